Context: an optimization exercise on an open-source flow, tuned for small area, a short achievable clock period and few clock cycles. The choices shown serve that exercise and are no tape-out recipe. In this exercise RTL edits were held to simulation tests only and were not proved equivalent to the original. Order is by start time. A run may have started before the one above it ended, and the first run may already hold edits. Not every run is shown, and edits may drop behaviour that the tests do not exercise. Power figures rest on the tool's default switching activity, not on a simulated workload.

==> flow/design.v <==
module fau_modmul (
    input  wire         clk,
    input  wire         rst_n,
    input  wire         start,
    input  wire [255:0] x,
    input  wire [255:0] y,
    output reg          done,
    output wire [255:0] p
);
    localparam [256:0] P = 257'h030644e72e131a029b85045b68181585d2833e84879b9709143e1f593f0000001;
    reg         run;
    reg [7:0]   cnt;
    reg [255:0] acc;
    reg [255:0] xr;
    reg [255:0] yr;
    wire [256:0] dbl     = {acc, 1'b0};
    wire [256:0] dbl_red = (dbl >= P) ? dbl - P : dbl;
    wire [256:0] sum     = dbl_red + (yr[255] ? {1'b0, xr} : 257'd0);
    wire [256:0] sum_red = (sum >= P) ? sum - P : sum;
    assign p = acc;
    always @(posedge clk) begin
        if (!rst_n) begin
            run  <= 1'b0;
            done <= 1'b0;
            cnt  <= 8'd0;
        end else begin
            done <= 1'b0;
            if (start) begin
                run <= 1'b1;
                cnt <= 8'd0;
            end else if (run) begin
                cnt <= cnt + 8'd1;
                if (cnt == 8'd255) begin
                    run  <= 1'b0;
                    done <= 1'b1;
                end
            end
        end
    end
    always @(posedge clk) begin
        if (start) begin
            acc <= 256'd0;
            xr  <= x;
            yr  <= y;
        end else if (run) begin
            acc <= sum_red[255:0];
            yr  <= {yr[254:0], 1'b0};
        end
    end
endmodule
module fau_alu (
    input  wire         clk,
    input  wire         rst_n,
    input  wire         in_valid,
    output wire         in_ready,
    input  wire [2:0]   in_op,
    input  wire [255:0] in_a,
    input  wire [255:0] in_b,
    output wire         out_valid,
    input  wire         out_ready,
    output wire [255:0] out_y,
    output wire [2:0]   out_code
);
    localparam [256:0] P = 257'h030644e72e131a029b85045b68181585d2833e84879b9709143e1f593f0000001;
    localparam [253:0] E = 254'h30644e72e131a029b85045b68181585d2833e84879b9709143e1f593efffffff;
    localparam [2:0] OP_ADD = 3'd0, OP_SUB = 3'd1, OP_MUL = 3'd2,
                     OP_NEG = 3'd3, OP_INV = 3'd4, OP_CHK = 3'd5;
    localparam [2:0] C_OK = 3'd0, C_ILLEGAL = 3'd1, C_ARITH = 3'd3, C_REJECT = 3'd4;
    localparam [2:0] S_IDLE = 3'd0, S_EXEC = 3'd1, S_MUL = 3'd2,
                     S_INV = 3'd3, S_DONE = 3'd4;
    reg [2:0]   state;
    reg [2:0]   op_r;
    reg [255:0] a_r;
    reg [255:0] b_r;
    reg [255:0] y_r;
    reg [2:0]   code_r;
    reg [7:0]   ebit;       
    reg         inv_mula;   
    wire [256:0] add_s   = {1'b0, a_r} + {1'b0, b_r};
    wire [255:0] add_res = (add_s >= P) ? add_s[255:0] - P[255:0] : add_s[255:0];
    wire [255:0] sub_d   = a_r - b_r;
    wire [255:0] sub_res = (a_r >= b_r) ? sub_d : sub_d + P[255:0];
    wire [255:0] neg_res = (a_r == 256'd0) ? 256'd0 : P[255:0] - a_r;
    reg          mul_start;
    reg  [255:0] mul_x;
    reg  [255:0] mul_y;
    wire         mul_done;
    wire [255:0] mul_p;
    fau_modmul u_mul (
        .clk   (clk),
        .rst_n (rst_n),
        .start (mul_start),
        .x     (mul_x),
        .y     (mul_y),
        .done  (mul_done),
        .p     (mul_p)
    );
    wire inv_do_mula = !inv_mula && E[ebit];
    wire inv_last    = (ebit == 8'd0);
    always @(*) begin
        mul_start = 1'b0;
        mul_x     = a_r;
        mul_y     = b_r;
        if (state == S_EXEC && op_r == OP_MUL) begin
            mul_start = 1'b1;
        end else if (state == S_EXEC && op_r == OP_INV && a_r != 256'd0) begin
            mul_start = 1'b1;
            mul_y     = a_r;
        end else if (state == S_INV && mul_done) begin
            if (inv_do_mula) begin
                mul_start = 1'b1;
                mul_x     = mul_p;
                mul_y     = a_r;
            end else if (!inv_last) begin
                mul_start = 1'b1;
                mul_x     = mul_p;
                mul_y     = mul_p;
            end
        end
    end
    always @(posedge clk) begin
        if (!rst_n) begin
            state <= S_IDLE;
        end else begin
            case (state)
                S_IDLE: begin
                    if (in_valid) begin
                        op_r  <= in_op;
                        a_r   <= in_a;
                        b_r   <= in_b;
                        state <= S_EXEC;
                    end
                end
                S_EXEC: begin
                    code_r <= C_OK;
                    case (op_r)
                        OP_ADD: begin y_r <= add_res; state <= S_DONE; end
                        OP_SUB: begin y_r <= sub_res; state <= S_DONE; end
                        OP_NEG: begin y_r <= neg_res; state <= S_DONE; end
                        OP_MUL: state <= S_MUL;
                        OP_INV: begin
                            if (a_r == 256'd0) begin
                                y_r    <= 256'd0;
                                code_r <= C_ARITH;
                                state  <= S_DONE;
                            end else begin
                                ebit     <= 8'd252;
                                inv_mula <= 1'b0;
                                state    <= S_INV;
                            end
                        end
                        OP_CHK: begin
                            y_r    <= 256'd0;
                            code_r <= (a_r == b_r) ? C_OK : C_REJECT;
                            state  <= S_DONE;
                        end
                        default: begin
                            y_r    <= 256'd0;
                            code_r <= C_ILLEGAL;
                            state  <= S_DONE;
                        end
                    endcase
                end
                S_MUL: begin
                    if (mul_done) begin
                        y_r   <= mul_p;
                        state <= S_DONE;
                    end
                end
                S_INV: begin
                    if (mul_done) begin
                        if (inv_do_mula) begin
                            inv_mula <= 1'b1;
                        end else if (inv_last) begin
                            y_r   <= mul_p;
                            state <= S_DONE;
                        end else begin
                            inv_mula <= 1'b0;
                            ebit     <= ebit - 8'd1;
                        end
                    end
                end
                S_DONE: begin
                    if (out_ready) state <= S_IDLE;
                end
                default: state <= S_IDLE;
            endcase
        end
    end
    assign in_ready  = (state == S_IDLE);
    assign out_valid = (state == S_DONE);
    assign out_y     = y_r;
    assign out_code  = code_r;
endmodule
==> flow/run.sh <==
#!/bin/bash
# synth_recipe.tcl (not shown) runs the flow's synth.tcl, then flattens the netlist and writes it again
# the make line also repeats each setting of config.mk as NAME=value (left out here)
make -C /OpenROAD-flow-scripts/flow DESIGN_CONFIG=/design/flow/config.mk WORK_HOME=/design/flow/orfs CLKGATE_MAP_FILE= SYNTH_SCRIPT=/design/flow/synth_recipe.tcl finish
==> flow/config.mk <==
export PLATFORM = sky130hd
export DESIGN_NAME = fau_alu
export DESIGN_NICKNAME = fau_alu
export VERILOG_FILES = /design/flow/design.v
export SDC_FILE = /design/flow/constraint.sdc
export NUM_CORES = 8
export LEC_CHECK = 0
export CAP_MARGIN = 20
export CORE_MARGIN = 2
export CORE_UTILIZATION = 30
export PLACE_DENSITY = 0.35
export SLEW_MARGIN = 20
==> flow/constraint.sdc <==
create_clock -name core_clock -period 14.0 [get_ports {clk}]
set_input_delay 2.8000 -clock core_clock [delete_from_list [all_inputs] [get_ports {clk}]]
set_output_delay 2.8000 -clock core_clock [all_outputs]
set_load 0.01 [all_outputs]
==> run summary, run 1 <==
static leakage 78.3 nW; routed length per instance 41.9 um; number of flip-flops and latches in the synthesized netlist 1,564; Async SR Flop Fraction 0%; Max rail drop VDD 215 uV; worst reg-to-reg path cell count 51; launch instance of the worst register-to-register path u_mul.acc[20]; count of standard-cell rows 283; hold wc startpoint u_mul.yr[230]; max-slew violations 0; source-to-sink clock delay at the later pin of the worst-skew pair 1010 ps; share of final-layout standard cells stronger than drive strength 1 11.2%; Max-cap violations 0; pin count of the biggest net entering global routing 132; number of top-level pins 780; run status finished clean; count of port buffers added during placement 779; power per unit of standard cell area 243 nW/um2; area post-placement 206,000 um2; part of the total power dissipated in combinational logic 77.4%; number of enable flip-flop cells after synthesis 1,295; overall fraction of global-route tracks in use 44.9%; slowest cell on the critical path or4b_2; number of placed instances, taps included 33,600; post-DR vias/cell 6.59; Yosys warning count 2; width of the die 776 um; total CTS buffers 197; final std cell area, no fill 214,000 um2; required time of the critical path 14,870 ps; final count of hold timing violations 0; Congestion Overflow GR 0; Syn Std Cell Area 179,000 um2; layout overhead on the synthesized area 19.8%; maximum clock frequency 0.0730 GHz; Crit Path Category reg2reg; cell at the root of the clock tree clkbuf_16; Met3 Wirelength 233,000 um; CTS Hold Buffers Added 0; ratio of final minimum period to clock period 97.9%; area inside the core boundary 594,000 um2; post-detailed-route DRC marker count 0; Hold/Removal Path Class reg2reg; Max-slew headroom 7.53%; switching part of the total power 57.3%; switching component of the power 29.7 mW; most frequent cell on the critical path buf_4; post-layout total power 51.9 mW; Crit path arrival time 14,570 ps; setup slack on the worst flop-to-flop path 300 ps; htree depth 4; number of optimization iterations in the first detailed-route pass 9; DIE HEIGHT 776 um; effective utilization at floorplan 30.1%; met2 routed WL 496,000 um; count of clock tree sinks 1,564; clock tree from TritonCTS built; launch point of the critical path u_mul.acc[20]; top layer in use met5; Worst-path clk slew 60 ps; Min-Delay Path Depth 2; Top FF cell, synth edfxtp_1; Setup Viol. Count Final 0; wire length of the first global-routing pass 1,860,000 um; end point of the worst hold path u_mul.yr[231]; setup skew after layout 113 ps; final critical-path required period 13,700 ps; Die Area 602,000 um2; initial detailed-routing violation count 40,300; Filler Cell Count 64,200; clock share of power 10.3%; Min Hold Slack 463 ps; final weighted congestion in routability-driven placement 1.13; sequential fraction of design power 12.3%; post-synth cell types 146; CP Max Fanout 28; detailed-route wire length 1,430,000 um; worst-margin pin slew 1380 ps; Critical Path End Type flop; routed via count 225,000; NumNets Final 27,300; via count of the first global-routing pass 200,000; number of nets with antenna violations after routing 0; Syn Inst Count 24,500; Bufs on Longest Clock Path 4; Crit Reg-Reg Endpoint u_mul.acc[250]; cell-internal power 22.2 mW; Final Non-Filler Cells 34,100; portion of the post-synthesis area used by sequential elements 24.8%; Post-Synthesis Mean Instance Area 7.31 um2; kind of launch point of the worst setup path flop; critical path's largest stage delay 700 ps; antenna violations before repair 203; DP HPWL 1,220,000 um; metal1 wirelength 629,000 um
==> cell type report <==
| cell class | count | area [um2] | area share (%) |
|---|---|---|---|
| Inverter | 815 | 3080 | 1.44 |
| Multi-Input combinational cell | 20600 | 127000 | 59.2 |
| Sequential cell | 1564 | 44300 | 20.7 |
| Clock inverter | 125 | 1300 | 0.607 |
| Timing Repair Buffer | 2788 | 23300 | 10.9 |
| Tap cell | 7837 | 9810 | 4.58 |
| Antenna cell | 165 | 413 | 0.193 |
| Clock buffer | 235 | 5130 | 2.40 |
==> worst max-delay path: cells and delay by family (launching register included) <==
family                   cells  cell delay, ps
AND/OR/NAND/NOR             21            6050
buffers and inverters        7            1450
adder cells (fa/ha/maj)      1             510
flip-flops                   1             310
AO/OA/AOI/OAI               19            4610
XOR/XNOR                     3             580
==> cells in the mapped netlist (91+ instances only) <==
cell      number  area share [%]
dfxtp_1      269             3.0
a21oi_1     2018             5.7
o21ai_0     1790             5.0
a21boi_0     134            0.56
buf_2        148            0.41
clkbuf_1    1204             2.5
a221oi_1     303             1.5
xnor2_1     1181             5.8
o211ai_1     199            0.84
a211oi_1     208            0.87
edfxtp_1    1295              22
xor2_1       619             3.0
and2_1       487             1.7
or2_2        149            0.52
ha_1         785             5.5
o31ai_1      280             1.2
nor4_1       482             1.7
or4_1        110            0.46
nand2_1     3112             6.5
mux2i_1      163            0.91
a21o_1       343             1.4
o21a_1       193            0.81
and3_1       199            0.70
o21ai_1      126            0.35
a31oi_1      233            0.82
nor2_1      2831             5.9
nor3_1       695             1.9
buf_1         91            0.19
nor2b_1      203            0.71
a22oi_1      223            0.94
o22ai_1      205            0.72
inv_1        786             1.7
o21bai_1     253             1.1
nand2b_1     179            0.63
nand3_1      578             1.6
nand4_1      624             2.2
or3_1        246            0.86
==> registers in the layout, indices dropped and copies added, names as in the netlist <==
register / flops
u_mul.run: 1
u_mul.done: 1
op_r: 3
a_r: 256
u_mul.cnt: 8
u_mul.xr: 256
state: 3
b_r: 256
u_mul.acc: 256
y_r: 256
code_r: 3
inv_mula: 1
u_mul.yr: 256
ebit: 8
==> cell families after synthesis <==
logic type / count (synthesis) / synth area share [%]
buffers and inverters: 2297 / 5.02
xor gates and xnor gates: 1806 / 8.88
DFF: 1564 / 24.8
and+or+nand+nor: 10300 / 27.6
adders and majority gates: 788 / 5.53
AOI/OAI and AO/OA: 7508 / 27.2
muxes: 175 / 0.995
==> stage by stage <==
step | setup WS (ps) | TNS (ps) | util, %
finish | 296 | 0 | 36.0
global placement | -1170 | -219160 | 34.7
floorplan | 1990 | 0 | -
global route | -21.2 | -71.1 | 36.0
CTS | 24.5 | 0 | 35.9
detailed placement | -1130 | -213850 | 34.8
==> layout by cell type, fill, tap and decap left out, drive strengths merged, types with 709 or more instances in the layout <==
cell type and instances:
nor3 709, buf 2008, nor2 2833, a21oi 2030, xnor2 1187, ha 785
o21ai 1920, clkdlybuf4s50 779, inv 809, nand2 3113, edfxtp 1295
==> worst max-delay path by stage <==
stage                endpoint  cells past startpoint
6_report       u_mul.acc[250]                     51
5_1_grt        u_mul.acc[131]                     58
4_1_cts        u_mul.acc[131]                     54
3_5_place_dp   u_mul.acc[248]                     52
3_3_place_gp   u_mul.acc[248]                     52
2_1_floorplan          y_r[0]                     12
==> routing by layer <==
layer  global-route usage (%)  vias up
met5                     1.79        -
met4                     17.9      114
met3                     21.9     2026
met2                     54.2    16900
met1                     65.3   113000
li1                         -    93300
==> power by group through the flow <==
| stage | sequential (mW) | combinational, mW | clock (mW) |
|---|---|---|---|
| global route | 6.40 | 41.4 | 5.56 |
| floorplan | 6.13 | 19.9 | 0 |
| global placement | 6.43 | 37.9 | 0 |
| CTS | 6.33 | 37.8 | 5.42 |
| detailed placement | 6.42 | 37.5 | 0 |
| finish | 6.39 | 40.2 | 5.34 |
==> repair_timing <==
| action | 4_1_cts | 5_1_grt |
|---|---|---|
| resized for setup | 20 | 93 |
| setup buffers | 1 | 6 |
| cloned | 0 | 0 |
| setup endpoints to repair | 256 | 256 |
| pin swaps | 1 | 8 |
Testbench counts, summed over its fixed seeds: cycles 1,787,154.
--- run 2: outline of the changes from run 1 ---
flow/design.v: 194 -> 6441 lines; modules unchanged: 0
  fau_modmul: edited, 50 -> 3670 lines, shown in part
  fau_fa: new, 4 lines
  fau_fa1: new, 4 lines
  fau_ha: new, 4 lines
  fau_addh: new, 53 lines
  fau_add257: new, 2315 lines, not shown
  fau_alu: edited, 144 -> 377 lines
  fau_booth: new, 14 lines
==> module fau_modmul, changes in run 2, first 52 of 3715 lines <==
@@ -1,50 +1,3670 @@
 module fau_modmul (
-    input  wire         clk,
-    input  wire         rst_n,
-    input  wire         start,
+    input  wire [264:0] s,
+    input  wire [264:0] c,
     input  wire [255:0] x,
-    input  wire [255:0] y,
-    output reg          done,
-    output wire [255:0] p
+    input  wire [11:0] bsel_lo,
+    input  wire [11:0] bsel_hi,
+    output wire [264:0] cs,
+    output wire [264:0] cc
 );
-    localparam [256:0] P = 257'h030644e72e131a029b85045b68181585d2833e84879b9709143e1f593f0000001;
-    reg         run;
-    reg [7:0]   cnt;
-    reg [255:0] acc;
-    reg [255:0] xr;
-    reg [255:0] yr;
-    wire [256:0] dbl     = {acc, 1'b0};
-    wire [256:0] dbl_red = (dbl >= P) ? dbl - P : dbl;
-    wire [256:0] sum     = dbl_red + (yr[255] ? {1'b0, xr} : 257'd0);
-    wire [256:0] sum_red = (sum >= P) ? sum - P : sum;
-    assign p = acc;
-    always @(posedge clk) begin
-        if (!rst_n) begin
-            run  <= 1'b0;
-            done <= 1'b0;
-            cnt  <= 8'd0;
-        end else begin
-            done <= 1'b0;
-            if (start) begin
-                run <= 1'b1;
-                cnt <= 8'd0;
-            end else if (run) begin
-                cnt <= cnt + 8'd1;
-                if (cnt == 8'd255) begin
-                    run  <= 1'b0;
-                    done <= 1'b1;
-                end
-            end
-        end
+    wire [10:0] h;
+    fau_addh u_addh (.a(s[264:254]), .b(c[264:254]), .cin(1'b0), .s(h));
+    reg [264:0] rom0;
+    always @(*) begin
+        case (h[3:0])
+            4'd0: rom0 = 265'h186644e72e131a029b85045b68181585d2833e84879b9709143e1f593f000000100;
+            4'd1: rom0 = 265'h1960000000000000000000000000000000000000000000000000000000000000000;
==> module fau_fa as of run 2 <==
module fau_fa (input wire a, input wire b, input wire c, output wire s, output wire co);
    assign s  = a ^ b ^ c;
    assign co = (a & b) | (a & c) | (b & c);
endmodule
==> module fau_fa1 as of run 2 <==
module fau_fa1 (input wire a, input wire b, output wire s, output wire co);
    assign s  = ~(a ^ b);
    assign co = a | b;
endmodule
==> module fau_ha as of run 2 <==
module fau_ha (input wire a, input wire b, output wire s, output wire co);
    assign s  = a ^ b;
    assign co = a & b;
endmodule
==> module fau_addh as of run 2 <==
module fau_addh(input [10:0] a, input [10:0] b, input cin, output [10:0] s);
  wire [10:0] p0 = a ^ b;
  wire [10:0] g0 = a & b;
  wire gc0 = g0[0] | (p0[0] & cin);
  wire G0 = g0[1] | (p0[1] & gc0);
  wire P0 = p0[1] & p0[0];
  wire G1 = g0[3] | (p0[3] & g0[2]);
  wire P1 = p0[3] & p0[2];
  wire G2 = g0[5] | (p0[5] & g0[4]);
  wire P2 = p0[5] & p0[4];
  wire G3 = g0[7] | (p0[7] & g0[6]);
  wire P3 = p0[7] & p0[6];
  wire G4 = g0[9] | (p0[9] & g0[8]);
  wire P4 = p0[9] & p0[8];
  wire G5 = g0[2] | (p0[2] & G0);
  wire P5 = p0[2] & P0;
  wire G6 = G1 | (P1 & G0);
  wire P6 = P1 & P0;
  wire G7 = g0[6] | (p0[6] & G2);
  wire P7 = p0[6] & P2;
  wire G8 = G3 | (P3 & G2);
  wire P8 = P3 & P2;
  wire G9 = g0[10] | (p0[10] & G4);
  wire P9 = p0[10] & P4;
  wire G10 = g0[4] | (p0[4] & G6);
  wire P10 = p0[4] & P6;
  wire G11 = G2 | (P2 & G6);
  wire P11 = P2 & P6;
  wire G12 = G7 | (P7 & G6);
  wire P12 = P7 & P6;
  wire G13 = G8 | (P8 & G6);
  wire P13 = P8 & P6;
  wire G14 = g0[8] | (p0[8] & G13);
  wire P14 = p0[8] & P13;
  wire G15 = G4 | (P4 & G13);
  wire P15 = P4 & P13;
  wire G16 = G9 | (P9 & G13);
  wire P16 = P9 & P13;
  wire [11:0] c;
  assign c[0] = cin;
  assign c[1] = gc0;
  assign c[2] = G0;
  assign c[3] = G5;
  assign c[4] = G6;
  assign c[5] = G10;
  assign c[6] = G11;
  assign c[7] = G12;
  assign c[8] = G13;
  assign c[9] = G14;
  assign c[10] = G15;
  assign c[11] = G16;
  assign s = p0 ^ c[10:0];
endmodule
==> module fau_alu as of run 2 <==
module fau_alu (
    input  wire         clk,
    input  wire         rst_n,
    input  wire         in_valid,
    output wire         in_ready,
    input  wire [2:0]   in_op,
    input  wire [255:0] in_a,
    input  wire [255:0] in_b,
    output wire         out_valid,
    input  wire         out_ready,
    output wire [255:0] out_y,
    output wire [2:0]   out_code
);
    localparam NW = 265;
    localparam [256:0] NEGP = 257'h1cf9bb18d1ece5fd647afba497e7ea7a2d7cc17b786468f6ebc1e0a6c0fffffff;
    localparam [2:0] OP_ADD = 3'd0, OP_SUB = 3'd1, OP_MUL = 3'd2,
                     OP_NEG = 3'd3, OP_INV = 3'd4, OP_CHK = 3'd5;
    localparam IDLE = 0, SETUP = 1, ITER = 2, F1 = 4, FQ = 5,
               FSEL = 6, FNEG = 7, FA = 8, GCD = 9, ACC = 10, DONE = 11;
    reg [11:0]  st;
    reg [2:0]   opr;
    reg [2:0]   code_r;
    reg         ycn;        
    reg [8:0]   k;
    reg [6:0]   cnt;
    reg         sub2e;
    reg         px_sh, px_xw, pw_sh, pw_xw;    
    reg [NW-1:0] S, C;
    reg          rdy;
    reg [255:0]  X, W;
    reg          X256, W256;    
    wire is_neg = (opr == OP_NEG);
    wire is_inv = (opr == OP_INV);
    wire is_chk = (opr == OP_CHK);
    wire is_add = (opr == OP_ADD);
    wire is_sub = (opr == OP_SUB);
    wire [8:0] bdd = (st[IDLE] | st[DONE]) ? in_b[255:247] : st[GCD] ? W_n[255:247] : W[247:239];
    wire [11:0] bsel_lo, bsel_hi;
    fau_booth u_bs_lo (.clk(clk), .dd(bdd), .q(bsel_lo));
    fau_booth u_bs_hi (.clk(clk), .dd(bdd), .q(bsel_hi));
    wire [NW-1:0] cs, cc;
    fau_modmul u_mul (
        .s    (S),
        .c    (C),
        .x    (X),
        .bsel_lo (bsel_lo),
        .bsel_hi (bsel_hi),
        .cs   (cs),
        .cc   (cc)
    );
    wire [256:0] sx0;
    fau_add257 u_addx (.a(S[NW-1:8]), .b(C[NW-1:8]), .cin(ycn), .s(sx0));
    wire sx_neg = sx0[256];
    wire [256:0] xw;
    fau_add257 u_addw (.a({X256, X}), .b({sub2e | W256, W ^ {256{sub2e}}}), .cin(sub2e), .s(xw));
    wire xw_neg = xw[256];
    wire xw_zero = &(X ~^ W);
    wire [6:0] tq = S[264:258] + C[264:258];
    reg [2:0] qv;
    always @(*) begin
        case (tq)
            7'd0: qv = 3'd0;
            7'd1: qv = 3'd0;
            7'd2: qv = 3'd0;
            7'd3: qv = 3'd0;
            7'd4: qv = 3'd0;
            7'd5: qv = 3'd0;
            7'd6: qv = 3'd0;
            7'd7: qv = 3'd0;
            7'd8: qv = 3'd0;
            7'd9: qv = 3'd0;
            7'd10: qv = 3'd0;
            7'd11: qv = 3'd0;
            7'd12: qv = 3'd0;
            7'd13: qv = 3'd1;
            7'd14: qv = 3'd1;
            7'd15: qv = 3'd1;
            7'd16: qv = 3'd1;
            7'd17: qv = 3'd1;
            7'd18: qv = 3'd1;
            7'd19: qv = 3'd1;
            7'd20: qv = 3'd1;
            7'd21: qv = 3'd1;
            7'd22: qv = 3'd1;
            7'd23: qv = 3'd1;
            7'd24: qv = 3'd1;
            7'd25: qv = 3'd2;
            7'd26: qv = 3'd2;
            7'd27: qv = 3'd2;
            7'd28: qv = 3'd2;
            7'd29: qv = 3'd2;
            7'd30: qv = 3'd2;
            7'd31: qv = 3'd2;
            7'd32: qv = 3'd2;
            7'd33: qv = 3'd2;
            7'd34: qv = 3'd2;
            7'd35: qv = 3'd2;
            7'd36: qv = 3'd2;
            7'd37: qv = 3'd3;
            7'd38: qv = 3'd3;
            7'd39: qv = 3'd3;
            7'd40: qv = 3'd3;
            7'd41: qv = 3'd3;
            7'd42: qv = 3'd3;
            7'd43: qv = 3'd3;
            7'd44: qv = 3'd3;
            7'd45: qv = 3'd3;
            7'd46: qv = 3'd3;
            7'd47: qv = 3'd3;
            7'd48: qv = 3'd3;
            7'd49: qv = 3'd4;
            7'd50: qv = 3'd4;
            7'd51: qv = 3'd4;
            7'd52: qv = 3'd4;
            7'd53: qv = 3'd4;
            7'd54: qv = 3'd4;
            7'd55: qv = 3'd4;
            7'd56: qv = 3'd4;
            7'd57: qv = 3'd4;
            7'd58: qv = 3'd4;
            7'd59: qv = 3'd4;
            7'd60: qv = 3'd4;
            7'd61: qv = 3'd5;
            7'd62: qv = 3'd5;
            7'd63: qv = 3'd5;
            7'd64: qv = 3'd5;
            7'd65: qv = 3'd5;
            7'd66: qv = 3'd5;
            7'd67: qv = 3'd5;
            7'd68: qv = 3'd5;
            7'd69: qv = 3'd5;
            7'd70: qv = 3'd5;
            7'd71: qv = 3'd5;
            7'd72: qv = 3'd5;
            7'd73: qv = 3'd6;
            7'd74: qv = 3'd6;
            7'd75: qv = 3'd6;
            7'd76: qv = 3'd6;
            7'd77: qv = 3'd6;
            7'd78: qv = 3'd6;
            7'd79: qv = 3'd6;
            7'd80: qv = 3'd6;
            7'd81: qv = 3'd6;
            7'd82: qv = 3'd6;
            7'd83: qv = 3'd6;
            7'd84: qv = 3'd6;
            7'd85: qv = 3'd6;
            7'd86: qv = 3'd6;
            7'd87: qv = 3'd6;
            7'd88: qv = 3'd6;
            7'd89: qv = 3'd6;
            7'd90: qv = 3'd6;
            7'd91: qv = 3'd6;
            7'd92: qv = 3'd6;
            7'd93: qv = 3'd6;
            7'd94: qv = 3'd6;
            7'd95: qv = 3'd6;
            7'd96: qv = 3'd6;
            7'd97: qv = 3'd6;
            7'd98: qv = 3'd6;
            7'd99: qv = 3'd6;
            7'd100: qv = 3'd6;
            7'd101: qv = 3'd6;
            7'd102: qv = 3'd6;
            7'd103: qv = 3'd6;
            7'd104: qv = 3'd6;
            7'd105: qv = 3'd6;
            7'd106: qv = 3'd6;
            7'd107: qv = 3'd6;
            7'd108: qv = 3'd6;
            7'd109: qv = 3'd6;
            7'd110: qv = 3'd6;
            7'd111: qv = 3'd6;
            7'd112: qv = 3'd6;
            7'd113: qv = 3'd6;
            7'd114: qv = 3'd6;
            7'd115: qv = 3'd6;
            7'd116: qv = 3'd6;
            7'd117: qv = 3'd6;
            7'd118: qv = 3'd6;
            7'd119: qv = 3'd6;
            7'd120: qv = 3'd6;
            7'd121: qv = 3'd6;
            7'd122: qv = 3'd6;
            7'd123: qv = 3'd6;
            7'd124: qv = 3'd6;
            7'd125: qv = 3'd6;
            7'd126: qv = 3'd6;
            7'd127: qv = 3'd6;
            default: qv = 3'd6;
        endcase
    end
    wire [3-1:0] dsel = -k[3-1:0];
    reg [255:0] cdv;
    always @(*) begin
        case (dsel)
            3'd0: cdv = 256'h1d8e56fcfcfb3d0ad7ea51d307df6a71d54165d7c62b4c6895cf3b121c38eeb9;
            3'd1: cdv = 256'hab85f8718c4d9ebf7845def8e3d7c86824ee367129d283fe7bc80904871dd71;
            3'd2: cdv = 256'h1570bf0e3189b3d7ef08bbdf1c7af90d049dc6ce253a507fcf79012090e3bae2;
            3'd3: cdv = 256'h2ae17e1c631367afde1177be38f5f21a093b8d9c4a74a0ff9ef2024121c775c4;
            3'd4: cdv = 256'h255eadc5e4f52f3603d2a9c5f06a8bd6ea4332f01b2fd16dfa020eee538eeb87;
            3'd5: cdv = 256'h1a590d18e8b8be424f550dd55f53bf50ac527d97bca6324ab0222848b71dd70d;
            3'd6: cdv = 256'h44dcbbef03fdc5ae659d5f43d262644307112e6ff92f4041c625afd7e3bae19;
            3'd7: cdv = 256'h89b977de07fb8b5ccb3abe87a4c4c8860e225cdff25e80838c4b5fafc775c32;
            default: cdv = 256'd0;
        endcase
    end
    wire [8:0] kceil = (k + 9'd7) >> 3;
    wire u_even = ~S[8];
    wire v_even = ~C[8];
    wire c_zero = ~|C[NW-1:8];
    wire ld    = st[IDLE] | (st[DONE] & out_ready);
    wire gstep = st[GCD] & ~c_zero;
    wire g_ue  = gstep & u_even;                       
    wire g_ve  = gstep & ~u_even & v_even;             
    wire g_oo  = gstep & ~u_even & ~v_even;            
    wire g_un  = g_oo & sx_neg;                        
    wire g_vn  = g_oo & ~sx_neg;                       
    wire s_cs   = st[ITER];
    wire s_sx   = st[F1] | (st[FQ] & xw_neg) | (st[FNEG] & S[NW-1]) | (st[FSEL] & ~sx_neg);
    wire s_sxh  = g_un;
    wire s_hl   = (st[FSEL] & sx_neg) | g_vn | g_ve;
    wire s_sh   = g_ue;
    wire s_xw   = (st[FA] & ~is_chk) | (st[FQ] & ~xw_neg);
    wire s_negp = st[SETUP] & is_inv;
    wire s_he   = (st[DONE] & ~out_ready) | (st[SETUP] & ~is_inv) | st[ACC] | (st[FNEG] & ~S[NW-1]);
    wire c_cs   = st[ITER];
    wire c_sxh  = g_vn;
    wire c_hl   = g_un | g_ue;
    wire c_ch   = g_ve;
    wire c_x    = st[SETUP];
    wire [7:1] c_k;
    assign c_k[1] = (st[F1] & ~is_neg & (qv == 3'd1)) | (st[FA] & is_add);
    assign c_k[2] = st[F1] & ~is_neg & (qv == 3'd2);
    assign c_k[3] = st[F1] & ~is_neg & (qv == 3'd3);
    assign c_k[4] = st[F1] & ~is_neg & (qv == 3'd4);
    assign c_k[5] = st[F1] & ~is_neg & (qv == 3'd5);
    assign c_k[6] = st[F1] & ~is_neg & (qv == 3'd6);
    assign c_k[7] = (st[F1] & is_neg) | (st[FA] & is_sub);
    wire x_in   = st[IDLE] | st[DONE];
    wire x_one  = st[SETUP] & is_inv;
    wire x_cdv  = st[GCD] & c_zero;
    wire x_sh   = px_sh & ~x_cdv;
    wire x_xw   = px_xw & ~x_cdv;
    wire x_sx   = st[F1] & ~is_neg;
    wire x_hold = ~(x_in | x_one | x_cdv | x_sh | x_xw | x_sx);
    wire [7:1] w_k;
    assign w_k[1] = x_sx & (qv == 3'd0);
    assign w_k[2] = x_sx & (qv == 3'd1);
    assign w_k[3] = x_sx & (qv == 3'd2);
    assign w_k[4] = x_sx & (qv == 3'd3);
    assign w_k[5] = x_sx & (qv == 3'd4);
    assign w_k[6] = x_sx & (qv == 3'd5);
    assign w_k[7] = x_sx & (qv == 3'd6);
    wire w_in   = st[IDLE] | st[DONE];
    wire w_sh8  = st[ITER];
    wire w_zero = st[SETUP] & is_inv;
    wire w_hold = ~(w_in | w_sh8 | w_zero | pw_sh | pw_xw | x_sx);
    wire [NW-1:0] S_e = ({NW{s_sh}}   & {S[NW-1], S[NW-1:9], 8'd0}) |
                        ({NW{s_negp}} & {NEGP, 8'd0}) |
                        ({NW{s_he}}   & S);
    wire [NW-1:0] S_n = ({NW{s_cs}}   & cs) |
                        ({NW{s_sx}}   & {sx0, 8'd0}) |
                        ({NW{s_sxh}}  & {sx0[256], sx0[256:1], 8'd0}) |
                        ({NW{s_xw}}   & {xw, 8'd0}) |
                        ({NW{s_hl}}   & S) | S_e;
    wire [NW-1:0] C_e = ({NW{c_ch}}   & {1'b0, C[NW-1:9], 8'd0}) |
                        ({NW{c_x}}    & {{1'b0, X} ^ {257{is_neg}}, 8'd0}) |
                        ({NW{c_k[1]}} & {257'h1cf9bb18d1ece5fd647afba497e7ea7a2d7cc17b786468f6ebc1e0a6c0fffffff, 8'd0}) |
                        ({NW{c_k[2]}} & {257'h19f37631a3d9cbfac8f5f7492fcfd4f45af982f6f0c8d1edd783c14d81ffffffe, 8'd0}) |
                        ({NW{c_k[3]}} & {257'h16ed314a75c6b1f82d70f2edc7b7bf6e88764472692d3ae4c345a1f442ffffffd, 8'd0}) |
                        ({NW{c_k[4]}} & {257'h13e6ec6347b397f591ebee925f9fa9e8b5f305ede191a3dbaf07829b03ffffffc, 8'd0}) |
                        ({NW{c_k[5]}} & {257'h10e0a77c19a07df2f666ea36f7879462e36fc76959f60cd29ac96341c4ffffffb, 8'd0}) |
                        ({NW{c_k[6]}} & {257'hdda6294eb8d63f05ae1e5db8f6f7edd10ec88e4d25a75c9868b43e885ffffffa, 8'd0}) |
                        ({NW{c_k[7]}} & {257'h30644e72e131a029b85045b68181585d2833e84879b9709143e1f593f0000001, 8'd0});
    wire [NW-1:0] C_n = ({NW{c_cs}}   & cc) |
                        ({NW{c_sxh}}  & {1'b0, sx0[256:1], 8'd0}) |
                        ({NW{c_hl}}   & C) | C_e;
    wire [255:0] X_n = ({256{x_in}}   & in_a) |
                       ({256{x_sh}}   & {X[254:0], 1'b0}) |
                       ({256{x_xw}}   & xw[255:0]) |
                       ({256{x_one}}  & 256'd1) |
                       ({256{x_cdv}}  & cdv) |
                       ({256{x_sx}}   & sx0[255:0]) |
                       ({256{x_hold}} & X);
    wire [255:0] W_n = ({256{w_in}}   & in_b) |
                       ({256{w_sh8}}  & {W[255-8:0], 8'd0}) |
                       ({256{pw_sh}}  & {W[254:0], 1'b0}) |
                       ({256{pw_xw}}  & xw[255:0]) |
                       ({256{w_k[1]}} & 256'hcf9bb18d1ece5fd647afba497e7ea7a2d7cc17b786468f6ebc1e0a6c0fffffff) |
                       ({256{w_k[2]}} & 256'h9f37631a3d9cbfac8f5f7492fcfd4f45af982f6f0c8d1edd783c14d81ffffffe) |
                       ({256{w_k[3]}} & 256'h6ed314a75c6b1f82d70f2edc7b7bf6e88764472692d3ae4c345a1f442ffffffd) |
                       ({256{w_k[4]}} & 256'h3e6ec6347b397f591ebee925f9fa9e8b5f305ede191a3dbaf07829b03ffffffc) |
                       ({256{w_k[5]}} & 256'he0a77c19a07df2f666ea36f7879462e36fc76959f60cd29ac96341c4ffffffb) |
                       ({256{w_k[6]}} & 256'hdda6294eb8d63f05ae1e5db8f6f7edd10ec88e4d25a75c9868b43e885ffffffa) |
                       ({256{w_k[7]}} & 256'had41dadbd7a49edbf5ce180275769573e694a604abedec0724d248f46ffffff9) |
                       ({256{w_hold}} & W);
    always @(posedge clk) begin
        S <= S_n;
        C <= C_n;
        X <= X_n;
        W <= W_n;
        X256 <= x_sx & sx0[256];
        W256 <= w_k[1] | w_k[2] | w_k[3] | w_k[4] | w_k[5];    
    end
    always @(posedge clk) begin
        if (!rst_n) begin
            st <= 12'd1 << IDLE;
        end else begin
            st <= 12'd0;
            if (ld) begin
                if (!in_valid)               st[IDLE]  <= 1'b1;
                else if (in_op == OP_MUL)    st[ITER]  <= 1'b1;
                else if (in_op == OP_ADD || in_op == OP_SUB || in_op == OP_CHK) st[FA] <= 1'b1;
                else if (in_op == OP_NEG || in_op == OP_INV) st[SETUP] <= 1'b1;
                else                         st[ACC]   <= 1'b1;
            end
            if (st[DONE] & ~out_ready)       st[DONE]  <= 1'b1;
            if (st[SETUP]) begin
                if (is_neg)                  st[F1]    <= 1'b1;
                else                         st[GCD]   <= 1'b1;
            end
            if (st[ITER]) begin
                if (cnt == 7'd0)             st[F1]    <= 1'b1;
                else                         st[ITER]  <= 1'b1;
            end
            if (st[F1]) begin
                if (is_neg)                  st[FNEG]  <= 1'b1;
                else                         st[FQ]    <= 1'b1;
            end
            if (st[FQ])                      st[DONE]  <= 1'b1;
            if (st[FSEL] | st[FNEG] | st[ACC]) st[DONE] <= 1'b1;
            if (st[FA]) begin
                if (is_add)                  st[FSEL]  <= 1'b1;
                else if (is_sub)             st[FNEG]  <= 1'b1;
                else                         st[DONE]  <= 1'b1;
            end
            if (st[GCD]) begin
                if (!c_zero)                 st[GCD]   <= 1'b1;
                else if (k == 9'd0)          st[ACC]   <= 1'b1;
                else                         st[ITER]  <= 1'b1;
            end
        end
    end
    always @(posedge clk) begin
        if (ld) begin
            opr    <= in_op;
            code_r <= (in_op[2:1] == 2'b11) ? 3'd1 : 3'd0;
            cnt    <= 7'd32;
            sub2e  <= (in_op == OP_SUB) | (in_op == OP_CHK);
        end
        if (st[SETUP]) k <= 9'd0;
        if (gstep) k <= k + 9'd1;
        if (st[ITER]) cnt <= cnt - 7'd1;
        if (st[GCD] & c_zero) begin
            cnt <= 7'd96 - kceil[6:0];
            if (k == 9'd0) code_r <= 3'd3;
        end
        if (st[FA]) begin
            sub2e <= 1'b0;
            if (is_chk) code_r <= xw_zero ? 3'd0 : 3'd4;
        end
        px_sh <= rst_n & (g_ue | g_un);
        px_xw <= rst_n & g_vn;
        pw_sh <= rst_n & (g_ve | g_vn);
        pw_xw <= rst_n & g_un;
        ycn <= st[SETUP] & is_neg;
        rdy <= rst_n & ((st[F1] & ~is_neg) | (st[FA] & is_add) |
                        (st[FA] & is_sub) | (st[F1] & is_neg) |
                        (st[GCD] & c_zero & (k == 9'd0)) | (ld & in_valid & (in_op[2:1] == 2'b11)) |
                        (ld & in_valid & (in_op == OP_CHK)));
    end
    assign in_ready  = rdy;
    assign out_valid = st[DONE];
    assign out_y     = S[263:8];
    assign out_code  = code_r;
endmodule
==> module fau_booth as of run 2 <==
module fau_booth (
    input  wire       clk,
    input  wire [8:0] dd,
    output reg  [11:0] q
);
    integer j;
    always @(posedge clk) begin
        for (j = 0; j < 4; j = j + 1) begin
            q[j]   <= dd[2*j+2] & ~(dd[2*j+1] & dd[2*j]);
            q[4+j] <= dd[2*j+1] ^ dd[2*j];
            q[8+j] <= (dd[2*j+2] & ~dd[2*j+1] & ~dd[2*j]) | (~dd[2*j+2] & dd[2*j+1] & dd[2*j]);
        end
    end
endmodule
removed: flow/run.sh
==> flow/flow/run.sh (new file) <==
#!/bin/bash
set -euo pipefail
bash standard.sh SETUP_SLACK_MARGIN=9 "BUFFER_PORTS_ARGS=-buffer_cell sky130_fd_sc_hd__buf_1" finish > flow_standard.log 2>&1
==> flow/standard.sh (new file) <==
#!/bin/bash
# synth_recipe.tcl (not shown) runs the flow's synth.tcl, then flattens the netlist and writes it again
# the make line also repeats each setting of config.mk as NAME=value (left out here)
make -C /OpenROAD-flow-scripts/flow DESIGN_CONFIG=/design/flow/config.mk WORK_HOME=/design/flow/orfs CLKGATE_MAP_FILE= SYNTH_SCRIPT=/design/flow/synth_recipe.tcl "${@:-finish}"
--- a/flow/config.mk
+++ b/flow/config.mk
@@ -6,7 +6,8 @@
 export NUM_CORES = 8
 export LEC_CHECK = 0
-export CAP_MARGIN = 20
+export CAP_MARGIN = 30
 export CORE_MARGIN = 2
-export CORE_UTILIZATION = 30
-export PLACE_DENSITY = 0.35
-export SLEW_MARGIN = 20
+export CORE_UTILIZATION = 35
+export PLACE_DENSITY = 0.45
+export SLEW_MARGIN = 30
+export SYNTH_HIERARCHICAL = 1
==> run 2 against run 1 <==
  * The layout now fails its checks (max-capacitance violations, max-slew violations)
  * Non-clock buffer count shrank 226
  * First-iteration DRC count shrank 5.3%
  * Critical path depth shrank 28
  * Routed wire length shrank 3.4%
  * Synthesized area shrank 13%
  * Core utilization grew 7.8 points
  * Final cell count shrank 31%
  * Clock skew shrank 35 ps
  * Global-route usage grew 14 points
  * Via count shrank 20%
  * Critical path type unchanged
  * Synthesized cell count shrank 31%
  * Worst hold slack gained 47 ps
==> run summary, run 2 <==
run status complete, but fails checks (was finished clean); causes of the layout check failure max-capacitance violations, max-slew violations; most frequent cell on the critical path buf_4 (unchanged); width of the die 669 um (was 776 um); Setup Viol. Count Final 0 (unchanged); CP Max Fanout 57 (was 28); launch instance of the worst register-to-register path sub2e (was u_mul.acc[20]); Min Hold Slack 511 ps (was 463 ps); cell at the root of the clock tree clkbuf_16 (unchanged); worst-margin pin slew 1630 ps (was 1380 ps); share of final-layout standard cells stronger than drive strength 1 23.7% (was 11.2%); final critical-path required period 6360 ps (was 13,700 ps); max-slew violations 3 (was 0); pin count of the biggest net entering global routing 115 (was 132); NumNets Final 20,300 (was 27,300); final count of hold timing violations 0 (unchanged); sequence of cells on the critical path buf_12, buf_16, buf_4, xor2_1, ha_1, nand4_1, nor4_4, buf_4, nand3_2, a2111oi_4, buf_4, o211a_4, o2111ai_4, a21boi_4, o21ai_4, a311o_1, xnor2_4, o21ai_4, buf_6, buf_16, a222oi_1, nand2_1, a221o_1; number of top-level pins 780 (unchanged); last element of the critical path S[142] (was u_mul.acc[250]); Max-slew headroom -9.26% (was 7.53%); effective utilization at floorplan 35.1% (was 30.1%); clock tree from TritonCTS built (unchanged); routed via count 180,000 (was 225,000); top layer in use met5 (unchanged); number of nets with antenna violations after routing 0 (unchanged); Syn Inst Count 16,900 (was 24,500); count of standard-cell rows 244 (was 283); source-to-sink clock delay at the later pin of the worst-skew pair 1020 ps (was 1010 ps); via count of the first global-routing pass 157,000 (was 200,000); launch point of the critical path sub2e (was u_mul.acc[20]); DIE HEIGHT 669 um (was 776 um); met2 routed WL 466,000 um (was 496,000 um); ratio of final minimum period to clock period 45.4% (was 97.9%); Crit Reg-Reg Endpoint S[142] (was u_mul.acc[250]); Met3 Wirelength 268,000 um (was 233,000 um); Critical Path End Type flop (unchanged); routed length per instance 58.3 um (was 41.9 um); antenna violations before repair 245 (was 203); post-detailed-route DRC marker count 0 (unchanged); metal1 wirelength 496,000 um (was 629,000 um); Bufs on Longest Clock Path 4 (unchanged); Crit path arrival time 7190 ps (was 14,570 ps); unrepaired setup endpoints after global routing true; htree depth 4 (unchanged); setup slack on the worst flop-to-flop path 7640 ps (was 300 ps); kind of launch point of the worst setup path flop (unchanged); Post-Synthesis Mean Instance Area 9.15 um2 (was 7.31 um2); Hold/Removal Path Class reg2reg (unchanged); slowest cell on the critical path a222oi_1 (was or4b_2); final core occ 43.8% (was 36.0%); number of optimization iterations in the first detailed-route pass 14 (was 9); critical path's largest stage delay 540 ps (was 700 ps); Syn Std Cell Area 155,000 um2 (was 179,000 um2); wire length of the first global-routing pass 1,720,000 um (was 1,860,000 um); final weighted congestion in routability-driven placement 1.15 (was 1.13); maximum clock frequency 0.157 GHz (was 0.0730 GHz); count of port buffers added during placement 779 (unchanged); total negative slack for setup checks 0 ps (unchanged); Crit Path Category reg2reg (unchanged); post-DR vias/cell 7.62 (was 6.59); overall fraction of global-route tracks in use 58.8% (was 44.9%); Max-cap violations 1 (was 0); Congestion Overflow GR 0 (unchanged); count of clock tree sinks 1,108 (was 1,564); Worst-path clk slew 60 ps (about the same); Yosys warning count 9 (was 2); setup skew after layout 77.2 ps (was 113 ps); Die Area 448,000 um2 (was 602,000 um2); initial detailed-routing violation count 38,200 (was 40,300); area inside the core boundary 441,000 um2 (was 594,000 um2); worst reg-to-reg path cell count 23 (was 51); most common library cell in the layout ignoring fill and taps nand2_1 (unchanged); layout overhead on the synthesized area 24.9% (was 19.8%); required time of the critical path 14,830 ps (was 14,870 ps); total CTS buffers 174 (was 197); DP HPWL 1,030,000 um (was 1,220,000 um); most used cells in the layout excluding fill and tap cells nand2_1, xnor2_1, fa_1, a22oi_1, buf_4 (was nand2_1, nor2_1, a21oi_1, buf_4, o21ai_0); detailed-route wire length 1,380,000 um (was 1,430,000 um); Regs by FF count C x265, S x265
-- run 2: cell count changes in the layout (fill, tap and decap cells not counted), moves of 508 or more --
cell,delta
a22oi_1,+992
o21ai_0,-1505
fa_1,+1408
edfxtp_1,-1276
a221o_1,+642
nand2_1,-1496
a21oi_1,-1610
nor3_1,-508
nor2_1,-2488
buf_1,+763
buf_4,-820
a222oi_1,+577
dfxtp_1,+702
clkdlybuf4s50_1,-779
-- run 2: critical path, delay by kind of cell, from the launching register on --
| kind | cells | cell delay (ps) |
|---|---|---|
| AOI/OAI and AO/OA | 9 | 2600 |
| buffers and inverters | 7 | 1330 |
| and+or+nand+nor | 4 | 730 |
| adders and majority gates | 1 | 450 |
| xor gates and xnor gates | 2 | 410 |
| DFF | 1 | 390 |
-- run 2: layout make-up --
type	instances	area, um2
Fill cell	43200	248000
Multi-Input combinational cell	13200	133000
Timing Repair Buffer	2562	22900
Sequential cell	1108	22600
Tap cell	5904	7390
Clock buffer	238	5010
Inverter	313	1260
Clock inverter	72	1010
Antenna cell	243	608
-- run 2: what timing repair did --
item	CTS	global route
setup buffers	439	334
pin swaps	495	732
resized for setup	1225	920
setup endpoints to repair	1050	951
endpoints found under the hold margin	0	0
hold buffers	0	0
gates cloned	107	15
-- run 2: how the worst min path moves through the flow --
stage                         start   endpoint  slack (ps)  cells past startpoint
after floorplan               st[8]      sub2e         460                      1
after global placement       X[202]     X[202]         470                      2
after detailed placement     X[202]     X[202]         480                      2
after CTS                    X[202]     X[202]         490                      2
after global routing         X[202]     X[202]         520                      2
final                     code_r[1]  code_r[1]         510                      2
-- run 2: layer usage --
metal	vias up	global-route usage, %
met5	-	8.71
met3	4235	42.4
met4	158	48.9
li1	63600	-
met1	92800	70.0
met2	19600	67.5
-- run 2: metrics by stage --
step           instances  cell area (um2)  setup WS [ps]
6_report           23700           193000           7640
5_1_grt            23500           193000           7690
4_1_cts            23100           185000           7920
3_5_place_dp       22200           165000           5270
3_3_place_gp       22200           164000           5280
2_1_floorplan      16900           158000           8090
Testbench counts for the RTL of run 2, summed over its fixed seeds: cycles 41,281.
Power of run 2 is not shown: default switching activity piles up to over one toggle a cycle in this logic, so the estimate is an artifact.
==> inputs of run 3 (changes only) <==
--- a/flow/config.mk
+++ b/flow/config.mk
@@ -6,8 +6,8 @@
 export NUM_CORES = 8
 export LEC_CHECK = 0
-export CAP_MARGIN = 30
+export CAP_MARGIN = 45
 export CORE_MARGIN = 2
 export CORE_UTILIZATION = 35
 export PLACE_DENSITY = 0.45
-export SLEW_MARGIN = 30
+export SLEW_MARGIN = 45
 export SYNTH_HIERARCHICAL = 1
==> run 3 against run 2 <==
  * The run now finishes clean
  * Core utilization rose by 0.97 points
  * Synthesized cell count unchanged
  * Register-to-register slack got worse by 60 ps
  * Critical path depth fell by 7
  * Sequential share of layout area is 0.26 points lower
  * Synthesized area unchanged
  * Clock-buffer cell count is 21 lower
  * Routed wire length is 0.49% higher
  * Clock skew grew 45 ps
  * Final cell count grew 0.64%
  * Critical path type unchanged
  * Critical endpoint is now S[198]
==> run summary, run 3 <==
detailed-route wire length 1,390,000 um (was 1,380,000 um); M3 GR Usage 42.4% (about the same); Syn Inst Count 16,900 (unchanged); Hold/Removal Path Class reg2reg (unchanged); post-detailed-route DRC marker count 0 (unchanged); Min-Delay Path Depth 2 (unchanged); source-to-sink clock delay at the later pin of the worst-skew pair 1060 ps (was 1020 ps); Max-slew headroom 32.1% (was -9.26%); area inside the core boundary 441,000 um2 (unchanged); total negative slack for setup checks 0 ps (unchanged); unrepaired setup endpoints after global routing true (unchanged); final count of hold timing violations 0 (unchanged); Critical path buffers and inverters 2 (was 7); critical path's largest stage delay 750 ps (was 540 ps); worst reg-to-reg path cell count 16 (was 23); cell at the root of the clock tree clkbuf_16 (unchanged); number of top-level pins 780 (unchanged); setup slack on the worst flop-to-flop path 7580 ps (was 7640 ps); DP HPWL 1,040,000 um (was 1,030,000 um); most frequent cell on the critical path a221o_1 (was buf_4); final weighted congestion in routability-driven placement 1.15 (unchanged); effective utilization at floorplan 35.1% (unchanged); sequence of cells on the critical path ha_1, a21oi_1, o21ai_2, a21oi_1, xnor2_2, buf_12, nand2_1, clkinvlp_4, nand2_1, nand2_2, fa_1, fa_1, fa_2, a221o_1, a221o_1, a221o_1 (was buf_12, buf_16, buf_4, xor2_1, ha_1, nand4_1, nor4_4, buf_4, nand3_2, a2111oi_4, buf_4, o211a_4, o2111ai_4, a21boi_4, o21ai_4, a311o_1, xnor2_4, o21ai_4, buf_6, buf_16, a222oi_1, nand2_1, a221o_1); pin count of the biggest net entering global routing 115 (unchanged); total CTS buffers 173 (was 174); number of nets with antenna violations after routing 0 (unchanged); hold wc startpoint code_r[1] (unchanged); NumNets Final 20,500 (was 20,300); wire length of the first global-routing pass 1,720,000 um (about the same); width of the die 669 um (unchanged); count of port buffers added during placement 779 (unchanged); routed length per instance 58.2 um (was 58.3 um); slowest cell on the critical path dfxtp_1 (was a222oi_1); clock tree from TritonCTS built (unchanged); setup skew after layout 122 ps (was 77.2 ps); layout overhead on the synthesized area 27.7% (was 24.9%); end point of the worst hold path code_r[1] (unchanged); family with the most delay on the worst path adder cells (was compound AO/OA/AOI/OAI gates); Syn Std Cell Area 155,000 um2 (unchanged); Filler Cell Count 42,800 (was 43,200); most used cells in the layout excluding fill and tap cells nand2_1, xnor2_1, fa_1, a22oi_1, buf_4 (unchanged); count of clock tree sinks 1,108 (unchanged); antenna violations before repair 213 (was 245); required time of the critical path 14,920 ps (was 14,830 ps); overall fraction of global-route tracks in use 58.9% (was 58.8%); share of final-layout standard cells stronger than drive strength 1 25.5% (was 23.7%); maximum clock frequency 0.156 GHz (was 0.157 GHz); count of standard-cell rows 244 (unchanged); kind of launch point of the worst setup path flop (unchanged); Setup Viol. Count Final 0 (unchanged); Final Non-Filler Cells 23,800 (was 23,700); DIE HEIGHT 669 um (unchanged); initial detailed-routing violation count 38,000 (was 38,200); Critical Path End Type flop (unchanged); met1 Resource Use GR 70.2% (was 70.0%); final critical-path required period 6420 ps (was 6360 ps); number of optimization iterations in the first detailed-route pass 14 (unchanged); via count of the first global-routing pass 158,000 (was 157,000); run status finished clean (was complete, but fails checks); Bufs on Longest Clock Path 4 (unchanged); CTS Hold Buffers Added 0 (unchanged); Max-cap violations 0 (was 1); GRT busiest layer met1 (unchanged); Yosys warning count 9 (unchanged); launch instance of the worst register-to-register path C[259] (was sub2e); Die Area 448,000 um2 (unchanged); Worst-path clk slew 60 ps (about the same); GRT met2 Usage 68.1% (was 67.5%); CP Max Fanout 34 (was 57); max-slew violations 0 (was 3); Crit Path Category reg2reg (unchanged); worst-margin pin slew 1010 ps (was 1630 ps); routed via count 181,000 (was 180,000); Crit Reg-Reg Endpoint S[198] (was S[142]); Congestion Overflow GR 0 (unchanged); ratio of final minimum period to clock period 45.8% (was 45.4%); post-DR vias/cell 7.60 (was 7.62); Regs by FF count C x265, S x265 (unchanged); Post-Synthesis Mean Instance Area 9.15 um2 (unchanged); number of placed instances, taps included 22,300 (was 22,200); htree depth 4 (unchanged); most common library cell in the layout ignoring fill and taps nand2_1 (unchanged); Crit path arrival time 7340 ps (was 7190 ps)
-- run 3: final cells by class --
| type | count | area, um2 | share of cell area (%) |
|---|---|---|---|
| Multi-Input combinational cell | 13200 | 134000 | 67.6 |
| Timing Repair Buffer | 2720 | 26200 | 13.2 |
| Sequential cell | 1108 | 22600 | 11.4 |
| Tap cell | 5904 | 7390 | 3.74 |
| Clock buffer | 217 | 4790 | 2.42 |
| Inverter | 313 | 1270 | 0.642 |
| Clock inverter | 94 | 1150 | 0.584 |
| Antenna cell | 242 | 606 | 0.306 |
-- run 3: how the worst max path moves through the flow --
stage / from / end / slack [ps] / cells past startpoint
5_1_grt: sub2e / W[93] / 7730 / 32
3_3_place_gp: S[119] / C[264] / 5280 / 21
4_1_cts: C[8] / S[80] / 7800 / 26
3_5_place_dp: sub2e / S[160] / 5670 / 21
6_report: C[259] / S[198] / 7580 / 16
2_1_floorplan: C[254] / S[73] / 8090 / 20
-- run 3: what timing repair did --
action,CTS,global route
setup buffers,515,302
pin swaps,657,919
gates resized for setup,1379,841
endpoints found under the setup margin,1048,965
cloned,135,35
-- run 3: per-layer routing --
layer / vias to the layer above / part of all wire [%] / routed length [um]
met1: 93100 / 36 / 495000
met2: 19600 / 34 / 470000
met4: 185 / 10 / 144000
met3: 4231 / 19 / 270000
li1: 63900 / - / -
met5: - / 0.56 / 7800
-- run 3: worst min-delay path: stages (launching register included) --
cell and delay (ps):
dfxtp_1 330, nand2_1 70, a21oi_1 60
-- run 3: through the flow --
stage	util, %	setup WS (ps)	hold slack, ps	cell area, um2
3_3_place_gp	37.2	5280	467	164000
3_5_place_dp	38.0	5670	476	168000
6_report	44.8	7580	513	198000
4_1_cts	42.8	7800	490	189000
5_1_grt	44.7	7730	519	197000
2_1_floorplan	-	8090	464	158000
Power of run 3 is not shown: the default activity estimate is doubtful for this run.
==> inputs of run 4 (changes only) <==
==> flow/run.sh (new file) <==
#!/bin/bash
# synth_recipe.tcl (not shown) runs the flow's synth.tcl, then flattens the netlist and writes it again
# the make line also repeats each setting of config.mk as NAME=value (left out here)
make -C /OpenROAD-flow-scripts/flow DESIGN_CONFIG=/design/flow/config.mk WORK_HOME=/design/flow/orfs CLKGATE_MAP_FILE= SYNTH_SCRIPT=/design/flow/synth_recipe.tcl finish
--- a/flow/config.mk
+++ b/flow/config.mk
@@ -10,4 +10,5 @@
 export CORE_UTILIZATION = 35
 export PLACE_DENSITY = 0.45
+export SETUP_SLACK_MARGIN = 5
 export SLEW_MARGIN = 45
 export SYNTH_HIERARCHICAL = 1
removed: flow/flow/run.sh
removed: flow/standard.sh
==> run 4 against run 3 <==
  * Still clean on timing, DRC and antenna
  * Register-to-register slack got worse by 2600 ps
  * Non-clock buffer count is 964 lower
  * Via count is 5.4% lower
  * Final cell count is 4.3% lower
  * First-iteration DRC count down 1.4%
  * Routed wire length fell by 4.2%
  * Design area down 9.9%
  * Clock skew is 32 ps lower
  * Maximum frequency is 29% lower
==> run summary, run 4 <==
Hold/Removal Path Class reg2reg (unchanged); post-place setup slack 5550 ps (was 5670 ps); post-cts sizing count 0 (was 1,379); Regs by FF count C x265, S x265 (unchanged); CP Max Fanout 67 (was 34); final std cell area, no fill 178,000 um2 (was 198,000 um2); required time of the critical path 14,840 ps (was 14,920 ps); Syn Std Cell Area 155,000 um2 (unchanged); Crit Path Category reg2reg (unchanged); kind of launch point of the worst setup path flop (unchanged); CTS Hold Buffers Added 0 (unchanged); Congestion Overflow GR 0 (unchanged); total setup buffers inserted after CTS 0 (was 515); post-DR vias/cell 7.51 (was 7.60); Min Hold Slack 476 ps (was 513 ps); total CTS buffers 171 (was 173); number of top-level pins 780 (unchanged); count of clock tree sinks 1,108 (unchanged); count of port buffers added during placement 779 (unchanged); area inside the core boundary 441,000 um2 (unchanged); run status finished clean (unchanged); post-detailed-route DRC marker count 0 (unchanged); setup skew after layout 89.9 ps (was 122 ps); number of nets with antenna violations after routing 0 (unchanged); number of optimization iterations in the first detailed-route pass 13 (was 14); antenna violations before repair 202 (was 213); Yosys warning count 9 (unchanged); count of standard-cell rows 244 (unchanged); cell at the root of the clock tree clkbuf_16 (unchanged); detailed-route wire length 1,330,000 um (was 1,390,000 um); Crit path arrival time 9850 ps (was 7340 ps); share of final-layout standard cells stronger than drive strength 1 12.3% (was 25.5%); clock tree from TritonCTS built (unchanged); unrepaired setup endpoints after global routing false (was true); DIE HEIGHT 669 um (unchanged); NumNets Final 19,500 (was 20,500); total negative slack for setup checks 0 ps (unchanged); Die Area 448,000 um2 (unchanged); routed length per instance 58.3 um (was 58.2 um); max-slew violations 0 (unchanged); maximum clock frequency 0.111 GHz (was 0.156 GHz); Max-cap violations 0 (unchanged); Bufs on Longest Clock Path 4 (unchanged); source-to-sink clock delay at the later pin of the worst-skew pair 1020 ps (was 1060 ps); htree depth 4 (unchanged); layout overhead on the synthesized area 15.0% (was 27.7%); Critical Path End Type flop (unchanged); ratio of final minimum period to clock period 64.4% (was 45.8%); Syn Inst Count 16,900 (unchanged); DP HPWL 1,060,000 um (was 1,040,000 um); Max-slew headroom 29.4% (was 32.1%); Worst-path clk slew 60 ps (about the same); area post-placement 171,000 um2 (was 168,000 um2); width of the die 669 um (unchanged); overall fraction of global-route tracks in use 57.2% (was 58.9%); most used cells in the layout excluding fill and tap cells fa_1, nand2_1, xnor2_1, a22oi_1, dfxtp_1 (was nand2_1, xnor2_1, fa_1, a22oi_1, buf_4); final count of hold timing violations 0 (unchanged); Setup Viol. Count Final 0 (unchanged); Post-Synthesis Mean Instance Area 9.15 um2 (unchanged); most common library cell in the layout ignoring fill and taps fa_1 (was nand2_1); final critical-path required period 9020 ps (was 6420 ps); via count of the first global-routing pass 153,000 (was 158,000); Worst Setup Slack, final 4980 ps (was 7580 ps); wire length of the first global-routing pass 1,670,000 um (was 1,720,000 um); final weighted congestion in routability-driven placement 1.13 (was 1.15); pin count of the biggest net entering global routing 130 (was 115); routed via count 171,000 (was 181,000); worst-margin pin slew 1050 ps (was 1010 ps); effective utilization at floorplan 35.1% (unchanged); initial detailed-routing violation count 37,400 (was 38,000)
run 4: final cells by class:
type,count,area [um2]
fillers,44300,263000
multi-input cells,13200,124000
flip-flops and latches,1108,22500
repair buffers,1756,16300
well taps,5904,7390
clock buffers,247,5040
inverters,313,1180
clock inverters,67,860
diodes,175,438
run 4: worst max-delay path, cell delays in order, from the launching register on:
cell       delay (ps)
dfxtp_4           660
buf_6             610
xor2_1            190
ha_1              590
nand4_1           370
nor4_1            780
nand3_1           270
nor3_1            660
a221oi_1          300
o21ai_4           280
o2111ai_4         230
a21boi_1          350
o21ai_1           180
a311o_1           360
xnor2_1           220
nand2_1           150
nand3_4           390
buf_12            380
buf_6             380
a221o_1           430
a221o_1           270
a221o_1           260
run 4: stage by stage:
| stage | std cells | util, % |
|---|---|---|
| finish | 22800 | 40.3 |
| global route | 22700 | 40.3 |
| CTS | 22600 | 40.1 |
| detailed placement | 22300 | 38.8 |
| global placement | 22200 | 37.8 |
| floorplan | 16900 | - |
run 4: per-layer routing:
metal	global-route usage, %	vias up	share of wire (%)
li1	-	61800	-
met1	70.9	89100	38
met2	66.9	17300	35
met3	38.1	3124	19
met4	42.5	102	9.0
met5	6.56	-	0.29
run 4: worst paths after layout:
check / slack [ps] / start / cells past startpoint / to
max: 4980 / sub2e / 21 / S[177]
min: 480 / code_r[1] / 2 / code_r[1]
min reg2reg: 480 / code_r[1] / 2 / code_r[1]
max reg2reg: 4980 / sub2e / 21 / S[177]
Power of run 4 is not shown: default switching activity piles up to over one toggle a cycle in this logic, so the estimate is an artifact.
==> inputs of run 5 (changes only) <==
==> flow/flow/run.sh (new file) <==
#!/bin/bash
set -euo pipefail
bash standard.sh SETUP_SLACK_MARGIN=9 "BUFFER_PORTS_ARGS=-buffer_cell sky130_fd_sc_hd__buf_1" finish > flow_standard.log 2>&1
==> flow/standard.sh (new file) <==
#!/bin/bash
# synth_recipe.tcl (not shown) runs the flow's synth.tcl, then flattens the netlist and writes it again
# the make line also repeats each setting of config.mk as NAME=value (left out here)
make -C /OpenROAD-flow-scripts/flow DESIGN_CONFIG=/design/flow/config.mk WORK_HOME=/design/flow/orfs CLKGATE_MAP_FILE= SYNTH_SCRIPT=/design/flow/synth_recipe.tcl "${@:-finish}"
==> flow/config.mk (replaced) <==
export PLATFORM = sky130hd
export DESIGN_NAME = fau_alu
export DESIGN_NICKNAME = fau_alu
export VERILOG_FILES = /design/flow/design.v
export SDC_FILE = /design/flow/constraint.sdc
export NUM_CORES = 8
export LEC_CHECK = 0
export CAP_MARGIN = 55
export CORE_MARGIN = 2
export CORE_UTILIZATION = 40
export PLACE_DENSITY = 0.5
export SLEW_MARGIN = 55
export SYNTH_HIERARCHICAL = 1
removed: flow/run.sh
==> run 5 against run 4 <==
  * Critical path depth stayed put
  * First-iteration DRC count up 11%
  * Via count grew 6.7%
  * Non-clock buffer count rose by 892
  * Synthesized area unchanged
  * Critical path type unchanged
  * Critical endpoint is now S[257]
==> run summary, run 5 <==
run status finished clean (unchanged); Crit Path Category reg2reg (unchanged); Worst Setup Slack, final 7590 ps (was 4980 ps); slowest cell on the critical path dfxtp_1 (was nor4_1); Yosys warning count 9 (unchanged); NumNets Final 20,400 (was 19,500); Worst-path clk slew 60 ps (about the same); kind of launch point of the worst setup path flop (unchanged); Syn Inst Count 16,900 (unchanged); pin count of the biggest net entering global routing 124 (was 130); Crit path arrival time 7260 ps (was 9850 ps); number of nets with antenna violations after routing 0 (unchanged); hold wc startpoint code_r[1] (unchanged); final std cell area, no fill 196,000 um2 (was 178,000 um2); via count of the first global-routing pass 157,000 (was 153,000); Max-cap violations 0 (unchanged); sequence of cells on the critical path ha_1, nand4_1, nor2_1, nand3_1, nor3_4, a221oi_2, o21ai_4, o2111ai_4, a21boi_4, o21ai_4, a311o_2, xnor2_4, nand2b_4, nand3_4, buf_12, buf_6, buf_12, buf_16, a221o_1, a221o_1, a221o_1 (was buf_6, xor2_1, ha_1, nand4_1, nor4_1, nand3_1, nor3_1, a221oi_1, o21ai_4, o2111ai_4, a21boi_1, o21ai_1, a311o_1, xnor2_1, nand2_1, nand3_4, buf_12, buf_6, a221o_1, a221o_1, a221o_1); clock tree from TritonCTS built (unchanged); cell at the root of the clock tree clkbuf_16 (unchanged); post-detailed-route DRC marker count 0 (unchanged); effective utilization at floorplan 40.2% (was 35.1%); required time of the critical path 14,860 ps (was 14,840 ps); most frequent cell on the critical path a221o_1 (unchanged); critical path's largest stage delay 660 ps (was 780 ps); Min Hold Slack 463 ps (was 476 ps); htree depth 4 (unchanged); routed via count 183,000 (was 171,000); area post-placement 169,000 um2 (was 171,000 um2); routed length per instance 56.6 um (was 58.3 um); ratio of final minimum period to clock period 45.8% (was 64.4%); final critical-path required period 6410 ps (was 9020 ps); setup slack on the worst flop-to-flop path 7590 ps (was 4980 ps); launch instance of the worst register-to-register path C[120] (was sub2e); number of top-level pins 780 (unchanged); maximum clock frequency 0.156 GHz (was 0.111 GHz); detailed-route wire length 1,300,000 um (was 1,330,000 um); number of optimization iterations in the first detailed-route pass 17 (was 13); layout overhead on the synthesized area 26.5% (was 15.0%); worst-margin pin slew 1010 ps (was 1050 ps); logic depth of the worst setup path including buffers 21 (unchanged); width of the die 626 um (was 669 um); antenna violations before repair 177 (was 202); source-to-sink clock delay at the later pin of the worst-skew pair 1020 ps (about the same); count of port buffers added during placement 779 (unchanged); most used cells in the layout excluding fill and tap cells nand2_1, fa_1, xnor2_1, a22oi_1, buf_4 (was fa_1, nand2_1, xnor2_1, a22oi_1, dfxtp_1); Crit Reg-Reg Endpoint S[257] (was S[177]); share of final-layout standard cells stronger than drive strength 1 25.2% (was 12.3%); family with the most delay on the worst path compound AO/OA/AOI/OAI gates (unchanged); total negative slack for setup checks 0 ps (unchanged); Max-slew headroom 32.3% (was 29.4%); overall fraction of global-route tracks in use 63.4% (was 57.2%); unrepaired setup endpoints after global routing true (was false); Regs by FF count C x265, S x265 (unchanged); Critical path buffers and inverters 4 (was 3); Min-Delay Path Depth 2 (unchanged); count of clock tree sinks 1,108 (unchanged); wire length of the first global-routing pass 1,630,000 um (was 1,670,000 um); area inside the core boundary 385,000 um2 (was 441,000 um2); DP HPWL 971,000 um (was 1,060,000 um); Die Area 392,000 um2 (was 448,000 um2); Bufs on Longest Clock Path 4 (unchanged); initial detailed-routing violation count 41,700 (was 37,400); setup skew after layout 135 ps (was 89.9 ps); max-slew violations 0 (unchanged); Congestion Overflow GR 0 (unchanged); Hold/Removal Path Class reg2reg (unchanged); DIE HEIGHT 626 um (was 669 um); Post-Synthesis Mean Instance Area 9.15 um2 (unchanged); post-place setup slack 6160 ps (was 5550 ps); count of standard-cell rows 228 (was 244); final count of hold timing violations 0 (unchanged); Syn Std Cell Area 155,000 um2 (unchanged); total CTS buffers 164 (was 171); Setup Viol. Count Final 0 (unchanged); CTS Hold Buffers Added 0 (unchanged); end point of the worst hold path code_r[1] (unchanged); Critical Path End Type flop (unchanged); worst reg-to-reg path cell count 21 (unchanged); final weighted congestion in routability-driven placement 1.21 (was 1.13); post-DR vias/cell 7.96 (was 7.51); CP Max Fanout 7 (was 67); most common library cell in the layout ignoring fill and taps nand2_1 (was fa_1)
==> run 5: final cells by class <==
| class | count | area (um2) |
|---|---|---|
| repair buffers | 2648 | 25500 |
| well taps | 5175 | 6470 |
| flip-flops and latches | 1108 | 22700 |
| fillers | 35600 | 190000 |
| clock buffers | 218 | 4520 |
| diodes | 203 | 508 |
| multi-input cells | 13200 | 134000 |
| clock inverters | 75 | 897 |
| inverters | 313 | 1260 |
==> run 5: how the worst max path moves through the flow <==
stage / startpoint / to / slack, ps
after CTS: S[8] / S[258] / 7910
after detailed placement: S[8] / S[146] / 6160
after floorplan: C[254] / S[73] / 8090
after global placement: S[8] / S[155] / 5110
after global routing: sub2e / S[120] / 7760
final: C[120] / S[257] / 7590
==> run 5: routing by layer <==
layer / share of wire, % / global-route usage [%] / vias up
met1: 34 / 72.6 / 92400
li1: - / - / 63700
met4: 11 / 53.1 / 176
met2: 33 / 71.9 / 21500
met3: 21 / 49.8 / 4986
met5: 0.72 / 19.1 / -
==> run 5: stage by stage <==
step	utilization [%]	instances
after floorplan	-	16900
after global placement	42.0	21400
after detailed placement	43.9	21500
after CTS	48.7	22400
after global routing	50.7	22800
final	50.8	23000
==> run 5: repair_timing <==
item	4_1_cts	5_1_grt
setup endpoints to repair	957	894
gates cloned	136	12
setup buffers	487	258
pin swaps	565	643
resized for setup	1103	706
==> run 5: worst min-delay path: stages, from the launching register on <==
cell	delay, ps
dfxtp_1	310
nand2_1	50
a21oi_1	50
Power of run 5 is left out for the same reason.
==> inputs of run 6 (changes only) <==
==> flow/flow/run.sh (replaced) <==
#!/bin/bash
set -euo pipefail
bash standard.sh SETUP_SLACK_MARGIN=10 "BUFFER_PORTS_ARGS=-buffer_cell sky130_fd_sc_hd__buf_1" finish > flow_standard.log 2>&1
--- a/flow/config.mk
+++ b/flow/config.mk
@@ -6,8 +6,8 @@
 export NUM_CORES = 8
 export LEC_CHECK = 0
-export CAP_MARGIN = 55
+export CAP_MARGIN = 45
 export CORE_MARGIN = 2
-export CORE_UTILIZATION = 40
-export PLACE_DENSITY = 0.5
-export SLEW_MARGIN = 55
+export CORE_UTILIZATION = 35
+export PLACE_DENSITY = 0.45
+export SLEW_MARGIN = 45
 export SYNTH_HIERARCHICAL = 1
==> run 6 against run 5 <==
  * Still clean
  * Largest cell class unchanged
  * First-iteration DRC count shrank 7.1%
  * Highest routed layer unchanged
  * Synthesized area stayed put
  * Worst hold slack improved by 7.2 ps
  * Critical path depth unchanged
  * Clock-buffer cell count rose by 18
  * Sequential share of layout area is 0.098 points lower
  * Clock skew shrank 42 ps
==> run summary, run 6 <==
run status finished clean (unchanged); Worst-path clk slew 70 ps (was 60 ps); CP Max Fanout 7 (unchanged); maximum clock frequency 0.147 GHz (was 0.156 GHz); total negative slack for setup checks 0 ps (unchanged); source-to-sink clock delay at the later pin of the worst-skew pair 1030 ps (was 1020 ps); routed length per instance 59.4 um (was 56.6 um); post-DR vias/cell 7.64 (was 7.96); number of placed instances, taps included 22,300 (was 21,500); layout overhead on the synthesized area 32.3% (was 26.5%); Min Hold Slack 470 ps (was 463 ps); share of final-layout standard cells stronger than drive strength 1 30.0% (was 25.2%); effective utilization at floorplan 35.1% (was 40.2%); initial detailed-routing violation count 38,700 (was 41,700); Syn Inst Count 16,900 (unchanged); overall fraction of global-route tracks in use 60.9% (was 63.4%); Yosys warning count 9 (unchanged); GRT met2 Usage 71.6% (was 71.9%); Die Area 448,000 um2 (was 392,000 um2); width of the die 669 um (was 626 um); GRT busiest layer met1 (unchanged); Syn Std Cell Area 155,000 um2 (unchanged); Bufs on Longest Clock Path 4 (unchanged); slowest cell on the critical path a222oi_1 (was dfxtp_1); Hold/Removal Path Class reg2reg (unchanged); met1 Resource Use GR 71.9% (was 72.6%); M3 GR Usage 43.2% (was 49.8%); final weighted congestion in routability-driven placement 1.13 (was 1.21); htree depth 4 (unchanged); wire length of the first global-routing pass 1,770,000 um (was 1,630,000 um); NumNets Final 20,700 (was 20,400); ratio of final minimum period to clock period 48.6% (was 45.8%); Regs by FF count C x265, S x265 (unchanged); antenna violations before repair 246 (was 177); max-slew violations 0 (unchanged); count of clock tree sinks 1,108 (unchanged); most used cells in the layout excluding fill and tap cells nand2_1, fa_1, xnor2_1, buf_4, a22oi_1 (was nand2_1, fa_1, xnor2_1, a22oi_1, buf_4); number of nets with antenna violations after routing 0 (unchanged); DIE HEIGHT 669 um (was 626 um); Max-slew headroom 27.9% (was 32.3%); area occupied by multi-input gates 135,000 um2 (was 134,000 um2); Max-cap violations 0 (unchanged); clock tree from TritonCTS built (unchanged); setup skew after layout 92.6 ps (was 135 ps); Post-Synthesis Mean Instance Area 9.15 um2 (unchanged); number of optimization iterations in the first detailed-route pass 15 (was 17); Congestion Overflow GR 0 (unchanged); required time of the critical path 14,870 ps (was 14,860 ps); Crit Path Category reg2reg (unchanged); DP HPWL 1,070,000 um (was 971,000 um); kind of launch point of the worst setup path flop (unchanged); sequential cell area 23,500 um2 (was 22,700 um2); via count of the first global-routing pass 161,000 (was 157,000); total CTS buffers 170 (was 164); number of top-level pins 780 (unchanged); cell at the root of the clock tree clkbuf_16 (unchanged); count of port buffers added during placement 779 (unchanged); CTS Hold Buffers Added 0 (unchanged); unrepaired setup endpoints after global routing true (unchanged); pin count of the biggest net entering global routing 140 (was 124); area inside the core boundary 441,000 um2 (was 385,000 um2); final critical-path required period 6810 ps (was 6410 ps); Critical Path End Type flop (unchanged); count of standard-cell rows 244 (was 228); most common library cell in the layout ignoring fill and taps nand2_1 (unchanged); Crit path arrival time 7680 ps (was 7260 ps); Filler Cell Count 42,200 (was 35,600); sequence of cells on the critical path ha_1, nand2_1, nor2_1, nand3_1, or3_1, nor4_4, buf_4, o2111ai_4, a21boi_4, o21ai_4, a311o_2, xnor2_4, nand2b_4, nand3_4, buf_12, buf_12, clkbuf_16, clkbuf_16, a222oi_1, nand2_1, a221o_1 (was ha_1, nand4_1, nor2_1, nand3_1, nor3_4, a221oi_2, o21ai_4, o2111ai_4, a21boi_4, o21ai_4, a311o_2, xnor2_4, nand2b_4, nand3_4, buf_12, buf_6, buf_12, buf_16, a221o_1, a221o_1, a221o_1); final count of hold timing violations 0 (unchanged); detailed-route wire length 1,430,000 um (was 1,300,000 um); worst-margin pin slew 1080 ps (was 1010 ps); Setup Viol. Count Final 0 (unchanged); Final Non-Filler Cells 24,100 (was 23,000); post-detailed-route DRC marker count 0 (unchanged); routed via count 184,000 (was 183,000); critical path's largest stage delay 690 ps (was 660 ps)
-- run 6: final timing paths --
check / to / slack [ps] / cells past startpoint / start
max: S[53] / 7190 / 21 / C[202]
min: X[33] / 470 / 1 / X[33]
max reg2reg: S[53] / 7190 / 21 / C[202]
min reg2reg: X[33] / 470 / 1 / X[33]
-- run 6: worst max-delay path: cells and delay by family, from the launching register on --
family | cells | cell delay, ps
AO/OA/AOI/OAI | 6 | 2250
AND/OR/NAND/NOR | 8 | 2120
buffers and inverters | 5 | 970
adder cells (fa/ha/maj) | 1 | 520
flip-flops | 1 | 440
XOR/XNOR | 1 | 310
-- run 6: routing by layer --
layer | share of wire (%) | up-vias
li1 | - | 64500
met1 | 36 | 94800
met2 | 34 | 20000
met3 | 19 | 4701
met4 | 10 | 154
met5 | 0.58 | -
-- run 6: stage by stage --
stage	utilization, %	setup WS, ps	instance area (um2)
2_1_floorplan	-	8090	159000
3_3_place_gp	37.4	5150	165000
3_5_place_dp	38.3	5630	169000
4_1_cts	44.3	7770	196000
5_1_grt	46.3	7490	204000
6_report	46.4	7190	205000
-- run 6: area by class of cell --
cell class              instances  area share [%]
clock inverters                75           0.445
well taps                    5904            3.61
inverters                     313           0.619
diodes                        242           0.296
repair buffers               2975            15.2
clock buffers                 236            2.43
multi-input cells           13200            66.0
flip-flops and latches       1108            11.5
-- run 6: what timing repair did --
item | in CTS | in global routing
gates cloned | 153 | 19
setup endpoints to repair | 1363 | 1342
gates resized for setup | 2760 | 924
setup buffers | 672 | 403
pin swaps | 732 | 710
Power of run 6 is not shown: the default activity estimate is doubtful for this run.

==> re-timing with driven ports <==
How much do the figures lean on ideal ports? The routed layouts below were timed once more, with nothing changed but the port constraints. Step 1: set_driving_cell puts a clkbuf_16 on clk and a buf_2 on each other input, an assumption about the parent block. Step 2, shift: input delay + t, output delay - t, t = (earliest + latest rising clock arrival at the registers) / 2. This alone moves slack from input paths to output paths. Slacks: no drivers / after step 1 / after step 2; pairs: no drivers / after step 1.
| run | t (ns) | setup WS [ns] | worst data-port slew with drivers (ns) | cell pins on the clock port's net |
|---|---|---|---|---|
| run 1 | 1.109 | 0.296 / 0.296 / 0.296 | 0.22 | 1 |
| run 2 | 1.119 | 7.637 / 7.637 / 7.637 | 0.20 | 1 |
| run 3 | 1.140 | 7.582 / 7.582 / 7.582 | 0.18 | 1 |
| run 4 | 1.115 | 4.983 / 4.983 / 4.983 | 0.21 | 1 |
| run 5 | 1.095 | 7.591 / 7.591 / 7.591 | 0.15 | 1 |
| run 6 | 1.123 | 7.193 / 7.193 / 7.193 | 0.16 | 1 |
